This design comes from an exercise in tuning for small area, a short achievable clock period and few clock cycles on the open sky130 flow, not from production work. In this exercise RTL edits were held to simulation tests only and were not proved equivalent to the original. The runs stand in the order in which they began. Some may have run side by side, so a run need not build on the results above it, and the first need not be the original design. Not every run is shown, and edits may drop behaviour that the tests do not exercise. Power is estimated from default activity; no workload was simulated.

[config.mk]
export PLATFORM = sky130hd
export DESIGN_NAME = nut_fcv
export DESIGN_NICKNAME = nut_fcv
export VERILOG_FILES = /design/flow/design.v
export SDC_FILE = /design/flow/constraint.sdc
export NUM_CORES = 4
export LEC_CHECK = 0
export CAP_MARGIN = 20
export CORE_MARGIN = 2
export CORE_UTILIZATION = 25
export PLACE_DENSITY = 0.4
export SLEW_MARGIN = 20
[constraint.sdc]
create_clock -name core_clock -period 10.0 [get_ports {clk}]
set_input_delay 2.0000 -clock core_clock [delete_from_list [all_inputs] [get_ports {clk}]]
set_output_delay 2.0000 -clock core_clock [all_outputs]
set_load 0.01 [all_outputs]
[design.v]
module nut_fcv (
    input  wire        clk,
    input  wire        rst,         
    input  wire        bus_en,      
    input  wire        bus_we,      
    input  wire [1:0]  bus_size,    
    input  wire [11:0] bus_addr,    
    input  wire [31:0] bus_wdata,
    output reg  [31:0] bus_rdata    
);
    localparam [7:0]  SOI_CHAR     = 8'h7E;      
    localparam [7:0]  EOI_CHAR     = 8'h0D;
    localparam [15:0] PROTO_VER    = 16'h3132;   
    localparam [15:0] ADDR_DEFAULT = 16'h3130;   
    localparam [7:0] O_OK          = 8'd0;
    localparam [7:0] O_TIMEOUT     = 8'd1;
    localparam [7:0] O_IO_ERROR    = 8'd2;
    localparam [7:0] O_SHORT_READ  = 8'd3;
    localparam [7:0] O_REJECTED    = 8'd4;
    localparam [7:0] O_BAD_LCHK    = 8'd8;
    localparam [7:0] O_BAD_CHK     = 8'd9;
    localparam [7:0] O_BAD_ARGUMENT= 8'd10;
    localparam [7:0] O_ILLEGAL     = 8'd11;
    localparam [7:0] O_WRONG_MODE  = 8'd12;
    localparam [7:0] OP_BUILD    = 8'h01;
    localparam [7:0] OP_LCHK     = 8'h02;
    localparam [7:0] OP_PCHK     = 8'h03;
    localparam [7:0] OP_VALIDATE = 8'h04;
    localparam [7:0] OP_CHKLEN   = 8'h05;
    localparam [7:0] OP_CHKSUM   = 8'h06;
    localparam [7:0] OP_HEX2VAL  = 8'h07;
    localparam [7:0] OP_HEX2STR  = 8'h08;
    localparam [7:0] OP_EXCHANGE = 8'h09;
    localparam [7:0] OP_EXECUTE  = 8'h0A;
    localparam [7:0] OP_TICK     = 8'h0B;
    localparam [7:0] OP_PROBE    = 8'h0C;
    localparam [3:0] S_IDLE  = 4'd0;
    localparam [3:0] S_DEC   = 4'd1;
    localparam [3:0] S_BUILD = 4'd2;
    localparam [3:0] S_SUM   = 4'd3;
    localparam [3:0] S_HEX   = 4'd4;
    localparam [3:0] S_POST  = 4'd5;
    localparam [3:0] S_STRHI = 4'd6;
    localparam [3:0] S_STRLO = 4'd7;
    function [4:0] hexdig;
        input [7:0] c;
        reg ok;
        begin
            ok = (c >= 8'h30 && c <= 8'h39) || (c >= 8'h41 && c <= 8'h46) ||
                 (c >= 8'h61 && c <= 8'h66);
            hexdig = {~ok, c[6] ? c[3:0] + 4'd9 : c[3:0]};
        end
    endfunction
    function [7:0] hexchr;
        input [3:0] n;
        begin
            hexchr = (n < 4'd10) ? (8'h30 + {4'd0, n}) : (8'h37 + {4'd0, n});
        end
    endfunction
    reg         busy, done, overrun, nonhex, buserr;
    reg  [7:0]  outcome;
    reg  [63:0] result;
    reg  [7:0]  rc;
    reg  [15:0] addr_r;
    reg  [31:0] cid;
    reg  [7:0]  pllen;
    reg  [7:0]  txlen;
    reg  [15:0] rxlen;
    reg  [7:0]  strlen;
    reg  [1023:0] txbuf;    
    reg  [1023:0] rxbuf;    
    reg  [879:0]  plbuf;    
    reg  [519:0]  strbuf;   
    reg  [31:0] cmd_w;      
    reg  [3:0]  state;
    reg  [7:0]  eidx;       
    reg  [7:0]  cnt;        
    reg  [15:0] sum;
    reg  [63:0] acc;        
    reg         fnh;        
    reg         sum_sel;    
    reg         post_ph;    
    reg  [6:0]  sj;         
    reg  [6:0]  snmax;      
    reg  [3:0]  shi;        
    wire [7:0]  op     = cmd_w[7:0];
    wire [7:0]  f_off  = cmd_w[15:8];
    wire [7:0]  f_len  = cmd_w[23:16];
    wire [7:0]  f_aux  = cmd_w[31:24];
    wire [11:0] f_l12  = cmd_w[19:8];
    reg fmt_ok;
    always @(*) begin
        case (op)
            OP_BUILD, OP_CHKLEN, OP_CHKSUM, OP_EXCHANGE, OP_TICK, OP_PROBE:
                fmt_ok = (cmd_w[31:8] == 24'd0);
            OP_LCHK:                 fmt_ok = (cmd_w[31:20] == 12'd0);
            OP_PCHK:                 fmt_ok = (cmd_w[31:25] == 7'd0);
            OP_VALIDATE, OP_EXECUTE: fmt_ok = (cmd_w[31:16] == 16'd0);
            OP_HEX2VAL:              fmt_ok = (cmd_w[31:24] == 8'd0);
            OP_HEX2STR:              fmt_ok = 1'b1;
            default:                 fmt_ok = 1'b0;
        endcase
    end
    wire [7:0] rx_b = rxbuf[eidx[6:0]*8 +: 8];
    wire [7:0] tx_b = txbuf[eidx[6:0]*8 +: 8];
    wire [7:0] pl_i = eidx - 8'd13;
    wire [7:0] pl_b = (pl_i < 8'd110) ? plbuf[pl_i[6:0]*8 +: 8] : 8'h00;
    wire [4:0] rx_d = hexdig(rx_b);
    wire signed [15:0] n_s = rxlen;
    wire [3:0]  b_lchk = 4'd0 - (pllen[3:0] + pllen[7:4]);
    wire [15:0] b_lenw = {b_lchk, 4'd0, pllen};
    wire [15:0] b_chk  = 16'd0 - sum;
    reg [7:0] b_byte;
    always @(*) begin
        if (eidx == 8'd0)                 b_byte = SOI_CHAR;
        else if (eidx == 8'd1)            b_byte = PROTO_VER[7:0];
        else if (eidx == 8'd2)            b_byte = PROTO_VER[15:8];
        else if (eidx == 8'd3)            b_byte = addr_r[7:0];
        else if (eidx == 8'd4)            b_byte = addr_r[15:8];
        else if (eidx == 8'd5)            b_byte = cid[7:0];
        else if (eidx == 8'd6)            b_byte = cid[15:8];
        else if (eidx == 8'd7)            b_byte = cid[23:16];
        else if (eidx == 8'd8)            b_byte = cid[31:24];
        else if (eidx == 8'd9)            b_byte = hexchr(b_lenw[15:12]);
        else if (eidx == 8'd10)           b_byte = hexchr(b_lenw[11:8]);
        else if (eidx == 8'd11)           b_byte = hexchr(b_lenw[7:4]);
        else if (eidx == 8'd12)           b_byte = hexchr(b_lenw[3:0]);
        else if (eidx < 8'd13 + pllen)    b_byte = pl_b;
        else if (eidx == 8'd13 + pllen)   b_byte = hexchr(b_chk[15:12]);
        else if (eidx == 8'd14 + pllen)   b_byte = hexchr(b_chk[11:8]);
        else if (eidx == 8'd15 + pllen)   b_byte = hexchr(b_chk[7:4]);
        else if (eidx == 8'd16 + pllen)   b_byte = hexchr(b_chk[3:0]);
        else                              b_byte = EOI_CHAR;
    end
    wire       acc_ok = (bus_size == 2'd2) && (bus_addr[1:0] == 2'd0);
    wire [9:0] widx   = bus_addr[11:2];
    wire       a_reg  = (widx < 10'd16);
    wire       a_tx   = (widx >= 10'd64)  && (widx < 10'd96);
    wire       a_rx   = (widx >= 10'd128) && (widx < 10'd160);
    wire       a_pl   = (widx >= 10'd192) && (widx < 10'd220);
    wire       a_str  = (widx >= 10'd256) && (widx < 10'd288);
    wire       mapped = a_reg | a_tx | a_rx | a_pl | a_str;
    wire       good   = acc_ok & mapped;
    wire [4:0] bw     = widx[4:0];    
    wire [31:0] status_word = {25'd0, buserr, nonhex, overrun, 2'b00, done, busy};
    reg [31:0] rd_val;
    always @(*) begin
        rd_val = 32'd0;
        if (a_reg) begin
            case (widx[3:0])
                4'h1: rd_val = status_word;
                4'h2: rd_val = {24'd0, outcome};
                4'h3: rd_val = result[31:0];
                4'h4: rd_val = result[63:32];
                4'h5: rd_val = {24'd0, rc};
                4'h6: rd_val = 32'd3;                 
                4'h7: rd_val = {16'd0, addr_r};
                4'h8: rd_val = {16'd0, PROTO_VER};
                4'h9: rd_val = cid;
                4'hA: rd_val = {24'd0, pllen};
                4'hB: rd_val = {24'd0, txlen};
                4'hC: rd_val = {{16{rxlen[15]}}, rxlen};
                4'hD: rd_val = {24'd0, strlen};
                default: rd_val = 32'd0;              
            endcase
        end else if (a_tx) begin
            rd_val = txbuf[bw*32 +: 32];
        end else if (a_rx) begin
            rd_val = rxbuf[bw*32 +: 32];
        end else if (a_pl) begin
            if (bw == 5'd27) rd_val = {16'd0, plbuf[879:864]};
            else             rd_val = plbuf[bw*32 +: 32];
        end else if (a_str) begin
            if (bw < 5'd16)       rd_val = strbuf[bw*32 +: 32];
            else if (bw == 5'd16) rd_val = {24'd0, strbuf[519:512]};
            else                  rd_val = 32'd0;
        end
    end
    task finish;
        input [7:0] o;
        begin
            outcome <= o;
            busy    <= 1'b0;
            done    <= 1'b1;
            state   <= S_IDLE;
        end
    endtask
    always @(posedge clk) begin
        if (rst) begin
            busy      <= 1'b0;
            done      <= 1'b0;
            overrun   <= 1'b0;
            nonhex    <= 1'b0;
            buserr    <= 1'b0;
            outcome   <= 8'd0;
            result    <= 64'd0;
            rc        <= 8'd0;
            addr_r    <= ADDR_DEFAULT;
            cid       <= 32'd0;
            pllen     <= 8'd0;
            txlen     <= 8'd0;
            rxlen     <= 16'd0;
            strlen    <= 8'd0;
            state     <= S_IDLE;
            bus_rdata <= 32'd0;
        end else begin
            if (bus_en) begin
                if (!good) begin
                    buserr <= 1'b1;
                    if (!bus_we) bus_rdata <= 32'd0;
                end else if (!bus_we) begin
                    bus_rdata <= rd_val;
                end else if (a_reg && widx[3:0] == 4'h1) begin
                    if (bus_wdata[4]) overrun <= 1'b0;
                    if (bus_wdata[5]) nonhex  <= 1'b0;
                    if (bus_wdata[6]) buserr  <= 1'b0;
                end else if (busy) begin
                    overrun <= 1'b1;
                end else if (a_reg) begin
                    case (widx[3:0])
                        4'h0: begin
                            cmd_w <= bus_wdata;
                            busy  <= 1'b1;
                            done  <= 1'b0;
                            state <= S_DEC;
                        end
                        4'h7: addr_r <= bus_wdata[15:0];
                        4'h9: cid    <= bus_wdata;
                        4'hA: pllen  <= bus_wdata[7:0];
                        4'hC: rxlen  <= bus_wdata[15:0];
                        default: ;
                    endcase
                end else if (a_rx) begin
                    rxbuf[bw*32 +: 32] <= bus_wdata;
                end else if (a_pl) begin
                    if (bw == 5'd27) plbuf[879:864] <= bus_wdata[15:0];
                    else             plbuf[bw*32 +: 32] <= bus_wdata;
                end
            end
            case (state)
                S_DEC: begin
                    if (op < OP_BUILD || op > OP_PROBE || !fmt_ok) begin
                        finish(O_ILLEGAL);
                    end else begin
                        case (op)
                            OP_BUILD: begin
                                if (pllen > 8'd110) finish(O_BAD_ARGUMENT);
                                else begin
                                    eidx  <= 8'd0;
                                    sum   <= 16'd0;
                                    state <= S_BUILD;
                                end
                            end
                            OP_LCHK: begin
                                result <= {48'd0, 4'd0 - (f_l12[3:0] + f_l12[7:4] + f_l12[11:8]), f_l12};
                                finish(O_OK);
                            end
                            OP_PCHK: begin
                                if ({1'b0, f_off} + {1'b0, f_len} > 9'd128) finish(O_BAD_ARGUMENT);
                                else begin
                                    eidx    <= f_off;
                                    cnt     <= f_len;
                                    sum     <= 16'd0;
                                    sum_sel <= cmd_w[24];
                                    state   <= S_SUM;
                                end
                            end
                            OP_VALIDATE, OP_CHKLEN, OP_CHKSUM: begin
                                if (n_s < 0)       finish(O_IO_ERROR);
                                else if (n_s == 0) finish(O_TIMEOUT);
                                else if (op == OP_VALIDATE &&
                                         (n_s < 16'sd9 || n_s < $signed({8'd0, f_off})))
                                    finish(O_SHORT_READ);
                                else if (op != OP_VALIDATE && n_s < 16'sd13)
                                    finish(O_SHORT_READ);
                                else begin
                                    eidx    <= (op == OP_VALIDATE) ? 8'd7 : 8'd9;
                                    cnt     <= (op == OP_VALIDATE) ? 8'd2 : 8'd4;
                                    acc     <= 64'd0;
                                    fnh     <= 1'b0;
                                    post_ph <= 1'b0;
                                    state   <= S_HEX;
                                end
                            end
                            OP_HEX2VAL: begin
                                if (f_len > 8'd15) begin
                                    result <= 64'd0;
                                    finish(O_OK);
                                end else if ({1'b0, f_off} + {1'b0, f_len} > 9'd128) begin
                                    finish(O_BAD_ARGUMENT);
                                end else begin
                                    eidx  <= f_off;
                                    cnt   <= f_len;
                                    acc   <= 64'd0;
                                    fnh   <= 1'b0;
                                    state <= S_HEX;
                                end
                            end
                            OP_HEX2STR: begin
                                if (f_aux == 8'd0 || f_aux > 8'd128) finish(O_BAD_ARGUMENT);
                                else if ({1'b0, f_off} + {1'b0, f_len} > 9'd128) finish(O_BAD_ARGUMENT);
                                else begin
                                    eidx  <= f_off;
                                    sj    <= 7'd0;
                                    snmax <= ({1'b0, f_len[7:1]} < f_aux - 8'd1) ? f_len[7:1] : f_aux[6:0] - 7'd1;
                                    state <= S_STRHI;
                                end
                            end
                            OP_EXECUTE, OP_TICK: finish(O_WRONG_MODE);
                            default:             finish(O_ILLEGAL);    
                        endcase
                    end
                end
                S_BUILD: begin
                    txbuf[eidx[6:0]*8 +: 8] <= b_byte;
                    if (eidx >= 8'd1 && eidx < 8'd13 + pllen)
                        sum <= sum + {8'd0, b_byte};
                    if (eidx == 8'd17 + pllen) begin
                        txlen <= 8'd18 + pllen;
                        finish(O_OK);
                    end
                    eidx <= eidx + 8'd1;
                end
                S_SUM: begin
                    if (cnt == 8'd0) begin
                        if (op == OP_PCHK) begin
                            result <= {48'd0, 16'd0 - sum};
                            finish(O_OK);
                        end else begin
                            cnt     <= 8'd4;
                            acc     <= 64'd0;
                            fnh     <= 1'b0;
                            post_ph <= 1'b1;
                            state   <= S_HEX;
                        end
                    end else begin
                        sum  <= sum + {8'd0, sum_sel ? rx_b : tx_b};
                        eidx <= eidx + 8'd1;
                        cnt  <= cnt - 8'd1;
                    end
                end
                S_HEX: begin
                    if (cnt == 8'd0) begin
                        state <= S_POST;
                    end else begin
                        acc  <= {acc[59:0], rx_d[3:0]};
                        fnh  <= fnh | rx_d[4];
                        eidx <= eidx + 8'd1;
                        cnt  <= cnt - 8'd1;
                    end
                end
                S_POST: begin
                    case (op)
                        OP_VALIDATE: begin
                            rc <= acc[7:0];
                            if (fnh) nonhex <= 1'b1;
                            if (acc[7:0] != 8'd0) begin
                                result <= (acc[7:0] <= 8'd6) ? {56'd0, acc[7:0]} : 64'd7;
                                finish(O_REJECTED);
                            end else begin
                                result <= {48'd0, rxlen};
                                finish(O_OK);
                            end
                        end
                        OP_HEX2VAL: begin
                            result <= acc;
                            if (fnh) nonhex <= 1'b1;
                            finish(O_OK);
                        end
                        default: begin    
                            if (!post_ph) begin
                                if (fnh) finish(O_BAD_LCHK);
                                else begin
                                    result <= {52'd0, acc[11:0]};
                                    if ((acc[15:12] + acc[11:8] + acc[7:4] + acc[3:0]) != 4'd0)
                                        finish(O_BAD_LCHK);
                                    else if (op == OP_CHKLEN)
                                        finish(O_OK);
                                    else if (acc[11:0] > 12'd110)
                                        finish(O_BAD_LCHK);
                                    else if (n_s < $signed({4'd0, acc[11:0]}) + 16'sd17)
                                        finish(O_SHORT_READ);
                                    else begin
                                        eidx    <= 8'd1;
                                        cnt     <= 8'd12 + acc[7:0];
                                        sum     <= 16'd0;
                                        sum_sel <= 1'b1;
                                        state   <= S_SUM;
                                    end
                                end
                            end else begin
                                if (fnh) finish(O_BAD_CHK);
                                else begin
                                    result <= {48'd0, acc[15:0]};
                                    if (sum + acc[15:0] != 16'd0) finish(O_BAD_CHK);
                                    else                          finish(O_OK);
                                end
                            end
                        end
                    endcase
                end
                S_STRHI: begin
                    if (sj == snmax) begin
                        strbuf[sj*8 +: 8] <= 8'h00;
                        strlen <= {1'b0, sj};
                        finish(O_OK);
                    end else begin
                        shi  <= rx_d[3:0];
                        if (rx_d[4]) nonhex <= 1'b1;
                        eidx  <= eidx + 8'd1;
                        state <= S_STRLO;
                    end
                end
                S_STRLO: begin
                    if (rx_d[4]) nonhex <= 1'b1;
                    eidx <= eidx + 8'd1;
                    if ({shi, rx_d[3:0]} == 8'h20) begin
                        strbuf[sj*8 +: 8] <= 8'h00;
                        strlen <= {1'b0, sj};
                        finish(O_OK);
                    end else begin
                        strbuf[sj*8 +: 8] <= {shi, rx_d[3:0]};
                        sj    <= sj + 7'd1;
                        state <= S_STRHI;
                    end
                end
                default: ;
            endcase
        end
    end
endmodule
[run.sh]
#!/bin/bash
# synth_recipe.tcl (not shown) runs the flow's synth.tcl, then flattens the netlist and writes it again
# the make line also repeats each setting of config.mk as NAME=value (left out here)
make -C /OpenROAD-flow-scripts/flow DESIGN_CONFIG=/design/flow/config.mk WORK_HOME=/design/flow/orfs CLKGATE_MAP_FILE= SYNTH_SCRIPT=/design/flow/synth_recipe.tcl finish
==> results of run 1 <==
==> cell families after synthesis <==
logic type | synth area share, %
AND/OR/NAND/NOR | 13.6
flip-flops | 52.3
AO/OA/AOI/OAI | 7.38
multiplexers | 22.0
buffers and inverters | 3.17
XOR/XNOR | 0.644
adder cells (fa/ha/maj) | 0.798
==> layout make-up <==
| class | count | area [um^2] |
|---|---|---|
| diodes | 61 | 153 |
| clock buffers | 576 | 12000 |
| clock inverters | 265 | 2640 |
| fillers | 88522 | 613000 |
| inverters | 98 | 390 |
| multi-input cells | 12925 | 96400 |
| flip-flops and latches | 3805 | 112000 |
| well taps | 11457 | 14300 |
| repair buffers | 552 | 5070 |
==> cell usage after synthesis, types with 103 or more instances <==
| cell | instances | share of area (%) |
|---|---|---|
| nand2_1 | 6441 | 11 |
| edfxtp_1 | 3597 | 50 |
| mux4_2 | 1759 | 18 |
| o21ai_0 | 1526 | 3.6 |
| clkbuf_1 | 1082 | 1.9 |
| nor2_1 | 443 | 0.78 |
| mux2i_1 | 413 | 1.9 |
| a21oi_1 | 331 | 0.77 |
| mux2_2 | 313 | 1.6 |
| dfxtp_1 | 208 | 1.9 |
| a22oi_1 | 175 | 0.61 |
| nand3_1 | 163 | 0.38 |
| buf_1 | 133 | 0.23 |
| a221oi_1 | 132 | 0.54 |
| buf_2 | 118 | 0.28 |
| ha_1 | 116 | 0.68 |
| and2_1 | 104 | 0.30 |
| xnor2_1 | 103 | 0.42 |
==> worst paths after layout <==
kind	startpoint	to	cells after the start
worst max-delay path	eidx[0]	txbuf[101]	14
worst min-delay path	acc[39]	result[39]	2
worst min register to register	acc[39]	result[39]	2
worst max register to register	eidx[0]	txbuf[101]	14
==> power groups by stage <==
| stage | Clock (mW) | Combinational [mW] | Sequential (mW) |
|---|---|---|---|
| 2_1_floorplan | 0 | 1.79 | 17.6 |
| 3_3_place_gp | 0 | 3.29 | 17.6 |
| 3_5_place_dp | 0 | 3.30 | 17.6 |
| 4_1_cts | 17.4 | 3.31 | 17.3 |
| 5_1_grt | 17.9 | 3.42 | 17.2 |
| 6_report | 17.1 | 3.34 | 17.3 |
==> routing by layer <==
layer / up-vias / global-route usage (%) / share of wire [%]
met3: 1396 / 4.50 / 8.4
met5: - / 0 / 0.031
met1: 83943 / 29.8 / 43
met2: 7230 / 32.3 / 44
met4: 44 / 8.77 / 4.8
li1: 67442 / - / -
==> flip-flops by register name, summed over array words and instances, names as in the netlist, 7 cells and up <==
name       flops
acc           64
addr_r        16
bus_rdata     32
cid           32
cmd_w         32
cnt            8
eidx           8
outcome        8
plbuf        880
pllen          8
rc             8
result        64
rxbuf       1024
rxlen         16
sj             7
snmax          7
strbuf       520
strlen         7
sum           16
txbuf       1024
txlen          8
==> stage by stage <==
step	hold slack, ns	cell area (um^2)	cells
2_1_floorplan	0.433	214000	18309
3_5_place_dp	0.449	228000	28834
4_1_cts	0.457	243000	29675
6_report	0.447	243000	29739
3_3_place_gp	0.447	228000	28826
5_1_grt	0.474	243000	29702
==> worst reg2reg max path: stages, from the launching register on <==
cell	delay [ns]
edfxtp_1	0.34
buf_4	0.57
buf_4	0.87
buf_4	0.76
mux4_2	0.63
mux4_2	0.54
mux4_2	0.53
mux2i_2	0.78
nor2_1	0.21
a211oi_1	0.25
o32ai_1	0.17
a21oi_4	0.30
buf_4	0.62
buf_4	0.87
o21ai_0	0.30
==> flow_summary.json, run 1 <==
{
  "status": "no timing/DRC/antenna violations",
  "grt_pass1_vias": 152818,
  "grt_max_degree": 166,
  "drt_iter0_drc": 20451,
  "synthArstFlopShare_pct": 0,
  "clock_sinks": 3805,
  "power.internal_mw": 27.9,
  "p_switching_mw": 9.79,
  "hold_viol_final": 0,
  "p_clk_share_pct": 45.3,
  "slowest_stage": "buf_4",
  "die_area_mm2": 0.865,
  "slew_headroom_pct": 13.2,
  "switching_share_pct": 26.0,
  "drt-total-wl_um": 957000,
  "wl_per_cell_um": 32.2,
  "dp_hpwl_um": 647000,
  "layout_commonest_cell": "nand2_1",
  "die_w_um": 930,
  "ant_nets": 0,
  "numPortBuffers": 81,
  "hold_path.class": "flip-flop to flip-flop",
  "cts_tree": "built",
  "drv_cap": 0,
  "drv_slew": 0,
  "post_cts_buffers": 0,
  "synth_area_mm2": 0.214,
  "fin_util_pct": 28.4,
  "layout_min_cycle_time_ns": 7.92,
  "finalCritPeriodShare_pct": 79.2,
  "power_mw": 37.7,
  "crit_fanout": 69,
  "path_buf_inv": 5,
  "num_rows": 340,
  "rsz0062_at_grt": "false",
  "synth_cell_types": 88,
  "clk_pin_slew_ns": 0.07,
  "cts_resized": 0,
  "place_congestion": 0.909,
  "dr.pass1.iters": 6,
  "setup_slack_ns": 2.08,
  "root_buffer": "clkbuf_16",
  "nNetsFinal": 18019,
  "arrival_ns": 8.74,
  "gr-total-overflow": 0,
  "die_h_um": 930,
  "synth.avg_cell_area_um2": 11.7,
  "numCtsBuffers": 458,
  "drive_gt1_share_pct": 18.6,
  "critPathMaxStageDelay_ns": 0.83,
  "antenna_found_initial": 97,
  "path_cells": "buf_4 > buf_4 > buf_4 > mux4_2 > mux4_2 > mux4_2 > mux2i_2 > nor2_1 > a211oi_1 > o32ai_1 > a21oi_4 > buf_4 > buf_4 > o21ai_0",
  "synth_ff_type": "edfxtp_1",
  "cp-end-kind": "flip-flop",
  "initial_core_util_pct": 25.1,
  "finalSetupTns_ns": 0,
  "clk_path_buf_depth": 4,
  "synth_nets": 18488,
  "drc": 0,
  "cts_hold_buf": 0,
  "yosysSeqAreaShare_pct": 52.3,
  "cpMostUsedCell": "buf_4",
  "track_usage_pct": 21.4,
  "final_cell_mix": "nand2_1 (6421), edfxtp_1 (3597), mux4_2 (1759)",
  "pin_count": 82,
  "pwr-share-seq_pct": 45.8,
  "fin_skew_ns": 0.170,
  "synth-edff-count": 3597,
  "max_freq_mhz": 126,
  "yosysWarnings": 1,
  "ff2ff_setup_slack_ns": 2.08,
  "p_per_area_mw_per_mm2": 155,
  "area_growth_pct": 13.4,
  "grt_pass1_wl_um": 1320000,
  "worst_setup_path_start_kind": "flip-flop",
  "vias": 160055,
  "cp.required_ns": 10.81,
  "htreeDepth": 5,
  "worstMarginPinSlew_ns": 1.27,
  "pre_cts_ws_ns": 2.11,
  "worstSkewPairLatency_ns": 1.14,
  "syn_inst": 18309,
  "leakagePower_nw": 86.7,
  "vias_per_cell": 5.38,
  "cp_top_family": "buffers and inverters",
  "ys_seq_elements": 3805,
  "combPwrFrac_pct": 8.9,
  "setup_violations": 0,
  "critPathKind": "flip-flop to flip-flop",
  "vdd.ir_drop.worst_v": 0.000155,
  "core_mm2": 0.856
}
Testbench counts, summed over its fixed seeds: cycles 102,182.
==> inputs of run 2 (changes only) <==
==> design.v (replaced) <==
module nut_fcv (
    input  wire        clk,
    input  wire        rst,         
    input  wire        bus_en,      
    input  wire        bus_we,      
    input  wire [1:0]  bus_size,    
    input  wire [11:0] bus_addr,    
    input  wire [31:0] bus_wdata,
    output reg  [31:0] bus_rdata    
);
    localparam [7:0]  SOI_CHAR     = 8'h7E;      
    localparam [7:0]  EOI_CHAR     = 8'h0D;
    localparam [15:0] PROTO_VER    = 16'h3132;   
    localparam [15:0] ADDR_DEFAULT = 16'h3130;   
    localparam [3:0] O_OK          = 4'd0;
    localparam [3:0] O_TIMEOUT     = 4'd1;
    localparam [3:0] O_IO_ERROR    = 4'd2;
    localparam [3:0] O_SHORT_READ  = 4'd3;
    localparam [3:0] O_REJECTED    = 4'd4;
    localparam [3:0] O_BAD_LCHK    = 4'd8;
    localparam [3:0] O_BAD_CHK     = 4'd9;
    localparam [3:0] O_BAD_ARGUMENT= 4'd10;
    localparam [3:0] O_ILLEGAL     = 4'd11;
    localparam [3:0] O_WRONG_MODE  = 4'd12;
    localparam [7:0] OP_BUILD    = 8'h01;
    localparam [7:0] OP_LCHK     = 8'h02;
    localparam [7:0] OP_PCHK     = 8'h03;
    localparam [7:0] OP_VALIDATE = 8'h04;
    localparam [7:0] OP_CHKLEN   = 8'h05;
    localparam [7:0] OP_CHKSUM   = 8'h06;
    localparam [7:0] OP_HEX2VAL  = 8'h07;
    localparam [7:0] OP_HEX2STR  = 8'h08;
    localparam [7:0] OP_EXCHANGE = 8'h09;
    localparam [7:0] OP_EXECUTE  = 8'h0A;
    localparam [7:0] OP_TICK     = 8'h0B;
    localparam [7:0] OP_PROBE    = 8'h0C;
    localparam [2:0] S_IDLE  = 3'd0;
    localparam [2:0] S_FIN   = 3'd1;    
    localparam [2:0] S_VC    = 3'd2;    
    localparam [2:0] S_STR   = 3'd3;    
    localparam [2:0] S_TAIL1 = 3'd4;    
    localparam [2:0] S_TAIL2 = 3'd5;    
    localparam [2:0] S_CSF   = 3'd6;    
    localparam [2:0] S_PFIN  = 3'd7;    
    localparam [2:0] M_BUILD = 3'd0;
    localparam [2:0] M_PCHK  = 3'd1;
    localparam [2:0] M_CSUM  = 3'd2;
    localparam [2:0] M_VAL   = 3'd3;
    localparam [2:0] M_STR   = 3'd4;
    localparam [2:0] M_VLD   = 3'd5;
    localparam [2:0] M_CLEN  = 3'd6;
    function [4:0] hexdig;
        input [7:0] c;
        reg ok;
        begin
            ok = (c >= 8'h30 && c <= 8'h39) || (c >= 8'h41 && c <= 8'h46) ||
                 (c >= 8'h61 && c <= 8'h66);
            hexdig = {~ok, c[6] ? c[3:0] + 4'd9 : c[3:0]};
        end
    endfunction
    function [7:0] hexchr;
        input [3:0] n;
        begin
            hexchr = (n < 4'd10) ? (8'h30 + {4'd0, n}) : (8'h37 + {4'd0, n});
        end
    endfunction
    genvar gi;
    integer i, c, q;
    wire       acc_ok = (bus_size == 2'd2) && (bus_addr[1:0] == 2'd0);
    wire       a_reg  = (bus_addr[11:6] == 6'd0);
    wire       a_tx   = (bus_addr[11:7] == 5'b00010);
    wire       a_rx   = (bus_addr[11:7] == 5'b00100);
    wire       a_pl   = (bus_addr[11:7] == 5'b00110) && (bus_addr[6:2] < 5'd28);
    wire       a_str  = (bus_addr[11:7] == 5'b01000);
    wire       a_buf  = a_tx | a_rx | a_pl | a_str;
    wire       good   = acc_ok & (a_reg | a_buf);
    wire [3:0] ridx   = bus_addr[5:2];
    wire [4:0] bw     = bus_addr[6:2];
    reg         busy, done, overrun, nonhex, buserr;
    reg  [3:0]  outcome;
    reg  [59:0] result;       
    reg  [7:0]  rc;
    reg  [15:0] addr_r;
    reg  [31:0] cid;
    reg  [7:0]  pllen;
    reg  [7:0]  txlen;
    reg  [15:0] rxlen;
    reg  [6:0]  strlen;
    reg  [47:0] tx_hdr;
    reg  [3:0]  tx_n9;
    reg  [2:0]  tx_n11;
    reg  [3:0]  tx_n12;
    reg  [2:0]  st;
    reg  [2:0]  md;
    reg  [7:0]  e_tx, e_rx;   
    reg  [7:0]  e_pll;        
    reg  [7:0]  e_plh;        
    reg  [127:0] ck;          
    reg  [79:0] ckd;          
    reg  [3:0]  ckc;          
    reg  [3:0]  lastc;        
    reg  [7:0]  slo, shi;     
    reg  [7:0]  hlo, hhi;     
    reg  [3:0]  hlen;         
    reg         par;          
    reg  [15:0] ckm;          
    reg  [15:0] ckh;          
    reg  [2:0]  rot;          
    reg         rev;          
    reg  [8:0]  jb;           
    reg  [8:0]  rm;           
    reg  [9:0]  gs;           
    reg  [7:0]  cyv;          
    reg  [2:0]  gc;           
    reg  [7:0]  gl;           
    reg  [15:0] acc;          
    reg         fnh;          
    reg  [4:0]  pnd;          
    reg  [6:0]  lreg;         
    wire [1023:0] txv, rxv, plv, stv;    
    wire hw = ~rst & bus_en & bus_we & good & ~busy;
    generate
        for (gi = 0; gi < 32; gi = gi + 1) begin : g_rx
            reg [31:0] w;
            always @(posedge clk)
                if (hw && a_rx && bw == gi) w <= bus_wdata;
            assign rxv[gi*32 +: 32] = w;
        end
    endgenerate
    generate
        for (gi = 0; gi < 27; gi = gi + 1) begin : g_pl
            reg [31:0] w;
            always @(posedge clk)
                if (hw && a_pl && bw == gi) w <= bus_wdata;
            assign plv[gi*32 +: 32] = w;
        end
    endgenerate
    reg [15:0] pl_w27;
    always @(posedge clk)
        if (hw && a_pl && bw == 5'd27) pl_w27 <= bus_wdata[15:0];
    wire [3:0]   b_lchk = 4'd0 - (pllen[3:0] + pllen[7:4]);
    wire [103:0] hdr = {hexchr(pllen[3:0]), hexchr(pllen[7:4]), 8'h30, hexchr(b_lchk),
                        cid, addr_r, PROTO_VER, SOI_CHAR};
    assign plv[895:864]   = {16'd0, pl_w27};
    assign plv[1023:896]  = {hdr, 24'd0};
    reg  [3:0]  tx_wc;
    reg  [15:0] tx_wm;
    wire [127:0] wbus;
    wire        tx_we = ~rst && ((st == S_STR && md == M_BUILD) || st == S_TAIL1 || st == S_TAIL2);
    generate
        for (gi = 13; gi < 128; gi = gi + 1) begin : g_tx
            reg [7:0] b;
            always @(posedge clk)
                if (tx_we && tx_wc == gi / 16 && tx_wm[gi % 16]) b <= wbus[(gi % 16)*8 +: 8];
            assign txv[gi*8 +: 8] = b;
        end
    endgenerate
    assign txv[103:0] = {hexchr(tx_n12), {5'b00110, tx_n11}, 8'h30, hexchr(tx_n9),
                         tx_hdr, PROTO_VER, SOI_CHAR};
    wire [7:0]  ln_dat [0:7];
    wire [7:0]  ln_wr;
    wire        st_we;
    generate
        for (gi = 0; gi < 64; gi = gi + 1) begin : g_st
            reg [7:0] b;
            always @(posedge clk)
                if (st_we && ln_wr[gi % 8] && (cyv[gi % 8] ? gs[gi / 8 + 2] : gs[gi / 8 + 1]))
                    b <= ln_dat[gi % 8];
            assign stv[gi*8 +: 8] = b;
        end
    endgenerate
    assign stv[1023:512] = 512'd0;
    wire [7:0] in_op  = bus_wdata[7:0];
    wire       is_cmdw = bus_en && bus_we && (bus_addr == 12'h000);
    wire       k_off  = (in_op == OP_PCHK) || (in_op == OP_HEX2VAL) || (in_op == OP_HEX2STR);
    wire [2:0] k_c0   = k_off ? bus_wdata[14:12] : 3'd0;
    wire       k_pl   = (in_op == OP_BUILD);
    wire       k_tx   = (in_op == OP_PCHK) && !bus_wdata[24];
    wire       k_rx   = !k_pl && !k_tx;
    reg  [7:0]   s_tx, s_rx, s_pll, s_plh, s_pl;
    reg  [3:0]   s_st;
    always @(*) begin
        for (c = 0; c < 8; c = c + 1) begin
            if (busy) begin
                s_tx[c]  = e_tx[c];
                s_rx[c]  = e_rx[c];
                s_pll[c] = e_pll[c];
                s_plh[c] = e_plh[c];
            end else if (bus_we) begin
                s_tx[c]  = k_tx && (k_c0 == c);
                s_rx[c]  = k_rx && (k_c0 == c);
                s_pll[c] = k_pl && (c == 0);
                s_plh[c] = k_pl && (c == 7);
            end else begin
                s_tx[c]  = (bus_addr[9:8] == 2'd1) && (bus_addr[6:4] == c);
                s_rx[c]  = (bus_addr[9:8] == 2'd2) && (bus_addr[6:4] == c);
                s_pll[c] = (bus_addr[9:8] == 2'd3) && (bus_addr[6:4] == c);
                s_plh[c] = (bus_addr[9:8] == 2'd3) && (bus_addr[6:4] == c);
            end
        end
        for (c = 0; c < 4; c = c + 1)
            s_st[c] = !busy && !bus_we && (bus_addr[9:8] == 2'd0) && (bus_addr[6:4] == c);
    end
    reg  [127:0] port;
    always @(*) begin
        port = 128'd0;
        for (q = 0; q < 16; q = q + 1) begin
            s_pl = (q < 3) ? s_pll : s_plh;
            for (c = 0; c < 8; c = c + 1) begin
                port[q*8 +: 8] = port[q*8 +: 8]
                               | ({8{s_tx[c]}} & txv[(c*16+q)*8 +: 8])
                               | ({8{s_rx[c]}} & rxv[(c*16+q)*8 +: 8])
                               | ({8{s_pl[c]}} & plv[(c*16+q)*8 +: 8]);
                if (c < 4)
                    port[q*8 +: 8] = port[q*8 +: 8] | ({8{s_st[c]}} & stv[(c*16+q)*8 +: 8]);
            end
        end
    end
    wire [31:0] status_word = {25'd0, buserr, nonhex, overrun, 2'b00, done, busy};
    reg  [31:0] reg_val;
    always @(*) begin
        case (ridx)
            4'h1: reg_val = status_word;
            4'h2: reg_val = {28'd0, outcome};
            4'h3: reg_val = result[31:0];
            4'h4: reg_val = {4'd0, result[59:32]};
            4'h5: reg_val = {24'd0, rc};
            4'h6: reg_val = 32'd3;                 
            4'h7: reg_val = {16'd0, addr_r};
            4'h8: reg_val = {16'd0, PROTO_VER};
            4'h9: reg_val = cid;
            4'hA: reg_val = {24'd0, pllen};
            4'hB: reg_val = {24'd0, txlen};
            4'hC: reg_val = {{16{rxlen[15]}}, rxlen};
            4'hD: reg_val = {25'd0, strlen};
            default: reg_val = 32'd0;              
        endcase
    end
    wire [31:0] buf_val = port[{bus_addr[3:2], 5'd0} +: 32];
    always @(posedge clk)
        bus_rdata <= !acc_ok ? 32'd0 : a_reg ? reg_val : a_buf ? buf_val : 32'd0;
    function [15:0] rmask;
        input [3:0] cc;
        input [7:0] lo, hi;
        integer k;
        reg fgl, fel, flh, feh;
        begin
            fgl = ({1'b0, cc} > {1'b0, lo[7:4]});
            fel = ({1'b0, cc} == {1'b0, lo[7:4]});
            flh = ({1'b0, cc} < {1'b0, hi[7:4]});
            feh = ({1'b0, cc} == {1'b0, hi[7:4]});
            for (k = 0; k < 16; k = k + 1)
                rmask[k] = (fgl || (fel && (k >= lo[3:0]))) && (flh || (feh && (k <= hi[3:0])));
        end
    endfunction
    wire [3:0]  nib [0:15];
    wire [15:0] nh;
    generate
        for (gi = 0; gi < 16; gi = gi + 1) begin : g_dec
            assign {nh[gi], nib[gi]} = ckd[gi*5 +: 5];
        end
    endgenerate
    reg  [10:0] sq [0:1];
    wire [15:0] acc_n = acc - {5'd0, sq[0]} - {5'd0, sq[1]};
    wire [3:0] phi [0:7];
    wire [3:0] plo [0:7];
    wire [7:0] phn, pln;
    generate
        for (gi = 0; gi < 8; gi = gi + 1) begin : g_pair
            if (gi == 0) begin : g0
                assign phi[gi] = par ? pnd[3:0] : nib[0];
                assign phn[gi] = par ? pnd[4]   : nh[0];
            end else begin : gn
                assign phi[gi] = par ? nib[2*gi-1] : nib[2*gi];
                assign phn[gi] = par ? nh[2*gi-1]  : nh[2*gi];
            end
            assign plo[gi] = par ? nib[2*gi] : nib[2*gi+1];
            assign pln[gi] = par ? nh[2*gi]  : nh[2*gi+1];
        end
    endgenerate
    wire        is_str = (md == M_STR);
    wire [8:0]  jq [0:7];
    wire [7:0]  p_valid, p_stop, p_eqm, p_le, p_prior, p_term, p_wr, p_nh;
    wire [8:0]  p_rin [0:7];      
    generate
        for (gi = 0; gi < 8; gi = gi + 1) begin : g_pq
            localparam [8:0] QV = gi;
            wire [8:0] jv = jb + QV;
            assign jq[gi] = jv;
            assign p_valid[gi] = !jv[8] && ($signed(rm) > $signed(QV));
            assign p_eqm[gi]   = (rm == QV);
            assign p_le[gi]    = !jv[8] && ($signed(rm) >= $signed(QV));
            assign p_stop[gi]  = p_valid[gi] && ({phi[gi], plo[gi]} == 8'h20);
            if (gi == 0) begin : g0
                assign p_prior[gi] = 1'b0;
            end else begin : gn
                assign p_prior[gi] = |p_stop[gi-1:0];
            end
            assign p_term[gi] = !p_prior[gi] && (p_stop[gi] || p_eqm[gi]);
            assign p_nh[gi]   = p_valid[gi] && !p_prior[gi] && (phn[gi] | pln[gi]);
            assign p_wr[gi]   = !p_prior[gi] && p_le[gi];
        end
        for (gi = 0; gi < 8; gi = gi + 1) begin : g_rin
            assign p_rin[gi] = rev ? {1'b0, phi[7-gi], plo[7-gi]}
                                   : {p_wr[gi], p_term[gi] ? 8'd0 : {phi[gi], plo[gi]}};
        end
    endgenerate
    wire       any_term = |p_term;
    reg  [6:0] term_j;
    always @(*) begin
        term_j = 7'd0;
        for (i = 0; i < 8; i = i + 1)
            if (p_term[i]) term_j = term_j | jq[i][6:0];
    end
    wire [8:0] p_rot [0:7];
    wire       v_a = (ckc == {1'b0, gc});
    wire       v_b = (ckc + 4'd1 == {1'b0, gc});
    generate
        for (gi = 0; gi < 8; gi = gi + 1) begin : g_lane
            localparam [2:0] R = gi;
            assign p_rot[gi] = p_rin[R + rot];
            assign ln_dat[gi] = rev ? {(2*gi+1 < hlen) ? p_rot[gi][7:4] : 4'd0,
                                       (2*gi   < hlen) ? p_rot[gi][3:0] : 4'd0}
                                    : p_rot[gi][7:0];
            assign ln_wr[gi]  = rev ? (gl[gi] ? v_a : v_b) : p_rot[gi][8];
        end
    endgenerate
    assign st_we = ~rst && (st == S_STR) && is_str;
    wire [3:0] s0 = pllen[3:0] + 4'd13;               
    wire [7:0] t13 = pllen + 8'd13;
    wire [3:0] tk = t13[7:4];
    generate
        for (gi = 0; gi < 16; gi = gi + 1) begin : g_wb
            localparam [3:0] CG = gi;
            wire [3:0] d = CG - s0;
            wire [7:0] tc = (d == 4'd0) ? hexchr(acc_n[15:12]) :
                            (d == 4'd1) ? hexchr(acc_n[11:8])  :
                            (d == 4'd2) ? hexchr(acc_n[7:4])   :
                            (d == 4'd3) ? hexchr(acc_n[3:0])   : EOI_CHAR;
            assign wbus[gi*8 +: 8] = (st == S_STR) ? ck[((gi + 3) % 16)*8 +: 8] : tc;
            wire in_t = (d <= 4'd4);
            always @(*) begin
                if (st == S_STR)        tx_wm[gi] = ckm[(gi + 3) % 16];
                else if (st == S_TAIL1) tx_wm[gi] = in_t && (gi >= s0);
                else                    tx_wm[gi] = in_t && (gi < s0);
            end
        end
    endgenerate
    always @(*) begin
        if (st == S_STR)        tx_wc = ckc;
        else if (st == S_TAIL1) tx_wc = tk;
        else                    tx_wc = tk + 4'd1;
    end
    wire [7:0]  rc_v = {nib[7], nib[8]};
    wire        rc_nh = nh[7] | nh[8];
    wire [15:0] lw = {nib[9], nib[10], nib[11], nib[12]};
    wire        lw_nh = nh[9] | nh[10] | nh[11] | nh[12];
    wire        lw_bad = (nib[9] + nib[10] + nib[11] + nib[12]) != 4'd0;
    wire signed [15:0] n_s = rxlen;
    wire [7:0]  c_op  = bus_wdata[7:0];
    wire [7:0]  c_off = bus_wdata[15:8];
    wire [7:0]  c_len = bus_wdata[23:16];
    wire [7:0]  c_aux = bus_wdata[31:24];
    wire [11:0] c_l12 = bus_wdata[19:8];
    wire [8:0]  c_end = {1'b0, c_off} + {1'b0, c_len};    
    wire [7:0]  c_e   = c_off + c_len - 8'd1;             
    wire [6:0]  c_nmax = ({1'b0, c_len[7:1]} < c_aux - 8'd1) ? c_len[7:1] : c_aux[6:0] - 7'd1;
    wire [3:0]  c_hh   = ({1'b0, c_off[3:0]} + 5'd1) >> 1;
    reg c_fmt;
    always @(*) begin
        case (c_op)
            OP_BUILD, OP_CHKLEN, OP_CHKSUM, OP_EXCHANGE, OP_TICK, OP_PROBE:
                c_fmt = (bus_wdata[31:8] == 24'd0);
            OP_LCHK:                 c_fmt = (bus_wdata[31:20] == 12'd0);
            OP_PCHK:                 c_fmt = (bus_wdata[31:25] == 7'd0);
            OP_VALIDATE, OP_EXECUTE: c_fmt = (bus_wdata[31:16] == 16'd0);
            OP_HEX2VAL:              c_fmt = (bus_wdata[31:24] == 8'd0);
            OP_HEX2STR:              c_fmt = 1'b1;
            default:                 c_fmt = 1'b0;
        endcase
    end
    wire accept = ~rst & bus_en & bus_we & good & a_reg & (ridx == 4'h0) & ~busy;
    wire [11:0] cs_l  = lw[11:0];
    wire [7:0]  cs_e  = {1'b0, cs_l[6:0]} + 8'd16;
    wire        cs_go = !lw_nh && !lw_bad && (cs_l <= 12'd110) &&
                        !(n_s < $signed({4'd0, cs_l}) + 16'sd17);
    wire str_end = is_str ? any_term : (ckc == lastc);
    reg  [3:0]  n_c;
    reg  [7:0]  n_slo, n_shi, n_hlo, n_hhi;
    reg         n_rot;
    always @(*) begin
        n_c   = ckc + 4'd1;
        n_slo = slo;
        n_shi = shi;
        n_hlo = hlo;
        n_hhi = hhi;
        n_rot = (md == M_BUILD);
        if (accept) begin
            n_c   = k_off ? c_off[7:4] : 4'd0;
            n_rot = (c_op == OP_BUILD);
            n_slo = (c_op == OP_BUILD) ? 8'd1 : c_off;
            n_shi = (c_op == OP_BUILD) ? pllen + 8'd12 : c_e;
            n_hlo = c_off;
            n_hhi = c_e;
        end else if (st == S_VC) begin
            n_c   = 4'd0;
            n_rot = 1'b0;
            n_slo = 8'd1;
            n_shi = {1'b0, cs_l[6:0]} + 8'd12;
            n_hlo = {1'b0, cs_l[6:0]} + 8'd13;
            n_hhi = {1'b0, cs_l[6:0]} + 8'd16;
        end
    end
    wire [15:0] n_sm = rmask(n_c, n_slo, n_shi);
    always @(posedge clk) begin
        ck   <= port;
        for (i = 0; i < 16; i = i + 1)
            ckd[i*5 +: 5] <= hexdig(port[i*8 +: 8]);
        pnd  <= {nh[15], nib[15]};
        for (i = 0; i < 2; i = i + 1)
            sq[i] <= (st != S_STR) ? 11'd0 :
                     (({3'd0, ckm[8*i]   ? ck[64*i +: 8]    : 8'd0} +
                       {3'd0, ckm[8*i+1] ? ck[64*i+8 +: 8]  : 8'd0}) +
                      ({3'd0, ckm[8*i+2] ? ck[64*i+16 +: 8] : 8'd0} +
                       {3'd0, ckm[8*i+3] ? ck[64*i+24 +: 8] : 8'd0})) +
                     (({3'd0, ckm[8*i+4] ? ck[64*i+32 +: 8] : 8'd0} +
                       {3'd0, ckm[8*i+5] ? ck[64*i+40 +: 8] : 8'd0}) +
                      ({3'd0, ckm[8*i+6] ? ck[64*i+48 +: 8] : 8'd0} +
                       {3'd0, ckm[8*i+7] ? ck[64*i+56 +: 8] : 8'd0}));
        ckm  <= n_rot ? {n_sm[12:0], n_sm[15:13]} : n_sm;
        ckh  <= rmask(n_c, n_hlo, n_hhi);
        acc  <= acc_n;
        e_tx  <= {e_tx[6:0], e_tx[7]};
        e_rx  <= {e_rx[6:0], e_rx[7]};
        e_pll <= {e_pll[6:0], e_pll[7]};
        e_plh <= e_pll;
        if (rst) begin
            busy      <= 1'b0;
            done      <= 1'b0;
            overrun   <= 1'b0;
            nonhex    <= 1'b0;
            buserr    <= 1'b0;
            outcome   <= 4'd0;
            result    <= 60'd0;
            rc        <= 8'd0;
            addr_r    <= ADDR_DEFAULT;
            cid       <= 32'd0;
            pllen     <= 8'd0;
            txlen     <= 8'd0;
            rxlen     <= 16'd0;
            strlen    <= 7'd0;
            st        <= S_IDLE;
        end else begin
            if (bus_en) begin
                if (!good) begin
                    buserr <= 1'b1;
                end else if (!bus_we) begin
                end else if (a_reg && ridx == 4'h1) begin
                    if (bus_wdata[4]) overrun <= 1'b0;
                    if (bus_wdata[5]) nonhex  <= 1'b0;
                    if (bus_wdata[6]) buserr  <= 1'b0;
                end else if (busy) begin
                    overrun <= 1'b1;
                end else if (a_reg) begin
                    case (ridx)
                        4'h7: addr_r <= bus_wdata[15:0];
                        4'h9: cid    <= bus_wdata;
                        4'hA: pllen  <= bus_wdata[7:0];
                        4'hC: rxlen  <= bus_wdata[15:0];
                        default: ;
                    endcase
                end
            end
            if (accept) begin
                busy    <= 1'b1;
                done    <= 1'b0;
                st      <= S_FIN;
                outcome <= O_OK;
                acc     <= 16'd0;
                ckc     <= c_off[7:4];
                e_tx    <= 8'd0;
                e_rx    <= 8'd0;
                e_pll   <= 8'd0;
                e_plh   <= 8'd0;
                if (c_op < OP_BUILD || c_op > OP_PROBE || !c_fmt) begin
                    outcome <= O_ILLEGAL;
                end else begin
                    case (c_op)
                        OP_BUILD: begin
                            e_pll <= 8'b0000_0010;
                            e_plh <= 8'b0000_0001;
                            if (pllen > 8'd110) outcome <= O_BAD_ARGUMENT;
                            else begin
                                md     <= M_BUILD;
                                st     <= S_STR;
                                ckc    <= 4'd0;
                                slo    <= 8'd1;
                                shi    <= pllen + 8'd12;
                                lastc  <= ({1'b0, pllen[6:0]} + 8'd12) >> 4;
                                txlen  <= pllen + 8'd18;
                                tx_hdr <= {cid, addr_r};
                                tx_n9  <= b_lchk;
                                tx_n11 <= pllen[6:4];
                                tx_n12 <= pllen[3:0];
                            end
                        end
                        OP_LCHK: begin
                            result <= {44'd0, 4'd0 - (c_l12[3:0] + c_l12[7:4] + c_l12[11:8]), c_l12};
                        end
                        OP_PCHK: begin
                            if (bus_wdata[24]) e_rx <= 8'd1 << (c_off[6:4] + 3'd1);
                            else               e_tx <= 8'd1 << (c_off[6:4] + 3'd1);
                            if (c_end > 9'd128) outcome <= O_BAD_ARGUMENT;
                            else if (c_len == 8'd0) result <= 60'd0;
                            else begin
                                md    <= M_PCHK;
                                st    <= S_STR;
                                slo   <= c_off;
                                shi   <= c_e;
                                lastc <= {1'b0, c_e[6:4]};
                            end
                        end
                        OP_VALIDATE, OP_CHKLEN, OP_CHKSUM: begin
                            e_rx <= 8'd1;      
                            ckc  <= 4'd0;
                            if (n_s < 0)       outcome <= O_IO_ERROR;
                            else if (n_s == 0) outcome <= O_TIMEOUT;
                            else if (c_op == OP_VALIDATE &&
                                     (n_s < 16'sd9 || n_s < $signed({8'd0, c_off})))
                                outcome <= O_SHORT_READ;
                            else if (c_op != OP_VALIDATE && n_s < 16'sd13)
                                outcome <= O_SHORT_READ;
                            else begin
                                st <= S_VC;
                                md <= (c_op == OP_VALIDATE) ? M_VLD :
                                      (c_op == OP_CHKLEN) ? M_CLEN : M_CSUM;
                            end
                        end
                        OP_HEX2VAL: begin
                            e_rx <= 8'd1 << (c_off[6:4] + 3'd1);
                            if (c_len > 8'd15) result <= 60'd0;
                            else if (c_end > 9'd128) outcome <= O_BAD_ARGUMENT;
                            else begin
                                result <= 60'd0;
                                if (c_len != 8'd0) begin
                                    md    <= M_VAL;
                                    st    <= S_STR;
                                    hlo   <= c_off;
                                    hhi   <= c_e;
                                    hlen  <= c_len[3:0];
                                    rev   <= 1'b1;
                                    rot   <= ~c_e[3:1];
                                    gc    <= c_e[6:4];
                                    for (i = 0; i < 8; i = i + 1) gl[i] <= (i <= c_e[3:1]);
                                    par   <= ~c_e[0];
                                    lastc <= {1'b0, c_e[6:4]};
                                end
                            end
                        end
                        OP_HEX2STR: begin
                            e_rx <= 8'd1 << (c_off[6:4] + 3'd1);
                            if (c_aux == 8'd0 || c_aux > 8'd128) outcome <= O_BAD_ARGUMENT;
                            else if (c_end > 9'd128) outcome <= O_BAD_ARGUMENT;
                            else begin
                                md   <= M_STR;
                                st   <= S_STR;
                                par  <= c_off[0];
                                rev  <= 1'b0;
                                rot  <= c_hh[2:0];
                                jb   <= 9'd0 - {5'd0, c_hh};
                                rm   <= {2'd0, c_nmax} + {5'd0, c_hh};
                                gs   <= (c_off[3:0] == 4'hF) ? 10'd1 : 10'd2;
                                for (i = 0; i < 8; i = i + 1) cyv[i] <= ({1'b0, c_hh[2:0]} + i) >= 8;
                            end
                        end
                        OP_EXECUTE, OP_TICK: outcome <= O_WRONG_MODE;
                        default:             outcome <= O_ILLEGAL;    
                    endcase
                end
            end
            case (st)
                S_FIN: begin
                    busy <= 1'b0;
                    done <= 1'b1;
                    st   <= S_IDLE;
                end
                S_VC: begin
                    case (md)
                        M_VLD: begin
                            rc <= rc_v;
                            if (rc_nh) nonhex <= 1'b1;
                            if (rc_v != 8'd0) begin
                                result  <= (rc_v <= 8'd6) ? {52'd0, rc_v} : 60'd7;
                                outcome <= O_REJECTED;
                            end else begin
                                result  <= {44'd0, rxlen};
                            end
                            busy <= 1'b0; done <= 1'b1; st <= S_IDLE;
                        end
                        default: begin    
                            e_rx <= 8'b0000_0010;
                            if (lw_nh) begin
                                outcome <= O_BAD_LCHK;
                                busy <= 1'b0; done <= 1'b1; st <= S_IDLE;
                            end else begin
                                result <= {48'd0, lw[11:0]};
                                if (lw_bad) begin
                                    outcome <= O_BAD_LCHK;
                                    busy <= 1'b0; done <= 1'b1; st <= S_IDLE;
                                end else if (md == M_CLEN) begin
                                    busy <= 1'b0; done <= 1'b1; st <= S_IDLE;
                                end else if (cs_l > 12'd110) begin
                                    outcome <= O_BAD_LCHK;
                                    busy <= 1'b0; done <= 1'b1; st <= S_IDLE;
                                end else if (!cs_go) begin
                                    outcome <= O_SHORT_READ;
                                    busy <= 1'b0; done <= 1'b1; st <= S_IDLE;
                                end else begin
                                    st    <= S_STR;
                                    ckc   <= 4'd0;
                                    lreg  <= cs_l[6:0];
                                    slo   <= 8'd1;
                                    shi   <= {1'b0, cs_l[6:0]} + 8'd12;
                                    hlo   <= {1'b0, cs_l[6:0]} + 8'd13;
                                    hhi   <= {1'b0, cs_l[6:0]} + 8'd16;
                                    hlen  <= 4'd4;
                                    rev   <= 1'b1;
                                    rot   <= ~cs_e[3:1];
                                    gc    <= cs_e[6:4];
                                    for (i = 0; i < 8; i = i + 1) gl[i] <= (i <= cs_e[3:1]);
                                    par   <= ~cs_l[0];
                                    lastc <= ({1'b0, cs_l[6:0]} + 8'd16) >> 4;
                                    fnh   <= 1'b0;
                                end
                            end
                        end
                    endcase
                end
                S_STR: begin
                    ckc <= ckc + 4'd1;
                    jb  <= jb + 9'd8;
                    rm  <= rm - 9'd8;
                    gs  <= {gs[8:0], 1'b0};
                    case (md)
                        M_BUILD: begin
                            if (str_end) st <= S_TAIL1;
                        end
                        M_PCHK: begin
                            if (str_end) st <= S_PFIN;
                        end
                        M_STR: begin
                            if (|p_nh) nonhex <= 1'b1;
                            if (any_term) begin
                                strlen <= term_j;
                                busy <= 1'b0; done <= 1'b1; st <= S_IDLE;
                            end
                        end
                        default: begin    
                            for (i = 0; i < 7; i = i + 1)
                                if (ln_wr[i]) result[i*8 +: 8] <= ln_dat[i];
                            if (ln_wr[7]) result[59:56] <= ln_dat[7][3:0];
                            if (md == M_VAL) begin
                                if (|(ckh & nh)) nonhex <= 1'b1;
                                if (str_end) begin
                                    busy <= 1'b0; done <= 1'b1; st <= S_IDLE;
                                end
                            end else begin
                                if (|(ckh & nh)) fnh <= 1'b1;
                                if (str_end) st <= S_CSF;
                            end
                        end
                    endcase
                end
                S_PFIN: begin
                    result <= {44'd0, acc_n};
                    busy <= 1'b0; done <= 1'b1; st <= S_IDLE;
                end
                S_TAIL1: begin
                    if (s0 >= 4'd12) st <= S_TAIL2;
                    else begin busy <= 1'b0; done <= 1'b1; st <= S_IDLE; end
                end
                S_TAIL2: begin
                    busy <= 1'b0; done <= 1'b1; st <= S_IDLE;
                end
                S_CSF: begin
                    if (fnh) begin
                        result  <= {53'd0, lreg};
                        outcome <= O_BAD_CHK;
                    end else if (result[15:0] != acc_n) begin
                        outcome <= O_BAD_CHK;
                    end
                    busy <= 1'b0; done <= 1'b1; st <= S_IDLE;
                end
                default: ;
            endcase
        end
    end
endmodule
==> config.mk (replaced) <==
export PLATFORM = sky130hd
export DESIGN_NAME = nut_fcv
export DESIGN_NICKNAME = nut_fcv
export VERILOG_FILES = /design/flow/design.v
export SDC_FILE = /design/flow/constraint.sdc
export NUM_CORES = 4
export LEC_CHECK = 0
export CAP_MARGIN = 30
export CORE_MARGIN = 2
export CORE_UTILIZATION = 35
export PLACE_DENSITY = 0.5
export SETUP_SLACK_MARGIN = 5
export SLEW_MARGIN = 30
==> run 2 against run 1 <==
Die area shrank 42%; sequential share of layout area grew 7.5 points; cell area shrank 12%; register-to-register slack gained 2.6 ns; still clean.
==> flow_summary.json, run 2 <==
{
  "status": "no timing/DRC/antenna violations",
  "synth_commonest_cells": "edfxtp_1 (3501), nand2_1 (1048), nor2_1 (786)",
  "cts_tree": "built",
  "drive_gt1_share_pct": 22.2,
  "cp-end-kind": "flip-flop",
  "worstSkewPairLatency_ns": 1.15,
  "finalCritPeriodShare_pct": 53.8,
  "num_rows": 259,
  "arrival_ns": 6.39,
  "clock_sinks": 4007,
  "finalInstanceArea_mm2": 0.215,
  "layout_commonest_cell": "edfxtp_1",
  "nNetsFinal": 14417,
  "netlist.top_cell.by_area": "edfxtp_1",
  "min_path_cells": 2,
  "ys_seq_elements": 4007,
  "slew_headroom_pct": 17.3,
  "worstMarginPinSlew_ns": 1.24,
  "grt_max_degree": 71,
  "synth_top_area_share_pct": 60.1,
  "vdd.ir_drop.worst_v": 0.000383,
  "crit_fanout": 33,
  "yosysSeqAreaShare_pct": 65.9,
  "dr.pass1.iters": 10,
  "p_switching_mw": 14.7,
  "combPwrFrac_pct": 20.7,
  "instances_no_fill": 21186,
  "initial_core_util_pct": 35.2,
  "grt_pass1_vias": 127435,
  "syn_inst": 13128,
  "worst_setup_path_start_kind": "input port",
  "hold_path.class": "flip-flop to flip-flop",
  "largest-register": "g_rx.w",
  "placed_cells": 19742,
  "cts_hold_buf": 0,
  "wl_per_cell_um": 49.1,
  "cpMostUsedCell": "buf_12",
  "slowest_stage": "a221oi_1",
  "die_w_um": 711,
  "dp_hpwl_um": 727000,
  "synthArstFlopShare_pct": 0,
  "drv_slew": 0,
  "setup_slack_ns": 4.62,
  "ant_nets": 0,
  "pwr-share-seq_pct": 42.6,
  "track_usage_pct": 39.3,
  "synth_nets": 13537,
  "synth.avg_cell_area_um2": 13.3,
  "p_clk_share_pct": 36.7,
  "root_buffer": "clkbuf_16",
  "numCtsBuffers": 428,
  "post_dp_cell_area_mm2": 0.189,
  "largest_reg_flops": 1024,
  "finalSetupTns_ns": 0,
  "area_growth_pct": 22.9,
  "setup_violations": 0,
  "synth_area_mm2": 0.175,
  "synth-edff-count": 3501,
  "final_cell_mix": "edfxtp_1 (3501), nand2_1 (1020), buf_4 (983)",
  "die_area_mm2": 0.506,
  "drv_cap": 0,
  "switching_share_pct": 32.4,
  "cp.required_ns": 11.01,
  "drt_iter0_drc": 27997,
  "fin_util_pct": 43.2,
  "fin_skew_ns": 0.170,
  "vias_per_cell": 6.79,
  "pin_count": 82,
  "p_per_area_mw_per_mm2": 211,
  "drt-total-wl_um": 1040000,
  "synth.top_cells.by_area": "edfxtp_1 (60%), dfxtp_1 (5.8%), a22oi_1 (3.1%)",
  "reg2regPathDepth": 12,
  "gr-total-overflow": 0,
  "yosysWarnings": 2,
  "max_freq_mhz": 186,
  "path_cells": "buf_12 > clkinvlp_4 > or2_2 > and3_2 > buf_12 > a221oi_1 > nand4_1 > or3_4 > buf_6 > nor3b_2 > nor3_2 > a31oi_1",
  "power.internal_mw": 30.6,
  "pre_cts_ws_ns": 1.98,
  "clk_path_buf_depth": 4,
  "hold_viol_final": 0,
  "synth_cell_types": 120,
  "critPathKind": "input port to flip-flop",
  "layout_min_cycle_time_ns": 5.38,
  "clk_pin_slew_ns": 0.06,
  "core_mm2": 0.498,
  "leakagePower_nw": 71.4,
  "die_h_um": 711,
  "synth.most_common_cell": "edfxtp_1",
  "grt_pass1_wl_um": 1320000,
  "critPathMaxStageDelay_ns": 0.70,
  "place_congestion": 1.08,
  "htreeDepth": 5,
  "numPortBuffers": 81,
  "vias": 143787,
  "drc": 0,
  "antenna_found_initial": 171,
  "rsz0062_at_grt": "true",
  "ff2ff_setup_slack_ns": 4.63,
  "synth_ff_type": "edfxtp_1"
}
==> run 2: cell count changes after synthesis, moves of 247 or more <==
cell / change
nand2_1: -5393
mux4_2: -1662
o21ai_0: -1090
a22oi_1: +544
clkbuf_1: -481
a21oi_1: +374
nor2_1: +343
a222oi_1: +327
dfxtp_1: +298
inv_1: +247
==> run 2: repair_timing <==
action | CTS | global route
cloned | 32 | 24
setup buffers | 229 | 202
endpoints found under the setup margin | 3979 | 2518
pin swaps | 143 | 212
gates resized for setup | 881 | 451
==> run 2: through the flow <==
step | total power [mW] | hold slack [ns]
after floorplan | 22.5 | 0.327
after global placement | 27.6 | 0.442
after CTS | 44.3 | 0.456
after global routing | 45.7 | 0.471
final | 45.4 | 0.460
after detailed placement | 27.6 | 0.448
==> run 2: final timing paths <==
check | from | endpoint
setup / recovery | bus_wdata[0] | ckd[24]
hold / removal | rc[6] | rc[6]
setup reg to reg | busy | bus_rdata[3]
hold reg to reg | rc[6] | rc[6]
==> run 2: cell type report <==
| class | instances | area, um^2 |
|---|---|---|
| antenna | 150 | 375 |
| clock buffer | 582 | 11800 |
| clock inverter | 221 | 2640 |
| fill | 45773 | 283000 |
| inverter | 349 | 1420 |
| multi-input combinational | 7886 | 61600 |
| sequential | 4007 | 115000 |
| tap | 6655 | 8330 |
| timing repair buffer | 1336 | 13600 |
==> run 2: kinds of logic after synthesis <==
logic type / Yosys count / synth area share [%]
AOI/OAI and AO/OA: 3793 / 15.8
buffers and inverters: 1246 / 2.79
adders and majority gates: 360 / 3.08
and+or+nand+nor: 3171 / 8.63
DFF: 4007 / 65.9
muxes: 353 / 2.76
xor gates and xnor gates: 198 / 1.02
==> run 2: worst max-delay path, delay by kind of cell <==
| family | cells | cell delay [ns] |
|---|---|---|
| buf+inv | 4 | 0.92 |
| simple gates | 6 | 2.18 |
| compound gates | 2 | 0.88 |
==> run 2: power groups by stage <==
| stage | Sequential, mW | Combinational, mW | Clock (mW) |
|---|---|---|---|
| after global routing | 19.3 | 9.25 | 17.2 |
| after global placement | 19.6 | 7.95 | 0 |
| after floorplan | 19.2 | 3.33 | 0 |
| after detailed placement | 19.6 | 8.01 | 0 |
| after CTS | 19.3 | 8.45 | 16.6 |
| final | 19.3 | 9.37 | 16.6 |
==> run 2: metal layers <==
| layer | up-vias | global-route usage [%] | part of all wire [%] | wire [um] |
|---|---|---|---|---|
| li1 | 54237 | - | - | - |
| met1 | 73958 | 50.1 | 36 | 373000 |
| met2 | 12720 | 53.6 | 39 | 410000 |
| met3 | 2804 | 14.7 | 15 | 153000 |
| met4 | 68 | 30.4 | 10 | 104000 |
| met5 | - | 0.283 | 0.082 | 855 |
Testbench counts for the RTL of run 2, summed over its fixed seeds: cycles 31,033.
==> inputs of run 3 (changes only) <==
--- a/design.v
+++ b/design.v
@@ -171,11 +171,10 @@
     endgenerate
     assign stv[1023:512] = 512'd0;
     wire [7:0] in_op  = bus_wdata[7:0];
-    wire       is_cmdw = bus_en && bus_we && (bus_addr == 12'h000);
-    wire       k_off  = (in_op == OP_PCHK) || (in_op == OP_HEX2VAL) || (in_op == OP_HEX2STR);
+    wire       k_off  = in_op[3] || (in_op[1] && in_op[0]);             
     wire [2:0] k_c0   = k_off ? bus_wdata[14:12] : 3'd0;
-    wire       k_pl   = (in_op == OP_BUILD);
-    wire       k_tx   = (in_op == OP_PCHK) && !bus_wdata[24];
+    wire       k_pl   = !in_op[3] && !in_op[2] && !in_op[1];            
+    wire       k_tx   = !in_op[2] && in_op[1] && in_op[0] && !bus_wdata[24];    
     wire       k_rx   = !k_pl && !k_tx;
     reg  [7:0]   s_tx, s_rx, s_pll, s_plh, s_pl;
     reg  [3:0]   s_st;
==> run 3 against run 2 <==
Sequential power about the same; worst hold slack worse by 0.056 ns; sequential share of layout area up 1.5 points; cell count down 2.6%; worst setup slack better by 0.23 ns; register-to-register slack better by 0.22 ns; clock power down 3%; highest routed layer unchanged.
==> flow_summary.json, run 3 <==
{
  "p_per_area_mw_per_mm2": 216,
  "synth_cell_types": 117,
  "htreeDepth": 5,
  "core_mm2": 0.493,
  "wl_per_cell_um": 46.8,
  "synth.top_cells.by_area": "edfxtp_1 (61%), dfxtp_1 (5.9%), a22oi_1 (3.8%)",
  "drv_cap": 0,
  "worst_setup_path_start_kind": "input port",
  "place_congestion": 1.07,
  "yosysSeqAreaShare_pct": 66.6,
  "rsz0062_at_grt": "true",
  "synth.avg_cell_area_um2": 13.4,
  "grt_pass1_vias": 123364,
  "fin_skew_ns": 0.147,
  "synth_area_mm2": 0.173,
  "status": "no timing/DRC/antenna violations",
  "layout_min_cycle_time_ns": 5.16,
  "synth_top_area_share_pct": 60.7,
  "num_rows": 258,
  "worstSkewPairLatency_ns": 1.12,
  "cts_tree": "built",
  "rr_startpoint": "pllen[2]",
  "initial_core_util_pct": 35.1,
  "numPortBuffers": 81,
  "worstMarginPinSlew_ns": 1.24,
  "setup_violations": 0,
  "hold_slack_ns": 0.404,
  "cp.required_ns": 10.93,
  "slew_headroom_pct": 17.4,
  "largest_reg_flops": 1024,
  "antenna_found_initial": 178,
  "finalCritPeriodShare_pct": 51.6,
  "vias_per_cell": 6.62,
  "root_buffer": "clkbuf_16",
  "cp-end-kind": "flip-flop",
  "clk_path_buf_depth": 4,
  "synth_ff_type": "edfxtp_1",
  "track_usage_pct": 37.2,
  "clk_pin_slew_ns": 0.06,
  "finalSetupTns_ns": 0,
  "ys_seq_elements": 4007,
  "dp_hpwl_um": 679000,
  "synth-edff-count": 3501,
  "die_w_um": 707,
  "die_h_um": 707,
  "startpoint": "bus_addr[5]",
  "gr-total-overflow": 0,
  "synthArstFlopShare_pct": 0,
  "hold_viol_final": 0,
  "numCtsBuffers": 426,
  "largest-register": "g_rx.w",
  "arrival_ns": 6.09,
  "critPathKind": "input port to flip-flop",
  "drt_iter0_drc": 25073,
  "netlist.top_cell.by_area": "edfxtp_1",
  "ff2ff_setup_slack_ns": 4.85,
  "nNetsFinal": 14076,
  "synth_commonest_cells": "edfxtp_1 (3501), nand2_1 (921), a22oi_1 (872)",
  "worst_hold_startpoint": "e_plh[2]",
  "crit_fanout": 33,
  "grt_pass1_wl_um": 1240000,
  "clock_sinks": 4007,
  "drive_gt1_share_pct": 20.1,
  "vias": 136575,
  "pin_count": 82,
  "drv_slew": 0,
  "drc": 0,
  "grt_max_degree": 91,
  "dr.pass1.iters": 10,
  "synth.most_common_cell": "edfxtp_1",
  "area_growth_pct": 20.9,
  "synth_nets": 13359,
  "hold_path.class": "flip-flop to flip-flop",
  "drt-total-wl_um": 965000,
  "final_cell_mix": "edfxtp_1 (3501), nand2_1 (887), buf_4 (873)",
  "yosysWarnings": 2,
  "ant_nets": 0,
  "die_area_mm2": 0.500,
  "leakagePower_nw": 68.7,
  "layout_commonest_cell": "edfxtp_1",
  "syn_inst": 12955,
  "vdd.ir_drop.worst_v": 0.000415,
  "max_freq_mhz": 194
}
[run 3: cell count changes in the layout (fill, tap and decap cells not counted), moves of 41 or more]
| cell | previous run | this run |
|---|---|---|
| a22oi_1 | 706 | 863 |
| nand2_1 | 1020 | 887 |
| buf_4 | 983 | 873 |
| a222oi_1 | 337 | 247 |
| mux4_2 | 97 | 23 |
| nand3_1 | 226 | 287 |
| and3_1 | 131 | 73 |
| a221o_1 | 55 | 108 |
| diode_2 | 150 | 98 |
| clkinv_1 | 55 | 104 |
| a22o_1 | 245 | 290 |
| a211oi_1 | 85 | 126 |
[run 3: metrics by stage]
stage	cell area [um^2]	power [mW]	utilization, %	setup WS (ns)	instances
2_1_floorplan	174000	23.0	-	4.19	12955
4_1_cts	206000	44.3	41.8	4.89	20416
6_report	209000	45.2	42.4	4.84	20632
3_5_place_dp	187000	28.0	37.9	2.32	19395
3_3_place_gp	186000	28.0	37.7	1.15	19372
5_1_grt	209000	45.8	42.4	4.84	20542
[run 3: what timing repair did]
item	in CTS	in global routing
setup buffers	206	110
setup endpoints to repair	4907	2736
hold buffers	0	0
gates resized for setup	795	342
cloned	25	3
pin swaps	121	98
[run 3: kinds of logic after synthesis]
kind of cell             Yosys count  share of synthesized area, %
adder cells (fa/ha/maj)          355                          3.08
AO/OA/AOI/OAI                   3876                          16.3
buffers and inverters           1231                          2.85
flip-flops                      4007                          66.6
multiplexers                     268                          1.76
AND/OR/NAND/NOR                 3020                          8.38
XOR/XNOR                         198                          1.03
[run 3: layout make-up]
cell class                      count  area [um^2]
Sequential cell                  4007       115000
Clock buffer                      532        11300
Antenna cell                       98          245
Timing Repair Buffer             1142        11000
Clock inverter                    258         2550
Multi-Input combinational cell   7733        59200
Tap cell                         6500         8130
Fill cell                       45332       284000
Inverter                          362         1430
[run 3: path summary, 6_finish.rpt]
kind,endpoint,cells after the start
min,e_plh[3],1
max reg2reg,g_tx[35].b[4],16
max,ckd[59],13
min reg2reg,e_plh[3],1
[run 3: per-layer routing]
metal | share of wire [%] | vias to the layer above | track usage [%]
met1 | 38 | 70689 | 49.1
met4 | 8.2 | 96 | 23.8
met2 | 41 | 10548 | 52.3
met5 | 0.14 | - | 0
met3 | 13 | 2308 | 12.4
li1 | - | 52934 | -
[run 3: report_power, final]
part           total, mW  leakage [nW]  internal (mW)  switching [mW]
Clock               16.1          6.72           9.00            7.11
Combinational       9.56          26.6           2.74            6.81
Sequential          19.6          35.4           18.8           0.731
[run 3: critical path, cell delays in order]
cell and delay (ns):
buf_6 0.20, buf_6 0.30, or2_2 0.30, o31ai_4 0.12, buf_12 0.19, buf_4 0.33
a222oi_1 0.68, and4_2 0.48, nand4_1 0.14, nor2_2 0.40, ha_1 0.26, a31oi_1 0.08
o211ai_1 0.41
Testbench counts for the RTL of run 3, summed over its fixed seeds: cycles 31,033.
==> inputs of run 4 (changes only) <==
--- a/design.v
+++ b/design.v
@@ -34,14 +34,15 @@
     localparam [7:0] OP_EXECUTE  = 8'h0A;
     localparam [7:0] OP_TICK     = 8'h0B;
     localparam [7:0] OP_PROBE    = 8'h0C;
-    localparam [2:0] S_IDLE  = 3'd0;
-    localparam [2:0] S_FIN   = 3'd1;    
-    localparam [2:0] S_VC    = 3'd2;    
-    localparam [2:0] S_STR   = 3'd3;    
-    localparam [2:0] S_TAIL1 = 3'd4;    
-    localparam [2:0] S_TAIL2 = 3'd5;    
-    localparam [2:0] S_CSF   = 3'd6;    
-    localparam [2:0] S_PFIN  = 3'd7;    
+    localparam [3:0] S_IDLE  = 3'd0;
+    localparam [3:0] S_FIN   = 3'd1;    
+    localparam [3:0] S_VC    = 3'd2;    
+    localparam [3:0] S_STR   = 3'd3;    
+    localparam [3:0] S_TAIL1 = 3'd4;    
+    localparam [3:0] S_TAIL2 = 3'd5;    
+    localparam [3:0] S_CSF   = 3'd6;    
+    localparam [3:0] S_PFIN  = 3'd7;    
+    localparam [3:0] S_RR    = 4'd8;    
     localparam [2:0] M_BUILD = 3'd0;
     localparam [2:0] M_PCHK  = 3'd1;
     localparam [2:0] M_CSUM  = 3'd2;
@@ -90,7 +91,9 @@
     reg  [3:0]  tx_n9;
     reg  [2:0]  tx_n11;
     reg  [3:0]  tx_n12;
-    reg  [2:0]  st;
+    reg  [3:0]  st;
+    reg  [3:0]  t_s0;         
+    reg  [3:0]  t_k;          
     reg  [2:0]  md;
     reg  [7:0]  e_tx, e_rx;   
     reg  [7:0]  e_pll;        
@@ -325,9 +328,8 @@
         end
     endgenerate
     assign st_we = ~rst && (st == S_STR) && is_str;
-    wire [3:0] s0 = pllen[3:0] + 4'd13;               
-    wire [7:0] t13 = pllen + 8'd13;
-    wire [3:0] tk = t13[7:4];
+    wire [3:0] s0 = t_s0;
+    wire [3:0] tk = t_k;
     generate
         for (gi = 0; gi < 16; gi = gi + 1) begin : g_wb
             localparam [3:0] CG = gi;
@@ -381,6 +383,7 @@
     wire accept = ~rst & bus_en & bus_we & good & a_reg & (ridx == 4'h0) & ~busy;
     wire [11:0] cs_l  = lw[11:0];
     wire [7:0]  cs_e  = {1'b0, cs_l[6:0]} + 8'd16;
+    wire        cs_l3 = (cs_l[6:0] >= 7'd3);
     wire        cs_go = !lw_nh && !lw_bad && (cs_l <= 12'd110) &&
                         !(n_s < $signed({4'd0, cs_l}) + 16'sd17);
     wire str_end = is_str ? any_term : (ckc == lastc);
@@ -397,17 +400,20 @@
         if (accept) begin
             n_c   = k_off ? c_off[7:4] : 4'd0;
             n_rot = (c_op == OP_BUILD);
-            n_slo = (c_op == OP_BUILD) ? 8'd1 : c_off;
-            n_shi = (c_op == OP_BUILD) ? pllen + 8'd12 : c_e;
+            n_slo = (c_op == OP_BUILD || c_op == OP_CHKSUM) ? 8'd1 : c_off;
+            n_shi = (c_op == OP_BUILD) ? pllen + 8'd12 : (c_op == OP_CHKSUM) ? 8'd15 : c_e;
             n_hlo = c_off;
             n_hhi = c_e;
         end else if (st == S_VC) begin
-            n_c   = 4'd0;
+            n_c   = 4'd1;
             n_rot = 1'b0;
             n_slo = 8'd1;
             n_shi = {1'b0, cs_l[6:0]} + 8'd12;
             n_hlo = {1'b0, cs_l[6:0]} + 8'd13;
             n_hhi = {1'b0, cs_l[6:0]} + 8'd16;
+        end else if (st == S_RR) begin
+            n_c   = 4'd0;
+            n_rot = 1'b0;
         end
     end
     wire [15:0] n_sm = rmask(n_c, n_slo, n_shi);
@@ -417,7 +423,7 @@
             ckd[i*5 +: 5] <= hexdig(port[i*8 +: 8]);
         pnd  <= {nh[15], nib[15]};
         for (i = 0; i < 2; i = i + 1)
-            sq[i] <= (st != S_STR) ? 11'd0 :
+            sq[i] <= !(st == S_STR || (st == S_VC && md == M_CSUM && cs_l3)) ? 11'd0 :
                      (({3'd0, ckm[8*i]   ? ck[64*i +: 8]    : 8'd0} +
                        {3'd0, ckm[8*i+1] ? ck[64*i+8 +: 8]  : 8'd0}) +
                       ({3'd0, ckm[8*i+2] ? ck[64*i+16 +: 8] : 8'd0} +
@@ -501,6 +507,8 @@
                                 tx_n9  <= b_lchk;
                                 tx_n11 <= pllen[6:4];
                                 tx_n12 <= pllen[3:0];
+                                t_s0   <= pllen[3:0] + 4'd13;
+                                t_k    <= ({1'b0, pllen[6:0]} + 8'd13) >> 4;
                             end
                         end
                         OP_LCHK: begin
@@ -520,7 +528,7 @@
                             end
                         end
                         OP_VALIDATE, OP_CHKLEN, OP_CHKSUM: begin
-                            e_rx <= 8'd1;      
+                            e_rx <= 8'd2;      
                             ckc  <= 4'd0;
                             if (n_s < 0)       outcome <= O_IO_ERROR;
                             else if (n_s == 0) outcome <= O_TIMEOUT;
@@ -597,7 +605,7 @@
                             busy <= 1'b0; done <= 1'b1; st <= S_IDLE;
                         end
                         default: begin    
-                            e_rx <= 8'b0000_0010;
+                            e_rx <= cs_l3 ? 8'b0000_0100 : 8'b0000_0001;
                             if (lw_nh) begin
                                 outcome <= O_BAD_LCHK;
                                 busy <= 1'b0; done <= 1'b1; st <= S_IDLE;
@@ -615,8 +623,8 @@
                                     outcome <= O_SHORT_READ;
                                     busy <= 1'b0; done <= 1'b1; st <= S_IDLE;
                                 end else begin
-                                    st    <= S_STR;
-                                    ckc   <= 4'd0;
+                                    st    <= cs_l3 ? S_STR : S_RR;
+                                    ckc   <= 4'd1;
                                     lreg  <= cs_l[6:0];
                                     slo   <= 8'd1;
                                     shi   <= {1'b0, cs_l[6:0]} + 8'd12;
@@ -670,6 +678,11 @@
                         end
                     endcase
                 end
+                S_RR: begin
+                    e_rx <= 8'b0000_0010;
+                    ckc  <= 4'd0;
+                    st   <= S_STR;
+                end
                 S_PFIN: begin
                     result <= {44'd0, acc_n};
                     busy <= 1'b0; done <= 1'b1; st <= S_IDLE;
==> run 4 against run 3 <==
Still clean; synthesized area decreased by 0.34%; worst hold slack worse by 0.0012 ns; total power up 4.4%; critical path type unchanged; largest power group unchanged.
==> flow_summary.json, run 4 <==
{
  "synth-edff-count": 3509,
  "switching_share_pct": 34.7,
  "status": "no timing/DRC/antenna violations",
  "place_congestion": 1.07,
  "slew_headroom_pct": 16.1,
  "ys_seq_elements": 4016,
  "p_per_area_mw_per_mm2": 225,
  "synth_ff_type": "edfxtp_1",
  "wl_met3_um": 138000,
  "finalSetupTns_ns": 0,
  "power.internal_mw": 30.8,
  "crit_fanout": 9,
  "num_rows": 257,
  "fin_skew_ns": 0.117,
  "die_w_um": 706,
  "largest-register": "g_rx.w",
  "synth_area_mm2": 0.172,
  "finalCritPeriodShare_pct": 52.5,
  "setup_slack_ns": 4.75,
  "synth.avg_cell_area_um2": 13.4,
  "vias_per_cell": 6.70,
  "arrival_ns": 6.25,
  "netlist.top_cell.by_area": "edfxtp_1",
  "drive_gt1_share_pct": 21.3,
  "rsz0062_at_grt": "true",
  "hold_viol_final": 0,
  "ant_nets": 0,
  "pwr-share-seq_pct": 41.5,
  "pin_count": 82,
  "vdd.ir_drop.worst_v": 0.000305,
  "clk_pin_slew_ns": 0.07,
  "max_freq_mhz": 191,
  "synth.most_common_cell": "edfxtp_1",
  "die_h_um": 706,
  "core_mm2": 0.490,
  "drv_slew": 0,
  "grt_pass1_vias": 123537,
  "final_cell_mix": "edfxtp_1 (3509), nand2_1 (1084), buf_4 (954)",
  "synth_top_area_share_pct": 61.1,
  "root_buffer": "clkbuf_16",
  "syn_inst": 12828,
  "worstSkewPairLatency_ns": 1.12,
  "clk_path_buf_depth": 4,
  "wl_per_cell_um": 49.8,
  "yosysSeqAreaShare_pct": 67.0,
  "vias": 138472,
  "drt_iter0_drc": 26776,
  "drt-total-wl_um": 1030000,
  "nNetsFinal": 14113,
  "path_buf_inv": 2,
  "path_cells": "buf_4 > or4_4 > nor2_1 > nand3_1 > o21a_1 > nor2_1 > buf_4 > nand4_1 > nor2_4 > a22o_1",
  "worstMarginPinSlew_ns": 1.26,
  "synth_nets": 13229,
  "grt_max_degree": 100,
  "numCtsBuffers": 433,
  "synth.top_cells.by_area": "edfxtp_1 (61%), dfxtp_1 (5.9%), a22oi_1 (3.1%)",
  "layout_min_cycle_time_ns": 5.25,
  "p_clk_share_pct": 34.5,
  "slowest_stage": "nand4_1",
  "hold_path.class": "flip-flop to flip-flop",
  "die_area_mm2": 0.498,
  "critPathKind": "input port to flip-flop",
  "track_usage_pct": 39.6,
  "htreeDepth": 5,
  "wl_met2_um": 419000,
  "cts_tree": "built",
  "combPwrFrac_pct": 23.9,
  "setup_violations": 0,
  "dr.pass1.iters": 9,
  "worst_setup_path_start_kind": "input port",
  "numPortBuffers": 81,
  "layout_commonest_cell": "edfxtp_1",
  "dp_hpwl_um": 743000,
  "p_switching_mw": 16.4,
  "grt_pass1_wl_um": 1300000,
  "pre_cts_ws_ns": 2.04,
  "drv_cap": 0,
  "top_layer_used": "met5",
  "critPathMaxStageDelay_ns": 0.79,
  "wl_met1_um": 376000,
  "clock_sinks": 4016,
  "synth_commonest_cells": "edfxtp_1 (3509), nand2_1 (1119), nor2_1 (829)",
  "cp_top_family": "simple AND/OR/NAND/NOR gates",
  "antenna_found_initial": 194,
  "leakagePower_nw": 70.0,
  "largest_reg_flops": 1024,
  "cp-end-kind": "flip-flop",
  "yosysWarnings": 2,
  "drc": 0,
  "initial_core_util_pct": 35.2,
  "area_growth_pct": 21.9,
  "synth_cell_types": 109,
  "cp.required_ns": 11.00,
  "gr-total-overflow": 0,
  "synthArstFlopShare_pct": 0
}
## run 4: cell types whose count changed after synthesis, moves of 42 or more
| cell | delta |
|---|---|
| a211oi_1 | -42 |
| nor2_1 | +42 |
| a21oi_1 | -137 |
| mux4_2 | +62 |
| nand2_1 | +198 |
| nand4_1 | +77 |
| a221o_1 | -44 |
| a222oi_1 | +93 |
| a22o_1 | -76 |
| a22oi_1 | -167 |
| and2_1 | -59 |
## run 4: power by group through the flow
stage	Clock [mW]	Sequential [mW]	Combinational, mW
3_3_place_gp	0	19.9	9.53
4_1_cts	16.3	19.5	10.3
2_1_floorplan	0	19.4	3.61
5_1_grt	16.9	19.5	11.0
3_5_place_dp	0	19.9	9.56
6_report	16.3	19.6	11.3
## run 4: layer usage
metal / GRT usage [%] / up-vias
li1: - / 52653
met1: 50.4 / 71672
met2: 55.8 / 11344
met3: 14.0 / 2719
met4: 28.1 / 84
met5: 0.529 / -
## run 4: logic make-up after synthesis
family                   count (synthesis)  share of synthesized area, %
AND/OR/NAND/NOR                       3258                          8.85
multiplexers                           303                          2.40
AO/OA/AOI/OAI                         3488                          14.9
flip-flops                            4016                          67.0
XOR/XNOR                               206                          1.06
adder cells (fa/ha/maj)                351                          3.06
buffers and inverters                 1206                          2.76
## run 4: metrics by stage
stage          total power [mW]  instances  instance area [um^2]  hold WS (ns)  util, %
2_1_floorplan              23.0      12828                174000         0.344        -
3_3_place_gp               29.4      19313                186000         0.388     37.9
5_1_grt                    47.5      20570                210000         0.408     42.8
4_1_cts                    46.1      20436                207000         0.394     42.2
3_5_place_dp               29.4      19349                187000         0.379     38.1
6_report                   47.2      20656                210000         0.403     42.9
## run 4: repair_timing
item,in CTS,in global routing
setup buffers,261,107
hold buffers,0,0
pin swaps,158,132
gates resized for setup,767,355
setup endpoints to repair,5050,2653
cloned,19,13
## run 4: area by class of cell
cell class	instances	area (um^2)
clock buffers	544	11400
inverters	376	1480
diodes	97	243
fillers	44989	280000
multi-input cells	7610	58300
repair buffers	1275	12600
flip-flops and latches	4016	116000
well taps	6475	8100
clock inverters	263	2610
## run 4: final timing paths
kind / from / end / slack [ns] / depth (start not counted)
max: bus_wdata[4] / e_tx[7] / 4.75 / 10
min: ckd[75] / pnd[0] / 0.40 / 0
max reg2reg: st[1] / g_tx[46].b[6] / 4.86 / 10
min reg2reg: ckd[75] / pnd[0] / 0.40 / 0
Testbench counts for the RTL of run 4, summed over its fixed seeds: cycles 30,839.
==> inputs of run 5 (changes only) <==
--- a/config.mk
+++ b/config.mk
@@ -8,6 +8,9 @@
 export CAP_MARGIN = 30
 export CORE_MARGIN = 2
 export CORE_UTILIZATION = 35
+export CTS_BUF_LIST = sky130_fd_sc_hd__clkbuf_8 sky130_fd_sc_hd__clkbuf_16
+export CTS_CLUSTER_DIAMETER = 80
+export CTS_CLUSTER_SIZE = 30
 export PLACE_DENSITY = 0.5
 export SETUP_SLACK_MARGIN = 5
 export SLEW_MARGIN = 30
==> run 5 against run 4 <==
Highest routed layer unchanged; register-to-register slack got worse by 0.27 ns; critical path type is now flip-flop to flip-flop; first-iteration DRC count grew 1.8%; sequential share of layout area rose by 1.7 points.
==> flow_summary.json, run 5 <==
{
  "vias": 136332,
  "dr.pass1.iters": 11,
  "yosysSeqAreaShare_pct": 67.0,
  "worst_setup_path_start_kind": "flip-flop",
  "die_area_mm2": 0.498,
  "antenna_found_initial": 175,
  "syn_inst": 12828,
  "numCtsBuffers": 211,
  "path_buf_inv": 1,
  "root_buffer": "clkbuf_16",
  "hold_viol_final": 0,
  "slew_headroom_pct": 15.6,
  "grt_pass1_wl_um": 1290000,
  "num_rows": 257,
  "worstSkewPairLatency_ns": 1.09,
  "nNetsFinal": 13900,
  "synth_area_mm2": 0.172,
  "clock_sinks": 4016,
  "finalSetupTns_ns": 0,
  "switching_share_pct": 36.9,
  "numPortBuffers": 81,
  "drv_slew": 0,
  "synth-edff-count": 3509,
  "vias_per_cell": 6.73,
  "drv_cap": 0,
  "ys_seq_elements": 4016,
  "drt_iter0_drc": 27247,
  "drive_gt1_share_pct": 20.0,
  "grt_pass1_vias": 120964,
  "dp_hpwl_um": 743000,
  "crit_fanout": 7,
  "drc": 0,
  "vdd.ir_drop.worst_v": 0.000276,
  "status": "no timing/DRC/antenna violations",
  "htreeDepth": 4,
  "p_switching_mw": 15.5,
  "worstMarginPinSlew_ns": 1.25,
  "pre_cts_ws_ns": 2.04,
  "largest_reg_flops": 1024,
  "synth_nets": 13229,
  "wl_per_cell_um": 50.5,
  "die_w_um": 706,
  "pin_count": 82,
  "yosysWarnings": 2,
  "layout_min_cycle_time_ns": 5.41,
  "combPwrFrac_pct": 26.9,
  "arrival_ns": 6.28,
  "cp_top_family": "compound AO/OA/AOI/OAI gates",
  "synth_cell_types": 109,
  "gr-total-overflow": 0,
  "synth.most_common_cell": "edfxtp_1",
  "synth.avg_cell_area_um2": 13.4,
  "synth.top_cells.by_area": "edfxtp_1 (61%), dfxtp_1 (5.9%), a22oi_1 (3.1%)",
  "critPathMaxStageDelay_ns": 0.91,
  "path_cells": "buf_4 > ha_1 > a21oi_1 > a21oi_1 > a21oi_1 > a21oi_1 > nand4_1 > nor3_1 > and4_2 > mux2_2 > o21ai_0",
  "track_usage_pct": 39.5,
  "p_per_area_mw_per_mm2": 206,
  "netlist.top_cell.by_area": "edfxtp_1",
  "core_mm2": 0.490,
  "hold_path.class": "flip-flop to flip-flop",
  "rsz0062_at_grt": "true",
  "drt-total-wl_um": 1020000,
  "max_freq_mhz": 185,
  "initial_core_util_pct": 35.2,
  "critPathKind": "flip-flop to flip-flop",
  "cp.required_ns": 10.88,
  "power_mw": 42.0,
  "area_growth_pct": 18.3,
  "leakagePower_nw": 67.0,
  "p_clk_share_pct": 26.4,
  "synthArstFlopShare_pct": 0,
  "cts_hold_buf": 0,
  "slowest_stage": "a21oi_1",
  "synth_commonest_cells": "edfxtp_1 (3509), nand2_1 (1119), nor2_1 (829)",
  "die_h_um": 706,
  "setup_violations": 0,
  "layout_commonest_cell": "edfxtp_1",
  "fin_skew_ns": 0.151,
  "ant_nets": 0,
  "synth_ff_type": "edfxtp_1",
  "largest-register": "g_rx.w",
  "grt_max_degree": 100,
  "place_congestion": 1.07,
  "cp-end-kind": "flip-flop",
  "finalCritPeriodShare_pct": 54.1,
  "power.internal_mw": 26.5,
  "cpMostUsedCell": "a21oi_1",
  "setup_slack_ns": 4.59,
  "final_cell_mix": "edfxtp_1 (3509), nand2_1 (1085), buf_4 (951)",
  "cts_tree": "built",
  "pwr-share-seq_pct": 46.6,
  "clk_path_buf_depth": 4,
  "clk_pin_slew_ns": 0.12,
  "synth_top_area_share_pct": 61.1
}
## run 5: cell counts after synthesis
No cell type changed its count.
## run 5: final timing paths
kind,start,endpoint,slack [ns],cells after the start
worst max-delay path,pllen[3],bus_rdata[29],4.59,11
worst min-delay path,ckd[75],pnd[0],0.41,0
worst max register to register,pllen[3],bus_rdata[29],4.59,11
worst min register to register,ckd[75],pnd[0],0.41,0
## run 5: worst reg2reg max path, delay by kind of cell (launching register included)
family | cells | cell delay [ns]
AO/OA/AOI/OAI | 5 | 1.90
adder cells (fa/ha/maj) | 1 | 0.79
buffers and inverters | 1 | 0.36
flip-flops | 1 | 0.78
multiplexers | 1 | 0.25
AND/OR/NAND/NOR | 3 | 1.25
## run 5: power by group through the flow
stage / Combinational (mW) / Sequential, mW / Clock, mW
after floorplan: 3.61 / 19.4 / 0
after global placement: 9.53 / 19.9 / 0
after detailed placement: 9.56 / 19.9 / 0
after CTS: 10.3 / 19.5 / 11.1
after global routing: 11.0 / 19.5 / 11.6
final: 11.3 / 19.6 / 11.1
## run 5: per-stage QoR
stage | cells | hold WS (ns) | instance area, um^2 | utilization, %
detailed placement | 19349 | 0.379 | 187000 | 38.1
CTS | 19995 | 0.401 | 201000 | 40.9
global placement | 19313 | 0.388 | 186000 | 37.9
global route | 20148 | 0.416 | 204000 | 41.6
floorplan | 12828 | 0.344 | 174000 | -
finish | 20243 | 0.408 | 204000 | 41.6
## run 5: cell families after synthesis
| kind of cell | count (synthesis) | share of synthesized area, % |
|---|---|---|
| xor gates and xnor gates | 206 | 1.06 |
| adders and majority gates | 351 | 3.06 |
| buffers and inverters | 1206 | 2.76 |
| AOI/OAI and AO/OA | 3488 | 14.9 |
| DFF | 4016 | 67.0 |
| and+or+nand+nor | 3258 | 8.85 |
| muxes | 303 | 2.40 |
## run 5: per-layer routing
| metal | share of wire [%] | vias to the layer above | routed length (um) | GRT usage [%] |
|---|---|---|---|---|
| met2 | 41 | 11101 | 417000 | 55.8 |
| li1 | - | 52017 | - | - |
| met5 | 0.053 | - | 539 | 0.144 |
| met3 | 14 | 2519 | 141000 | 14.0 |
| met1 | 36 | 70629 | 371000 | 50.3 |
| met4 | 9.1 | 66 | 92700 | 27.8 |
## run 5: repair_timing
| action | in CTS | in global routing |
|---|---|---|
| pin swaps | 160 | 164 |
| cloned | 25 | 12 |
| resized for setup | 793 | 339 |
| setup buffers | 246 | 125 |
| endpoints found under the setup margin | 5055 | 1731 |
## run 5: layout make-up
cell class | instances | area (um^2)
fill | 45424 | 286000
inverter | 376 | 1510
antenna | 107 | 268
clock buffer | 221 | 5500
timing repair buffer | 1282 | 12800
sequential | 4016 | 116000
multi-input combinational | 7612 | 58100
clock inverter | 154 | 2110
tap | 6475 | 8100
==> inputs of run 6 (changes only) <==
--- a/config.mk
+++ b/config.mk
@@ -7,10 +7,10 @@
 export LEC_CHECK = 0
 export CAP_MARGIN = 30
 export CORE_MARGIN = 2
-export CORE_UTILIZATION = 35
+export CORE_UTILIZATION = 50
 export CTS_BUF_LIST = sky130_fd_sc_hd__clkbuf_8 sky130_fd_sc_hd__clkbuf_16
 export CTS_CLUSTER_DIAMETER = 80
 export CTS_CLUSTER_SIZE = 30
-export PLACE_DENSITY = 0.5
+export PLACE_DENSITY = 0.65
 export SETUP_SLACK_MARGIN = 5
 export SLEW_MARGIN = 30
==> run 6 against run 5 <==
Cell count shrank 9.3%; worst setup slack better by 0.025 ns; combinational power is 5% higher; wire length is 1.0% lower; still clean on timing, DRC and antenna; die area is 30% lower; fmax rose by 0.46%; largest cell class unchanged.
==> flow_summary.json, run 6 <==
{
  "htreeDepth": 4,
  "min_path_cells": 2,
  "worst_setup_path_start_kind": "input port",
  "slew_headroom_pct": 8.85,
  "hold-path-endpoint": "rc[7]",
  "finalCritPeriodShare_pct": 53.8,
  "die_h_um": 591,
  "grt_pass1_vias": 126874,
  "synth_commonest_cells": "edfxtp_1 (3509), nand2_1 (1119), nor2_1 (829)",
  "initial_core_util_pct": 50.2,
  "antenna_found_initial": 179,
  "clk_pin_slew_ns": 0.09,
  "ff2ff_setup_slack_ns": 4.63,
  "pin_count": 82,
  "ys_seq_elements": 4016,
  "numPortBuffers": 81,
  "power_mw": 41.2,
  "largest_reg_flops": 1024,
  "worstSkewPairLatency_ns": 1.07,
  "num_rows": 215,
  "synth_cell_types": 109,
  "p_per_area_mw_per_mm2": 206,
  "arrival_ns": 6.22,
  "crit_fanout": 28,
  "syn_inst": 12828,
  "cp-end-kind": "flip-flop",
  "root_buffer": "clkbuf_16",
  "synth_area_mm2": 0.172,
  "drt-total-wl_um": 1010000,
  "die_w_um": 591,
  "layout_min_cycle_time_ns": 5.38,
  "grt_pass1_wl_um": 1270000,
  "status": "no timing/DRC/antenna violations",
  "cp.required_ns": 10.83,
  "synth.avg_cell_area_um2": 13.4,
  "netlist.top_cell.by_area": "edfxtp_1",
  "n_fill_cell": 26681,
  "die_area_mm2": 0.350,
  "gr-total-overflow": 0,
  "yosysWarnings": 2,
  "vias_per_cell": 7.89,
  "ant_nets": 0,
  "vias": 144911,
  "numCtsBuffers": 189,
  "largest-register": "g_rx.w",
  "leakagePower_nw": 66.6,
  "drv_cap": 0,
  "synthArstFlopShare_pct": 0,
  "fin_skew_ns": 0.124,
  "cts_tree": "built",
  "synth-edff-count": 3509,
  "track_usage_pct": 55.8,
  "worst_hold_startpoint": "rc[7]",
  "nNetsFinal": 13909,
  "drive_gt1_share_pct": 19.7,
  "synth_nets": 13229,
  "drt_iter0_drc": 33487,
  "dr.pass1.iters": 17,
  "worstReg2RegEnd": "ckd[34]",
  "rr_startpoint": "busy",
  "clock_sinks": 4016,
  "critPathKind": "input port to flip-flop",
  "clk_path_buf_depth": 4,
  "dp_hpwl_um": 715000,
  "drc": 0,
  "grt_max_degree": 109,
  "synth.most_common_cell": "edfxtp_1",
  "rsz0062_at_grt": "true",
  "core_mm2": 0.343,
  "wl_per_cell_um": 55.1,
  "area_growth_pct": 16.2,
  "reg2regPathDepth": 12,
  "synth_ff_type": "edfxtp_1",
  "finalSetupTns_ns": 0,
  "final_cell_mix": "edfxtp_1 (3509), nand2_1 (1073), buf_4 (994)",
  "max_freq_mhz": 186,
  "hold_viol_final": 0,
  "vdd.ir_drop.worst_v": 0.000329,
  "place_congestion": 1.15,
  "synth.top_cells.by_area": "edfxtp_1 (61%), dfxtp_1 (5.9%), a22oi_1 (3.1%)",
  "drv_slew": 0,
  "worstMarginPinSlew_ns": 1.36,
  "yosysSeqAreaShare_pct": 67.0,
  "setup_violations": 0,
  "hold_path.class": "flip-flop to flip-flop",
  "synth_top_area_share_pct": 61.1,
  "cts_hold_buf": 0,
  "layout_commonest_cell": "edfxtp_1"
}
-- run 6: worst max path at each step --
stage                  startpoint            end  slack (ns)  cells after the start
floorplan           bus_wdata[24]          rm[6]        4.56                     22
CTS                         st[1]  g_tx[15].b[0]        4.80                      9
global route        bus_wdata[17]         ckm[3]        4.86                     23
global placement      bus_addr[9]  bus_rdata[23]        0.68                     12
finish              bus_wdata[13]        ckd[42]        4.62                     16
detailed placement    bus_addr[9]  bus_rdata[23]        0.86                     12
-- run 6: cells by family after synthesis --
logic type / share of synthesized area (%)
fa+ha+maj: 3.06
mux: 2.40
xor+xnor: 1.06
flops: 67.0
compound gates: 14.9
buf+inv: 2.76
simple gates: 8.85
-- run 6: per-stage QoR --
step	instance area [um^2]	hold slack, ns	util [%]	setup WS, ns	std cells
after floorplan	174000	0.344	-	4.56	12828
after global placement	183000	0.438	53.2	0.676	17313
after detailed placement	183000	0.444	53.4	0.865	17331
after CTS	196000	0.462	57.0	4.80	17944
after global routing	200000	0.475	58.3	4.86	18235
final	200000	0.462	58.4	4.62	18357
-- run 6: worst max-delay path, stage by stage --
cell	delay [ns]
buf_12	0.14
nor2_1	0.41
nand2_1	0.32
a2111oi_4	0.60
buf_4	0.31
buf_6	0.38
or2_2	0.33
a222oi_1	0.12
nand3_2	0.30
nor2_4	0.08
buf_12	0.15
buf_12	0.13
inv_1	0.08
ha_1	0.18
nand2_1	0.10
xnor2_2	0.44
-- run 6: layer usage --
metal	share of wire (%)	track usage, %
met1	30	62.2
met2	38	73.9
met3	19	33.6
met4	12	49.5
met5	0.23	3.63
-- run 6: report_power, final --
| group | switching [mW] | internal [mW] | total (mW) |
|---|---|---|---|
| sequential | 0.765 | 18.9 | 19.6 |
| clock | 5.89 | 3.79 | 9.68 |
| combinational | 8.95 | 2.90 | 11.9 |
| total | 15.6 | 25.6 | 41.2 |
-- run 6: cell type report --
cell class	count	area, um^2	share of cell area [%]
Multi-Input combinational cell	7622	58100	29.0
Timing Repair Buffer	1302	12900	6.46
Antenna cell	150	375	0.187
Sequential cell	4016	116000	57.7
Timing Repair inverter	1	8.76	0.00437
Clock buffer	194	4840	2.42
Tap cell	4557	5700	2.85
Clock inverter	139	1320	0.656
Inverter	376	1520	0.758
-- run 6: what timing repair did --
| action | CTS | global route |
|---|---|---|
| gates cloned | 28 | 19 |
| endpoints found under the setup margin | 4708 | 2841 |
| resized for setup | 739 | 370 |
| pin swaps | 146 | 153 |
| setup buffers | 252 | 234 |
==> inputs of run 7 (changes only) <==
--- a/config.mk
+++ b/config.mk
@@ -8,9 +8,6 @@
 export CAP_MARGIN = 30
 export CORE_MARGIN = 2
 export CORE_UTILIZATION = 50
-export CTS_BUF_LIST = sky130_fd_sc_hd__clkbuf_8 sky130_fd_sc_hd__clkbuf_16
-export CTS_CLUSTER_DIAMETER = 80
-export CTS_CLUSTER_SIZE = 30
 export PLACE_DENSITY = 0.65
 export SETUP_SLACK_MARGIN = 5
 export SLEW_MARGIN = 30
==> run 7 against run 6 <==
Worst hold slack got worse by 0.0024 ns; sequential share of layout area decreased by 1.7 points; non-clock buffer count shrank 53; worst setup slack better by 0.044 ns; first-iteration DRC count is 4.3% higher.
==> flow_summary.json, run 7 <==
{
  "cpMostUsedCell": "buf_4",
  "multi_input_area_mm2": 0.0579,
  "antenna_found_initial": 171,
  "synth.avg_cell_area_um2": 13.4,
  "dr.pass1.iters": 13,
  "synth_top_area_share_pct": 61.1,
  "synth_commonest_cells": "edfxtp_1 (3509), nand2_1 (1119), nor2_1 (829)",
  "ys_seq_elements": 4016,
  "synth.most_common_cell": "edfxtp_1",
  "clock_sinks": 4016,
  "initial_core_util_pct": 50.2,
  "critPathMaxStageDelay_ns": 0.76,
  "place_congestion": 1.15,
  "setup_violations": 0,
  "cts_tree": "built",
  "drt_iter0_drc": 34941,
  "leakagePower_nw": 69.3,
  "synth_ff_type": "edfxtp_1",
  "drc": 0,
  "synth.top_cells.by_area": "edfxtp_1 (61%), dfxtp_1 (5.9%), a22oi_1 (3.1%)",
  "hold_slack_ns": 0.459,
  "drt-total-wl_um": 1020000,
  "crit_fanout": 30,
  "grt_pass1_wl_um": 1280000,
  "worstSkewPairLatency_ns": 1.12,
  "num_rows": 215,
  "synth_cell_types": 109,
  "grt_max_degree": 109,
  "cp-end-kind": "flip-flop",
  "clk_path_buf_depth": 4,
  "wl_per_cell_um": 54.2,
  "max_freq_mhz": 187,
  "core_mm2": 0.343,
  "yosysSeqAreaShare_pct": 67.0,
  "vdd.ir_drop.worst_v": 0.000404,
  "finalSetupTns_ns": 0,
  "p_per_area_mw_per_mm2": 228,
  "seq_area_mm2": 0.116,
  "hold_path.class": "flip-flop to flip-flop",
  "largest_reg_flops": 1024,
  "die_h_um": 591,
  "layout_min_cycle_time_ns": 5.34,
  "critPathKind": "input port to flip-flop",
  "arrival_ns": 6.25,
  "layout_commonest_cell": "edfxtp_1",
  "vias_per_cell": 7.82,
  "syn_inst": 12828,
  "pin_count": 82,
  "clk_pin_slew_ns": 0.06,
  "dp_hpwl_um": 715000,
  "area_growth_pct": 19.7,
  "yosysWarnings": 2,
  "synth-edff-count": 3509,
  "n_fill_cell": 25957,
  "root_buffer": "clkbuf_16",
  "largest-register": "g_rx.w",
  "synth_area_mm2": 0.172,
  "fin_skew_ns": 0.103,
  "path_cells": "buf_6 > buf_12 > buf_4 > buf_4 > nor4b_4 > a21oi_1 > a21boi_4 > buf_4 > a22oi_1 > nand4_1 > nor3_4 > o31a_1 > xor2_1",
  "numCtsBuffers": 403,
  "cp.required_ns": 10.91,
  "drv_slew": 0,
  "grt_pass1_vias": 129072,
  "die_w_um": 591,
  "ant_nets": 0,
  "slowest_stage": "a22oi_1",
  "synthArstFlopShare_pct": 0,
  "die_area_mm2": 0.350,
  "htreeDepth": 5,
  "status": "no timing/DRC/antenna violations",
  "drive_gt1_share_pct": 20.8,
  "numPortBuffers": 81,
  "cts_hold_buf": 0,
  "rsz0062_at_grt": "true",
  "finalCritPeriodShare_pct": 53.4,
  "worstMarginPinSlew_ns": 1.27,
  "netlist.top_cell.by_area": "edfxtp_1",
  "worst_setup_path_start_kind": "input port",
  "gr-total-overflow": 0,
  "slew_headroom_pct": 14.3,
  "track_usage_pct": 56.2,
  "nNetsFinal": 14069,
  "vias": 146608,
  "drv_cap": 0,
  "final_cell_mix": "edfxtp_1 (3509), nand2_1 (1076), buf_4 (969)",
  "synth_nets": 13229,
  "hold_viol_final": 0
}
run 7: cell count changes in the layout (fill, tap and decap cells not counted), moves of 25 or more:
cell	change
clkbuf_16	+217
diode_2	+31
clkinv_2	+66
clkbuf_1	+92
buf_4	-25
clkinv_1	+67
bufinv_16	+32
inv_1	-58
run 7: final timing paths:
path	startpoint	to	slack, ns	cells past startpoint
setup / recovery	bus_we	ckd[48]	4.66	13
hold reg to reg	e_rx[6]	e_rx[7]	0.46	2
setup reg to reg	ckd[6]	g_st[42].b[2]	4.79	8
hold / removal	e_rx[6]	e_rx[7]	0.46	2
run 7: area by class of cell:
cell class	instances	area share, %
flip-flops and latches	4016	56.0
multi-input cells	7621	28.0
repair buffers	1249	5.89
clock buffers	513	5.21
well taps	4557	2.76
clock inverters	233	1.15
inverters	376	0.725
diodes	181	0.219
repair inverters	1	0.00424
run 7: logic make-up after synthesis:
kind of cell / count (synthesis) / synth area share (%)
adders and majority gates: 351 / 3.06
AOI/OAI and AO/OA: 3488 / 14.9
DFF: 4016 / 67.0
buffers and inverters: 1206 / 2.76
xor gates and xnor gates: 206 / 1.06
muxes: 303 / 2.40
and+or+nand+nor: 3258 / 8.85
run 7: report_power, final:
| part | internal (mW) | leakage, nW | total (mW) | switching, mW |
|---|---|---|---|---|
| Combinational | 2.87 | 27.2 | 11.8 | 8.95 |
| Clock | 8.52 | 6.38 | 15.5 | 6.99 |
| Sequential | 18.9 | 35.7 | 19.7 | 0.770 |
| Total | 30.3 | 69.3 | 47.0 | 16.7 |
run 7: metrics by stage:
stage | utilization (%) | setup WS, ns | area, um^2 | instances | total power [mW]
2_1_floorplan | - | 4.56 | 174000 | 12828 | 23.0
3_3_place_gp | 53.2 | 0.676 | 183000 | 17313 | 29.5
3_5_place_dp | 53.4 | 0.865 | 183000 | 17331 | 29.6
4_1_cts | 58.9 | 4.82 | 202000 | 18336 | 45.1
5_1_grt | 60.0 | 4.86 | 206000 | 18584 | 46.8
6_report | 60.1 | 4.66 | 206000 | 18747 | 47.0
run 7: metal layers:
metal | up-vias | track usage, % | routed length (um)
li1 | 52658 | - | -
met1 | 71986 | 63.1 | 311000
met2 | 17289 | 74.3 | 388000
met3 | 4601 | 33.1 | 192000
met4 | 74 | 50.2 | 122000
met5 | - | 3.68 | 2510
run 7: worst max-delay path: cells and delay by family:
kind	cells	cell delay, ns
AO/OA/AOI/OAI	4	1.61
AND/OR/NAND/NOR	3	1.28
XOR/XNOR	1	0.40
buffers and inverters	5	0.86
run 7: what timing repair did:
action,4_1_cts,5_1_grt
setup buffers,235,205
cloned,24,16
pin swaps,142,101
endpoints found under the setup margin,4773,2124
hold endpoints to repair,0,0
gates resized for setup,718,326

[afterwards: timing with drivers on the ports]
How much do the figures lean on ideal ports? The routed layouts below were timed once more, with nothing changed but the port constraints.
Step 1: set_driving_cell puts a clkbuf_16 on clk and a buf_2 on each other input, an assumption about the parent block.
Step 2 moves the port delays by t, midway between the first and last clock arrival at a register: inputs arrive t later, outputs are due t later. That takes back most of the time a late clock gives input paths.
a / b / c = ideal ports / drivers / drivers and shift; a / b = the first two.
run | t (ns) | setup WS [ns] | hold slack, ns | slew at the worst register clock pin (ns) | worst data-port slew with drivers (ns)
run 1 | 1.200 | 2.075 / 2.075 / 2.075 | 0.447 / 0.447 / 0.447 | 0.07 / 0.07 | 0.23
run 2 | 1.196 | 4.619 / 4.362 / 3.166 | 0.460 / 0.460 / 0.460 | 0.07 / 0.07 | 0.69
run 3 | 1.166 | 4.844 / 4.815 / 3.649 | 0.404 / 0.404 / 0.404 | 0.08 / 0.08 | 0.40
run 4 | 1.205 | 4.752 / 4.818 / 3.613 | 0.403 / 0.403 / 0.403 | 0.08 / 0.08 | 0.38
run 5 | 1.139 | 4.593 / 4.593 / 3.595 | 0.408 / 0.408 / 0.408 | 0.12 / 0.12 | 0.29
run 6 | 1.124 | 4.617 / 4.573 / 3.449 | 0.462 / 0.462 / 0.462 | 0.12 / 0.12 | 0.67
run 7 | 1.170 | 4.661 / 4.537 / 3.367 | 0.459 / 0.459 / 0.459 | 0.10 / 0.10 | 0.38
After both steps every run listed still meets setup and hold. For run 2, which loses most, drivers alone change the setup slack by -0.257 ns; drivers and shift together by -1.453 ns.
